From an optimization exercise on the open Yosys and OpenROAD flow, aimed at small area; shortcuts taken in it are not production practice. The RTL was checked by simulation tests, not by an equivalence proof against the original design. Order is by start time. A run may have started before the one above it ended, and the first run may already hold edits. The series may have gaps, and a smaller design here may also do less where the tests do not look. In runs 10 to 12 the design's own scripts or RTL, not TritonCTS, make the clock network. The flow treats the clock pin as an ideal source. Dropping or thinning the clock tree relies on that and would not hold on a real chip. Power is estimated from default activity; no workload was simulated.

--- flow/config.mk ---
export PLATFORM = sky130hd
export DESIGN_NAME = watchdog_timer_block
export DESIGN_NICKNAME = watchdog_timer_block
export VERILOG_FILES = /design/flow/design.v
export SDC_FILE = /design/flow/constraint.sdc
export NUM_CORES = 4
export LEC_CHECK = 0
export CAP_MARGIN = 20
export CORE_MARGIN = 2
export CORE_UTILIZATION = 40
export SLEW_MARGIN = 20
--- flow/constraint.sdc ---
create_clock -name core_clock -period 8.0 [get_ports {clk}]
set_input_delay 1.6000 -clock core_clock [delete_from_list [all_inputs] [get_ports {clk}]]
set_output_delay 1.6000 -clock core_clock [all_outputs]
set_load 0.01 [all_outputs]
--- flow/design.v ---
module watchdog_timer_block (
    input  wire        clk,
    input  wire        rst,
    input  wire        sel,
    input  wire        wr,
    input  wire [15:0] off,
    input  wire [15:0] wdata,
    input  wire        tick_fire,
    input  wire        no_reboot,
    input  wire        smi_en,
    output reg  [15:0] rdata,
    output reg         smi,
    output reg         nmi,
    output reg         wdt_reset,
    output reg         tick_req,
    output reg         tick_cancel
);
    localparam [15:0] OFF_RLD   = 16'h0000;
    localparam [15:0] OFF_DIN   = 16'h0002;
    localparam [15:0] OFF_DOUT  = 16'h0003;
    localparam [15:0] OFF_STS1  = 16'h0004;
    localparam [15:0] OFF_STS2  = 16'h0006;
    localparam [15:0] OFF_CNT1  = 16'h0008;
    localparam [15:0] OFF_CNT2  = 16'h000a;
    localparam [15:0] OFF_MSG1  = 16'h000c;
    localparam [15:0] OFF_MSG2  = 16'h000d;
    localparam [15:0] OFF_WDCNT = 16'h000e;
    localparam [15:0] OFF_SWIRQ = 16'h0010;
    localparam [15:0] OFF_TMR   = 16'h0012;
    localparam [15:0] RLD_MASK  = 16'h03ff;
    localparam [15:0] STS1_MASK = 16'he870;
    localparam [15:0] STS2_MASK = 16'hfff8;
    localparam [15:0] CNT1_MASK = 16'hfeff;
    localparam [15:0] LOCK_MASK = 16'h1000;
    localparam        HALT_BIT  = 11;
    reg [15:0] reload_counter;
    reg [7:0]  data_in;
    reg [7:0]  data_out;
    reg [15:0] status1;
    reg [15:0] status2;
    reg [15:0] control1;
    reg [15:0] control2;
    reg [7:0]  message1;
    reg [7:0]  message2;
    reg [7:0]  watchdog_count;
    reg [7:0]  irq_select;
    reg [15:0] timer_value;
    reg [1:0]  n;
    reg        tick_pending;
    reg        reset_latched;
    reg [15:0] reload_counter_nx;
    reg [7:0]  data_in_nx;
    reg [7:0]  data_out_nx;
    reg [15:0] status1_nx;
    reg [15:0] status2_nx;
    reg [15:0] control1_nx;
    reg [15:0] control2_nx;
    reg [7:0]  message1_nx;
    reg [7:0]  message2_nx;
    reg [7:0]  watchdog_count_nx;
    reg [7:0]  irq_select_nx;
    reg [15:0] timer_value_nx;
    reg [1:0]  n_nx;
    reg        tick_pending_nx;
    reg        reset_latched_nx;
    reg        ev_smi;
    reg        ev_nmi;
    reg        ev_wdt_reset;
    reg        ev_renew;       
    reg        ev_cancel;      
    reg [15:0] decremented;
    wire do_read  = sel && !wr;
    wire do_write = sel && wr;
    always @(*) begin
        rdata = 16'h0000;
        if (do_read) begin
            case (off)
                OFF_RLD:   rdata = reload_counter;
                OFF_DIN:   rdata = {8'h00, data_in};
                OFF_DOUT:  rdata = {8'h00, data_out};
                OFF_STS1:  rdata = status1;
                OFF_STS2:  rdata = status2;
                OFF_CNT1:  rdata = control1;
                OFF_CNT2:  rdata = control2;
                OFF_MSG1:  rdata = {8'h00, message1};
                OFF_MSG2:  rdata = {8'h00, message2};
                OFF_WDCNT: rdata = {8'h00, watchdog_count};
                OFF_SWIRQ: rdata = {8'h00, irq_select};
                OFF_TMR:   rdata = timer_value;
                default:   rdata = 16'h0000;
            endcase
        end
    end
    always @(*) begin
        reload_counter_nx = reload_counter;
        data_in_nx        = data_in;
        data_out_nx       = data_out;
        status1_nx        = status1;
        status2_nx        = status2;
        control1_nx       = control1;
        control2_nx       = control2;
        message1_nx       = message1;
        message2_nx       = message2;
        watchdog_count_nx = watchdog_count;
        irq_select_nx     = irq_select;
        timer_value_nx    = timer_value;
        n_nx              = n;
        tick_pending_nx   = tick_pending;
        reset_latched_nx  = reset_latched;
        ev_smi       = 1'b0;
        ev_nmi       = 1'b0;
        ev_wdt_reset = 1'b0;
        ev_renew     = 1'b0;
        ev_cancel    = 1'b0;
        decremented  = 16'h0000;
        if (tick_fire && tick_pending_nx) begin
            tick_pending_nx   = 1'b0;
            decremented       = reload_counter_nx - 16'd1;
            reload_counter_nx = decremented;
            if ((decremented & RLD_MASK) != 16'h0000) begin
                tick_pending_nx = 1'b1;
                ev_renew        = 1'b1;
            end else begin
                status1_nx[3] = 1'b1;
                n_nx = n_nx + 2'd1;
                if (n_nx == 2'd2) begin
                    status1_nx[2:1] = 2'b11;
                    n_nx = 2'd0;
                    if (!no_reboot) begin
                        ev_wdt_reset     = 1'b1;
                        reset_latched_nx = 1'b1;
                    end else if (smi_en) begin
                        ev_smi = 1'b1;
                    end else begin
                        ev_nmi = 1'b1;
                    end
                end else if (smi_en) begin
                    ev_smi = 1'b1;
                end else begin
                    ev_nmi = 1'b1;
                end
                if (!reset_latched_nx) begin
                    reload_counter_nx = timer_value_nx;
                    tick_pending_nx   = 1'b1;
                    ev_renew          = 1'b1;
                end
            end
        end
        if (do_write) begin
            case (off)
                OFF_RLD: begin
                    n_nx = 2'd0;
                    if (!control1_nx[HALT_BIT] && timer_value_nx > 16'd1) begin
                        reload_counter_nx = timer_value_nx;
                        if (!reset_latched_nx) begin
                            tick_pending_nx = 1'b1;
                            ev_renew        = 1'b1;
                        end
                    end else begin
                        reload_counter_nx = wdata;
                    end
                end
                OFF_DIN: begin
                    data_in_nx    = wdata[7:0];
                    status1_nx[1] = 1'b1;
                    ev_smi        = 1'b1;
                end
                OFF_DOUT: begin
                    data_out_nx   = wdata[7:0];
                    status1_nx[2] = 1'b1;
                end
                OFF_STS1: status1_nx = wdata & STS1_MASK;
                OFF_STS2: status2_nx = wdata & STS2_MASK;
                OFF_CNT1: begin
                    control1_nx = (wdata & CNT1_MASK) | (control1_nx & LOCK_MASK);
                    if (!control1_nx[HALT_BIT] && timer_value_nx > 16'd1) begin
                        reload_counter_nx = timer_value_nx;
                        if (!reset_latched_nx) begin
                            tick_pending_nx = 1'b1;
                            ev_renew        = 1'b1;
                        end
                    end else begin
                        if (tick_pending_nx)
                            ev_cancel = 1'b1;
                        tick_pending_nx = 1'b0;
                        n_nx            = 2'd0;
                    end
                end
                OFF_CNT2:  control2_nx       = wdata;
                OFF_MSG1:  message1_nx       = wdata[7:0];
                OFF_MSG2:  message2_nx       = wdata[7:0];
                OFF_WDCNT: watchdog_count_nx = wdata[7:0];
                OFF_SWIRQ: irq_select_nx     = wdata[7:0];
                OFF_TMR:   timer_value_nx    = wdata;
                default: ;
            endcase
        end
    end
    always @(posedge clk) begin
        if (rst) begin
            reload_counter <= 16'h0000;
            data_in        <= 8'h00;
            data_out       <= 8'h00;
            status1        <= 16'h0000;
            status2        <= 16'h0000;
            control1       <= 16'h0000;
            control2       <= 16'h0008;
            message1       <= 8'h00;
            message2       <= 8'h00;
            watchdog_count <= 8'h00;
            irq_select     <= 8'h03;
            timer_value    <= 16'h0004;
            n              <= 2'd0;
            tick_pending   <= 1'b0;
            reset_latched  <= 1'b0;
            smi            <= 1'b0;
            nmi            <= 1'b0;
            wdt_reset      <= 1'b0;
            tick_req       <= 1'b0;
            tick_cancel    <= 1'b0;
        end else begin
            reload_counter <= reload_counter_nx;
            data_in        <= data_in_nx;
            data_out       <= data_out_nx;
            status1        <= status1_nx;
            status2        <= status2_nx;
            control1       <= control1_nx;
            control2       <= control2_nx;
            message1       <= message1_nx;
            message2       <= message2_nx;
            watchdog_count <= watchdog_count_nx;
            irq_select     <= irq_select_nx;
            timer_value    <= timer_value_nx;
            n              <= n_nx;
            tick_pending   <= tick_pending_nx;
            reset_latched  <= reset_latched_nx;
            smi            <= ev_smi;
            nmi            <= ev_nmi;
            wdt_reset      <= ev_wdt_reset;
            tick_req       <= ev_renew && tick_pending_nx;
            tick_cancel    <= ev_cancel;
        end
    end
endmodule
--- flow/run.sh ---
#!/bin/bash
# synth_recipe.tcl (not shown) runs the flow's synth.tcl, then flattens the netlist and writes it again
# the make line also repeats each setting of config.mk as NAME=value (left out here)
make -C /OpenROAD-flow-scripts/flow DESIGN_CONFIG=/design/flow/config.mk WORK_HOME=/design/flow/orfs CLKGATE_MAP_FILE= SYNTH_SCRIPT=/design/flow/synth_recipe.tcl finish
==> impl_results.md, run 1 <==
* Status: complete, no violations
* Layout cell share with drive strength beyond 1 at under 10%
* CP peak stage delay at 800 ps
* Mapped Nets at 959
* Hold path cells at 2
* Crit path from: off[13]
* Initial antenna violation count at 0
* Worst EP required at approximately 6400 ps
* Final count of hold timing violations at 0
* Post-layout min period at 6552 ps
* Async SR Flop Fraction at 0%
* Crit share post-route at 81.90%
* Flop2flop setup slack at 5130 ps
* Clk sink count at between 100 and 150
* Synth Instances at 918
* WL final at 25340 um
* Top cell type's share of synthesized area at between 30% and 40%
* Worst Hold Class: reg2reg
* Unrepaired setup endpoints after global routing: false
* Static Leak at 2.609 nW
* Die Ht at between 100 and 150 um
* Slew at the pin closest to its max-slew limit at 1069 ps
* Final ANT Viol Nets at 0
* CP max FO at 15
* DIE WIDTH at 138.6 um
* Sw Pwr at between 0.0003 and 0.0004 W
* Logic pwr share at 4.4%
* WP buf/inv at 2
* Synth top cells by count: nand2_1 (216), dfxtp_1 (143), a21oi_1 (114), clkbuf_1 (46), nor2_1 (45)
* Total Neg Setup Slack at 0 ps
* Slowest-stage cell, CP: nor2_1
* Most frequent CP cell: clkdlybuf4s50_1
* TritonCTS clock tree: built
* Switching share of power at 23.22%
* Number of flops mapped to enable cells by yosys at 0
* Synth unique cells at 79
* Vias in the first global route at 6773
* MaxCap Viol Count at 0
* # IOs at 60
* DR pass1 iterations at 5
* Final std cells w/o fill at 1183
* Average size of a mapped cell at ~7.9 sq um
* PostCTS Resize Cnt at 0
* WL/cell at 21.42 um
* Slew Viols, Final at 0
* Max frequency at 0.1526 GHz
* Clock transition at path regs at 60 ps
* WHS at 451.2 ps
* Endpoints failing setup at 0
* Vias at between 7000 and 8000
* Ys flop type: dfxtp_1
* PD cells at 194.5 mW/mm^2
* Clock power frac at 52.9%
* Root buffer cell: clkbuf_16
* Hpwl dp at roughly 17000 um
* Skew final at around 10 ps
* Total die area at 0.01920 sq mm
* CP Launch Type: input pin
* Synth-to-layout area growth at 18.45%
* Reg power frac at 42.7%
* Syn Std Cell Area at 0.007243 sq mm
* Crit end category: output port
* Yosys warns at 1
* R2r startpoint: reload_counter[0]
* Dpl cells at around 1200
* Min-Delay Endpoint: status1[13]
* Max clock buf depth at 2
* # nets final at 982
* GRT Residual Overflow at 0
* Critical Path AT at 4950 ps
* CTS Hold Bufs at 0
* Pwr Total at 0.001669 W
* Postcts setup bufs at 0
* Initial DRC count at ~840
* Tot GR Track Use at 26.24%
* H-tree level count at 4
* Rows at 49
* Peak VDD IR at 147.9 uV
* Crit path kind: in2out
* TritonCTS buffer count at 17
* Core box area at 0.01784 sq mm
* Area contributors post-synth: dfxtp_1 (40%), nand2_1 (11%), a21oi_1 (7.9%), a22oi_1 (3.7%), mux2i_1 (2.9%)
* Cell with the most instances after synthesis: nand2_1
* Synth area leader: dfxtp_1
* Largest net degree at the start of global routing at 70
* First-pass GRT wire length at 39370 um
* Gpl congestion at approximately 0.91
* DR DRC count at 0
* CP Cell Sequence: clkdlybuf4s50_1 > nor4_1 > nand3_1 > nor2_1 > a221oi_1 > a31oi_1 > clkdlybuf4s50_1
* Antenna Cells at 0
* Worst reg2reg path endpoint: tick_req
* Slew HR at between 20% and 30%
* Reg2Reg Depth at 8
* Int Power at 0.001281 W
* Clock Latency Late Sink at ~430 ps
* Vias/cell at around 6.1
* Worst hold start: status1[13]
* Register area share after synthesis at 39.52%
* Starting Density at 40.60%
* Critical path's top delay family: simple AND/OR/NAND/NOR gates
* Yosys reg bits at 143
* IO buf count at between 50 and 60
[layer usage]
| metal | track usage [%] | part of all wire [%] | vias to the layer above |
|---|---|---|---|
| met5 | 0 | 0 | - |
| met4 | 11.55 | 3.5 | 0 |
| met3 | 5.801 | 7.3 | 65 |
| met2 | 40.15 | 44 | 326 |
| met1 | 35.67 | 45 | 3441 |
| li1 | - | - | 3388 |
[cells by family (layout without fill, tap and decap cells)]
family	after synthesis	count (layout)	synth area share, %
DFF	143	143	39.52
xor gates and xnor gates	7	7	0.8464
and+or+nand+nor	403	403	27.07
adders and majority gates	2	2	0.3454
AOI/OAI and AO/OA	260	260	23.72
muxes	25	25	3.524
buffers and inverters	78	114	4.975
[per-stage QoR]
stage               area [sq um]  utilization (%)  worst slack, ps
global placement            7929            44.44             1499
global route                8579            48.09             1242
CTS                         8579            48.09             1475
floorplan                   7243                -             2903
detailed placement          7929            44.44             1492
finish                      8579            48.09             1448
[cells in the final DEF, fill, tap and decap left out, drive strengths merged, types with 3 or more instances in the layout]
master / instances
o21ai: 16
nand4: 6
nand2: 216
a222oi: 10
nor3b: 3
buf: 14
a211oi: 7
clkdlybuf4s50: 58
nor2: 45
and2: 10
nor3: 22
clkinv: 3
a21boi: 3
a21o: 5
a21oi: 114
and3: 7
nor4: 24
a22o: 9
mux2: 4
nor2b: 4
a31oi: 16
o21a: 3
xnor2: 5
o211ai: 5
a221oi: 10
or4: 9
a22oi: 36
o22ai: 6
o41ai: 3
inv: 15
bufinv: 4
nor4b: 3
mux2i: 21
nand3: 41
dfxtp: 143
clkbuf: 19
[power groups by stage]
stage	Clock [W]	Combinational, W	Sequential (W)
2_1_floorplan	0	0.0000333	0.000728
3_3_place_gp	0	0.0000728	0.000728
3_5_place_dp	0	0.0000725	0.000728
4_1_cts	0.000890	0.0000727	0.000712
5_1_grt	0.000921	0.0000781	0.000711
6_report	0.000883	0.0000740	0.000712
[state kept, by name, indices dropped and copies added, names as in the netlist, 2 cells and up]
register	cells
control2	16
reload_counter	16
timer_value	16
control1	15
status2	13
status1	10
data_in	8
data_out	8
irq_select	8
message1	8
message2	8
watchdog_count	8
n	2
[worst reg2reg max path, stage by stage, from the launching register on]
cell and delay [ps]:
dfxtp_1 420, inv_1 130, ha_1 250, or4b_4 530, nor4b_2 420, a211oi_4 180, o41ai_1 520, o22ai_2 130
a21boi_1 170
[area by class of cell]
| type | instances | area (sq um) |
|---|---|---|
| fillers | 1711 | 9261 |
| inverters | 10 | 37.54 |
| repair buffers | 72 | 685.7 |
| flip-flops and latches | 143 | 2863 |
| well taps | 229 | 286.5 |
| multi-input cells | 697 | 4056 |
| clock buffers | 19 | 452.9 |
| clock inverters | 13 | 197.7 |
[how the worst max path moves through the flow]
| stage | endpoint | slack [ps] | cells past startpoint |
|---|---|---|---|
| detailed placement | rdata[7] | 1490 | 7 |
| CTS | rdata[1] | 1470 | 7 |
| floorplan | rdata[0] | 2900 | 5 |
| finish | rdata[7] | 1450 | 7 |
| global placement | rdata[7] | 1500 | 7 |
| global route | rdata[1] | 1240 | 7 |
==> run 2, diff against run 1 <==
==> flow/design.v (replaced) <==
module watchdog_timer_block (
    input  wire        clk,
    input  wire        rst,
    input  wire        sel,
    input  wire        wr,
    input  wire [15:0] off,
    input  wire [15:0] wdata,
    input  wire        tick_fire,
    input  wire        no_reboot,
    input  wire        smi_en,
    output reg  [15:0] rdata,
    output reg         smi,
    output reg         nmi,
    output reg         wdt_reset,
    output reg         tick_req,
    output reg         tick_cancel
);
    reg [15:0] reload_counter;
    reg [7:0]  data_in;
    reg [7:0]  data_out;
    reg [15:0] status1;         
    reg [15:0] status2;         
    reg [15:0] control1;        
    reg [15:0] control2;
    reg [7:0]  message1;
    reg [7:0]  message2;
    reg [7:0]  watchdog_count;
    reg [7:0]  irq_select;
    reg [15:0] timer_value;
    reg        n;
    reg        tick_pending;
    reg        reset_latched;
    wire hi0 = ~|off[15:5];
    wire a_rld   = hi0 && off[4:0] == 5'h00;
    wire a_din   = hi0 && off[4:0] == 5'h02;
    wire a_dout  = hi0 && off[4:0] == 5'h03;
    wire a_sts1  = hi0 && off[4:0] == 5'h04;
    wire a_sts2  = hi0 && off[4:0] == 5'h06;
    wire a_cnt1  = hi0 && off[4:0] == 5'h08;
    wire a_cnt2  = hi0 && off[4:0] == 5'h0a;
    wire a_msg1  = hi0 && off[4:0] == 5'h0c;
    wire a_msg2  = hi0 && off[4:0] == 5'h0d;
    wire a_wdcnt = hi0 && off[4:0] == 5'h0e;
    wire a_swirq = hi0 && off[4:0] == 5'h10;
    wire a_tmr   = hi0 && off[4:0] == 5'h12;
    wire we = sel & wr & ~rst;
    wire w_rld   = we & a_rld;
    wire w_din   = we & a_din;
    wire w_dout  = we & a_dout;
    wire w_sts1  = we & a_sts1;
    wire w_cnt1  = we & a_cnt1;
    wire [15:0] wd  = wdata & {16{~rst}};
    wire [15:0] wd1 = wdata | {16{rst}};
    always @(*) begin
        rdata = ({16{a_rld}}   & reload_counter)
              | ({16{a_din}}   & {8'h00, data_in})
              | ({16{a_dout}}  & {8'h00, data_out})
              | ({16{a_sts1}}  & (status1 & 16'he87e))
              | ({16{a_sts2}}  & (status2 & 16'hfff8))
              | ({16{a_cnt1}}  & (control1 & 16'hfeff))
              | ({16{a_cnt2}}  & control2)
              | ({16{a_msg1}}  & {8'h00, message1})
              | ({16{a_msg2}}  & {8'h00, message2})
              | ({16{a_wdcnt}} & {8'h00, watchdog_count})
              | ({16{a_swirq}} & {8'h00, irq_select})
              | ({16{a_tmr}}   & timer_value);
    end
    wire t        = tick_fire & tick_pending;
    wire zero     = reload_counter[9:0] == 10'h001;    
    wire timeout  = t & zero;
    wire second   = timeout & n;
    wire ev_wdt   = second & ~no_reboot;
    wire ev_int   = timeout & ~ev_wdt;                  
    wire rl_after = reset_latched | ev_wdt;
    wire tp_after = tick_pending & ~ev_wdt;
    wire tv_gt1    = |timer_value[15:1];
    wire arm_old   = ~control1[11] & tv_gt1;
    wire arm_new   = ~wdata[11] & tv_gt1;
    wire arm_rld   = w_rld & arm_old;
    wire arm_cnt1  = w_cnt1 & arm_new;
    wire disarm    = w_cnt1 & ~arm_new;
    wire arm       = arm_rld | arm_cnt1;
    wire tp_nx     = disarm ? 1'b0 : (arm ? (tp_after | ~rl_after) : tp_after);
    wire [15:0] cnt_dec = reload_counter - {15'd0, t};
    wire ld_w  = rst | (w_rld & ~arm_old);
    wire ld_tv = arm | ev_int;
    always @(posedge clk) begin
        if (rst | (we & a_din))   data_in        <= wd[7:0];
        if (rst | (we & a_dout))  data_out       <= wd[7:0];
        if (rst | (we & a_sts2))  status2        <= wd & 16'hfff8;
        if (rst | (we & a_cnt2))  control2       <= {wd[15:4], wd1[3], wd[2:0]};
        if (rst | (we & a_msg1))  message1       <= wd[7:0];
        if (rst | (we & a_msg2))  message2       <= wd[7:0];
        if (rst | (we & a_wdcnt)) watchdog_count <= wd[7:0];
        if (rst | (we & a_swirq)) irq_select     <= {wd[7:2], wd1[1:0]};
        if (rst | (we & a_tmr))   timer_value    <= {wd[15:3], wd1[2], wd[1:0]};
        if (rst | w_cnt1) control1 <= {wd[15:13], wd[12] | control1[12] & ~rst, wd[11:9], 1'b0, wd[7:0]};
        if (rst | w_sts1) begin
            status1 <= wd & 16'he870;
        end else begin
            if (w_din | second)  status1[1] <= 1'b1;
            if (w_dout | second) status1[2] <= 1'b1;
            if (timeout)         status1[3] <= 1'b1;
        end
        if (ld_w)       reload_counter <= wd;
        else if (ld_tv) reload_counter <= timer_value;
        else            reload_counter <= cnt_dec;
        if (rst | w_rld | disarm) n <= 1'b0;
        else if (timeout)         n <= ~n;
        tick_pending  <= ~rst & tp_nx;
        reset_latched <= ~rst & rl_after;
        smi         <= ~rst & (w_din | ev_int & smi_en);
        nmi         <= ~rst & ev_int & ~smi_en;
        wdt_reset   <= ~rst & ev_wdt;
        tick_req    <= ~rst & tp_nx & (t | arm);
        tick_cancel <= ~rst & disarm & tp_after;
    end
endmodule
==> run 2 against run 1 <==
Compared with the run above: design area decreased by 11%; clock power is 12% lower; global-route usage down 4.0 points; still clean; register-to-register slack better by 280 ps; largest power group is now registers; critical path depth fell by 1; clock skew decreased by 2.5 ps; critical path type unchanged; highest routed layer unchanged; synthesized cell count fell by 46%; cell count down 34%.
==> impl_results.md, run 2 <==
* Crit end category: output port
* Routed wl met2 at 7929 um (-30%)
* Clock transition at path regs at 60 ps (about the same)
* Max frequency at 0.1491 GHz (-2.3%)
* Max clock buf depth at 2 (unchanged)
* PostCTS Resize Cnt at 0 (unchanged)
* Synth Instances at 497 (-46%)
* Antenna Cells at 0 (unchanged)
* Vias in the first global route at 4454 (-34%)
* Final ANT Viol Nets at 0 (unchanged)
* WL/cell at 22.53 um (+5.2%)
* Most frequent CP cell: clkdlybuf4s50_1
* Slew HR at 24.76% (-3.4 points)
* Worst hold start: reset_latched
* Slew at the pin closest to its max-slew limit at 1119 ps (+50.15 ps)
* Synth-to-layout area growth at 21.86%
* DR pass1 iterations at 7 (+2)
* Gpl congestion at 0.8726 (-4.2%)
* Reg2Reg Depth at 4 (-4)
* Pre-CTS setup slack at 1382 ps (-109.3 ps)
* DIE WIDTH at 129.5 um (-6.6%)
* Initial DRC count at 691 (-18%)
* Layout cell share with drive strength beyond 1 at 11.40% (+2.7 points)
* Yosys reg bits at 142 (-0.70%)
* Unrepaired setup endpoints after global routing: false
* CP Cell Sequence: clkdlybuf4s50_1 > or4b_2 > nor4_2 > a222oi_1 > nand4_1 > clkdlybuf4s50_1
* MaxCap Viol Count at 0 (unchanged)
* Skew final at 7.470 ps (-2.526 ps)
* Hold path cells at 2 (unchanged)
* H-tree level count at 4 (unchanged)
* Endpoints failing setup at 0 (unchanged)
* CP Launch Type: input pin
* Hpwl dp at 11680 um (-32%)
* Slowest-stage cell, CP: nor4_2
* Mapped Nets at 538 (-44%)
* CP peak stage delay at 850 ps (+50 ps)
* Initial antenna violation count at 0 (unchanged)
* PD cells at 224.9 mW/mm^2 (+16%)
* Ys flop type: edfxtp_1
* Synth top cells by count: edfxtp_1 (115), nand2_1 (46), a22oi_1 (27), dfxtp_1 (27), nor2_1 (26)
* Number of flops mapped to enable cells by yosys at 115 (+115)
* Final count of hold timing violations at 0 (unchanged)
* Static Leak at 2.645 nW (+1.4%)
* Top sig layer: met4
* WL final at 17600 um (-31%)
* Area contributors post-synth: edfxtp_1 (55%), dfxtp_1 (8.6%), a22oi_1 (3.2%), nand2_1 (2.7%), a222oi_1 (2.4%)
* Clock Latency Late Sink at 430 ps (about the same)
* Root buffer cell: clkbuf_16
* Critical Path AT at 5110 ps (+160 ps)
* Core box area at 0.01531 sq mm (-14%)
* Crit path kind: in2out
* WHS at 470.4 ps (+19.24 ps)
* # nets final at 598 (-39%)
* R2r startpoint: timer_value[5]
* Slew Viols, Final at 0 (unchanged)
* Cell with the most instances after synthesis: edfxtp_1
* Tot GR Track Use at 22.20% (-4.0 points)
* Status: complete, no violations
* Async SR Flop Fraction at 0% (unchanged)
* Peak VDD IR at 140.0 uV (-5.4%)
* Average size of a mapped cell at 12.67 sq um (+61%)
* Most frequent cells in the layout: edfxtp_1 (115), clkdlybuf4s50_1 (59), nand2_1 (46)
* Post-layout min period at 6707 ps (+154.2 ps)
* Vias at 4594 (-36%)
* Total die area at 0.01676 sq mm (-13%)
* Starting Density at 41.12% (+0.52 points)
* GRT Residual Overflow at 0 (unchanged)
* Clk sink count at 142 (-0.70%)
* Crit share post-route at 83.83% (+1.9 points)
* Commonest non-fill, non-tap cell in the layout: edfxtp_1
* Rows at 45 (-8.2%)
* Final worst slack at 1293 ps (-154.2 ps)
* Crit path from: off[2]
* Worst EP required at 6400 ps (about the same)
* DR DRC count at 0 (unchanged)
* Top cell type's share of synthesized area at 54.84% (+15 points)
* Top flop regs: control2: 16 flops, reload_counter: 16 flops, timer_value: 16 flops
* First-pass GRT wire length at 26780 um (-32%)
* Largest net degree at the start of global routing at 25 (-64%)
* Met1 WL at 7599 um (-33%)
* Utilization after layout at 50.11% (+2.0 points)
* Synth unique cells at 66 (-16%)
* # IOs at 60 (unchanged)
* Postcts setup bufs at 0 (unchanged)
* Yosys warns at 1 (unchanged)
* CP max FO at 18 (+3)
* IO buf count at 59 (unchanged)
* Die Ht at 129.5 um (-6.6%)
* Synth area leader: edfxtp_1
* Metal3 WL at 1714 um (-7.6%)
* TritonCTS clock tree: built
* Vias/cell at 5.882 (-3.6%)
* Syn Std Cell Area at 0.006297 sq mm (-13%)
* Pwr Total at 0.001726 W (+3.4%)
* CTS Hold Bufs at 0 (unchanged)
* TritonCTS buffer count at 17 (unchanged)
* Total Neg Setup Slack at 0 ps (unchanged)
* Register area share after synthesis at 63.42% (+24 points)
* Worst Hold Class: reg2reg
[run 2: cell count changes in the layout (fill, tap and decap cells not counted), moves of 10 or more]
cell      change
a31oi_1      -15
edfxtp_1    +115
nor2_1       -19
nand2_1     -170
nand3_1      -30
a21oi_1     -108
mux2i_1      -11
dfxtp_1     -116
inv_1        +10
[run 2: area by class of cell]
cell class                      count  area [sq um]
Clock buffer                       18         429.2
Clock inverter                     14         156.4
Fill cell                        1356          7641
Inverter                           19         71.32
Multi-Input combinational cell    307          2090
Sequential cell                   142          3994
Tap cell                          211         264.0
Timing Repair Buffer               70         669.4
[run 2: path summary, 6_finish.rpt]
path / slack (ps) / end
worst max register to register: 5410 / reload_counter[1]
worst max-delay path: 1290 / rdata[7]
worst min-delay path: 470 / reset_latched
worst min register to register: 470 / reset_latched
[run 2: cell families (layout without fill, tap and decap cells)]
| logic type | after synthesis | in the layout | synth area share [%] |
|---|---|---|---|
| compound gates | 105 | 105 | 12.80 |
| flops | 142 | 142 | 63.42 |
| mux | 11 | 11 | 1.768 |
| buf+inv | 48 | 121 | 3.497 |
| xor+xnor | 11 | 11 | 1.530 |
| fa+ha+maj | 2 | 2 | 0.3973 |
| simple gates | 178 | 178 | 16.59 |
[run 2: per-stage QoR]
| stage | std cells | instance area, sq um |
|---|---|---|
| CTS | 781 | 7674 |
| global placement | 748 | 7084 |
| global route | 781 | 7674 |
| floorplan | 497 | 6297 |
| finish | 781 | 7674 |
| detailed placement | 749 | 7088 |
[run 2: power breakdown]
part            total, W  internal, W  switching (W)
registers       0.000870     0.000852      0.0000182
logic          0.0000762    0.0000265      0.0000497
clock network   0.000780     0.000463       0.000317
total            0.00173      0.00134       0.000385
[run 2: routing by layer]
layer,up-vias,GRT usage (%)
li1,2099,-
met1,2243,30.60
met2,228,33.41
met3,24,7.473
met4,0,6.958
met5,-,0
[run 2: worst max-delay path: cells and delay by family]
family                 cells  cell delay, ps
AO/OA/AOI/OAI              1             400
buffers and inverters      2            1310
AND/OR/NAND/NOR            3            1790
==> run 3, diff against run 2 <==
==> flow/flow/run.sh (new file) <==
#!/bin/bash
cp standard.sh standard_sh_copy.log
export BUFFER_PORTS_ARGS="-buffer_cell sky130_fd_sc_hd__buf_1"
bash standard.sh > standard.log 2>&1
==> flow/standard.sh (new file) <==
#!/bin/bash
# synth_recipe.tcl (not shown) runs the flow's synth.tcl, then flattens the netlist and writes it again
# the make line also repeats each setting of config.mk as NAME=value (left out here)
make -C /OpenROAD-flow-scripts/flow DESIGN_CONFIG=/design/flow/config.mk WORK_HOME=/design/flow/orfs CLKGATE_MAP_FILE= SYNTH_SCRIPT=/design/flow/synth_recipe.tcl "${@:-finish}"
--- a/flow/config.mk
+++ b/flow/config.mk
@@ -7,5 +7,6 @@
 export LEC_CHECK = 0
 export CAP_MARGIN = 20
 export CORE_MARGIN = 2
-export CORE_UTILIZATION = 40
+export CORE_UTILIZATION = 60
+export CTS_BUF_LIST = sky130_fd_sc_hd__clkbuf_4
 export SLEW_MARGIN = 20
removed: flow/run.sh
==> run 3 against run 2 <==
Compared with the run above: still clean on timing, DRC and antenna; via count rose by 2.2%; worst setup slack better by 740 ps; design area shrank 9.5%; utilization increased by 17 points; sequential share of layout area up 5.4 points; count of clock-buffer cells in the layout grew 2; sequential power about the same; wire length fell by 2.6%; area after synthesis unchanged; critical path depth is 1 higher; critical endpoint is now rdata[0].
==> impl_results.md, run 3 <==
* Status: complete, no violations
* Largest net degree at the start of global routing at 25 (unchanged)
* DR DRC count at 0 (unchanged)
* CP Cell Sequence: buf_1 > or4_1 > or3_1 > nor4_4 > a222oi_1 > nand3_1 > buf_1
* Synth Instances at 497 (unchanged)
* CTS Hold Bufs at 0 (unchanged)
* WL final at 17140 um (-2.6%)
* Crit end category: output port
* Top flop regs: control2: 16 flops, reload_counter: 16 flops, timer_value: 16 flops
* Yosys reg bits at 142 (unchanged)
* Crit share post-route at 74.57% (-9.3 points)
* # IOs at 60 (unchanged)
* Final ANT Viol Nets at 0 (unchanged)
* PostCTS Resize Cnt at 0 (unchanged)
* Die Ht at 106.4 um (-18%)
* Unrepaired setup endpoints after global routing: false
* Tot GR Track Use at 32.21% (+10 points)
* Most frequent CP cell: buf_1
* Peak VDD IR at 169.6 uV (+21%)
* Layout cell share with drive strength beyond 1 at 11.97% (+0.57 points)
* Postcts setup bufs at 0 (unchanged)
* Pre-CTS setup slack at 2097 ps (+714.6 ps)
* Final worst slack at 2034 ps (+741.0 ps)
* Vias/cell at 6.670 (+13%)
* Async SR Flop Fraction at 0% (unchanged)
* Mapped Nets at 538 (unchanged)
* Multi-input logic area at 0.002111 sq mm (+1.0%)
* MaxCap Viol Count at 0 (unchanged)
* Synth area leader: edfxtp_1
* Ys flop type: edfxtp_1
* Static Leak at 2.392 nW (-9.5%)
* First-pass GRT wire length at 26440 um (-1.3%)
* Slew Viols, Final at 0 (unchanged)
* Vias at 4696 (+2.2%)
* Synth-to-layout area growth at 10.33%
* Filler cells at 799 (-41%)
* Initial DRC count at 802 (+16%)
* Clk sink count at 142 (unchanged)
* Clock Latency Late Sink at 530 ps (+100 ps)
* Slew at the pin closest to its max-slew limit at 1081 ps (-38.43 ps)
* Critical Path AT at 4370 ps (-740 ps)
* TritonCTS buffer count at 17 (unchanged)
* Max clock buf depth at 2 (unchanged)
* H-tree level count at 4 (unchanged)
* IO buf count at 59 (unchanged)
* WL/cell at 24.35 um (+8.1%)
* TritonCTS clock tree: built
* Worst Hold Class: reg2reg
* Synth top cells by count: edfxtp_1 (115), nand2_1 (46), a22oi_1 (27), dfxtp_1 (27), nor2_1 (26)
* Skew final at 13.76 ps (+6.285 ps)
* CP Launch Type: input pin
* Initial antenna violation count at 0 (unchanged)
* Root buffer cell: clkbuf_4
* PD cells at 205.3 mW/mm^2 (-8.7%)
* Vias in the first global route at 4492 (+0.85%)
* Utilization after layout at 67.60% (+17 points)
* Most frequent cells in the layout: edfxtp_1 (115), buf_1 (59), nand2_1 (46)
* Crit path kind: in2out
* Antenna Cells at 0 (unchanged)
* Total die area at 0.01133 sq mm (-32%)
* Syn Std Cell Area at 0.006297 sq mm (unchanged)
* Slew HR at 27.35% (+2.6 points)
* Cell with the most instances after synthesis: edfxtp_1
* Register area share after synthesis at 63.42% (unchanged)
* Top cell type's share of synthesized area at 54.84% (unchanged)
* DIE WIDTH at 106.4 um (-18%)
* Post-layout min period at 5966 ps (-741.0 ps)
* DR pass1 iterations at 5 (-2)
* Yosys warns at 1 (unchanged)
* Number of flops mapped to enable cells by yosys at 115 (unchanged)
* Commonest non-fill, non-tap cell in the layout: edfxtp_1
* WHS at 475.7 ps (+5.289 ps)
* Average size of a mapped cell at 12.67 sq um (unchanged)
* Slowest-stage cell, CP: nor4_4
* Synth unique cells at 66 (unchanged)
* Gpl congestion at 0.8752 (+0.30%)
* Clock transition at path regs at 110 ps (+50 ps)
* Starting Density at 61.27% (+20 points)
* Final count of hold timing violations at 0 (unchanged)
* Max frequency at 0.1676 GHz (+12%)
* FF+latch area at 0.003994 sq mm (unchanged)
* Pwr Total at 0.001426 W (-17%)
* Worst EP required at 6400 ps (about the same)
* Core box area at 0.01028 sq mm (-33%)
* Rows at 37 (-18%)
* GRT Residual Overflow at 0 (unchanged)
* Area contributors post-synth: edfxtp_1 (55%), dfxtp_1 (8.6%), a22oi_1 (3.2%), nand2_1 (2.7%), a222oi_1 (2.4%)
* Total Neg Setup Slack at 0 ps (unchanged)
* # nets final at 596 (-0.33%)
* Endpoints failing setup at 0 (unchanged)
* CP peak stage delay at 770 ps (-80 ps)
* Hpwl dp at 11260 um (-3.6%)
* CP max FO at 10 (-8)
[run 3: changes by cell type in the layout (fill, tap and decap cells not counted), sizes merged]
| cell | change |
|---|---|
| clkbuf | +2 |
| clkdlybuf4s50 | -59 |
| inv | -4 |
| clkinv | +2 |
| buf | +57 |
| bufinv | +1 |
| clkinvlp | -1 |
[run 3: through the flow]
step                      instances  area, sq um
after floorplan                 497         6297
after global routing            704         6948
final                           704         6948
after detailed placement        672         6629
after CTS                       704         6942
after global placement          672         6623
[run 3: worst paths after layout]
| kind | start | end | slack [ps] | depth (start not counted) |
|---|---|---|---|---|
| hold / removal | reset_latched | reset_latched | 480 | 2 |
| setup reg to reg | timer_value[1] | reload_counter[0] | 5470 | 4 |
| setup / recovery | off[11] | rdata[0] | 2030 | 7 |
| hold reg to reg | reset_latched | reset_latched | 480 | 2 |
[run 3: layer usage]
metal	track usage [%]	wire [um]
met1	47.88	7332
met2	46.38	7474
met3	8.768	1962
met4	10.39	374
met5	0	0
[run 3: power by group]
group          switching (W)  internal, W   total, W
registers          0.0000196     0.000850   0.000870
clock network       0.000262     0.000230   0.000491
logic              0.0000503    0.0000145  0.0000648
total               0.000332      0.00109    0.00143
[run 3: logic make-up after synthesis]
group / synth area share, %
compound gates: 12.80
xor+xnor: 1.530
fa+ha+maj: 0.3973
buf+inv: 3.497
flops: 63.42
mux: 1.768
simple gates: 16.59
[run 3: area by class of cell]
type | instances | share of cell area (%)
clock buffers | 20 | 2.161
multi-input cells | 307 | 30.38
repair buffers | 68 | 4.160
inverters | 19 | 1.026
flip-flops and latches | 142 | 57.48
clock inverters | 12 | 2.341
well taps | 136 | 2.449
[run 3: worst max-delay path, delay by kind of cell]
| kind | cells | cell delay, ps |
|---|---|---|
| and+or+nand+nor | 4 | 2330 |
| buffers and inverters | 2 | 230 |
| AOI/OAI and AO/OA | 1 | 200 |
==> run 4, diff against run 3 <==
==> flow/run.sh (new file) <==
#!/bin/bash
# synth_recipe.tcl (not shown) runs the flow's synth.tcl, then flattens the netlist and writes it again
# the make line also repeats each setting of config.mk as NAME=value (left out here)
make -C /OpenROAD-flow-scripts/flow DESIGN_CONFIG=/design/flow/config.mk WORK_HOME=/design/flow/orfs CLKGATE_MAP_FILE= SYNTH_SCRIPT=/design/flow/synth_recipe.tcl finish
--- a/flow/config.mk
+++ b/flow/config.mk
@@ -7,6 +7,6 @@
 export LEC_CHECK = 0
 export CAP_MARGIN = 20
 export CORE_MARGIN = 2
-export CORE_UTILIZATION = 60
-export CTS_BUF_LIST = sky130_fd_sc_hd__clkbuf_4
+export CORE_UTILIZATION = 70
+export CTS_BUF_LIST = sky130_fd_sc_hd__clkbuf_4 sky130_fd_sc_hd__clkbuf_8
 export SLEW_MARGIN = 20
removed: flow/flow/run.sh
removed: flow/standard.sh
==> run 4 against run 3 <==
Compared with the run above: wire length rose by 1.7%; combinational power rose by 17%; still clean; hold slack improved by 14 ps; sequential power barely moved; fmax fell by 11%; die area fell by 14%; power rose by 6.1%; largest cell class unchanged; clock power rose by 15%; sequential cell count did not move; synthesized cell count did not move.
==> impl_results.md, run 4 <==
* Status: complete, no violations
* Crit end category: output port
* Reg2Reg Depth at 4 (unchanged)
* Rows at 34 (-8.1%)
* Largest net degree at the start of global routing at 25 (unchanged)
* Synth-to-layout area growth at 16.79%
* Slew Viols, Final at 0 (unchanged)
* # IOs at 60 (unchanged)
* H-tree level count at 4 (unchanged)
* Logic pwr share at 5.0% (+0.5 points)
* Total die area at 0.009770 sq mm (-14%)
* Initial DRC count at 791 (-1.4%)
* Synth top cells by count: edfxtp_1 (115), nand2_1 (46), a22oi_1 (27), dfxtp_1 (27), nor2_1 (26)
* Final ANT Viol Nets at 0 (unchanged)
* Clock Latency Late Sink at 460 ps (-70 ps)
* Layout cell share with drive strength beyond 1 at 11.93% (-0.042 points)
* Clock transition at path regs at 80 ps (-30 ps)
* Gpl congestion at 0.9463 (+8.1%)
* Slew at the pin closest to its max-slew limit at 1123 ps (+42.17 ps)
* Critical path's top delay family: simple AND/OR/NAND/NOR gates
* Slowest-stage cell, CP: nor4_4
* Vias at 4861 (+3.5%)
* Clk sink count at 142 (unchanged)
* Worst reg2reg path endpoint: reload_counter[0]
* Hpwl dp at 11170 um (-0.79%)
* Ys flop type: edfxtp_1
* Int Power at 0.001138 W (+4.0%)
* Post-synthesis compound-gate area fraction at 12.80% (unchanged)
* Antenna Cells at 0 (unchanged)
* GRT Residual Overflow at 0 (unchanged)
* Clock power frac at 37.4% (+2.9 points)
* MaxCap Viol Count at 0 (unchanged)
* CTS Hold Bufs at 0 (unchanged)
* Final worst slack at 1262 ps (-771.9 ps)
* Synth unique cells at 66 (unchanged)
* Number of flops mapped to enable cells by yosys at 115 (unchanged)
* WL final at 17440 um (+1.7%)
* Commonest non-fill, non-tap cell in the layout: edfxtp_1
* PD cells at 205.7 mW/mm^2 (+0.22%)
* TritonCTS buffer count at 17 (unchanged)
* Reg power frac at 57.6% (-3.4 points)
* Post-route cell area at 0.007355 sq mm (+5.9%)
* R2r startpoint: timer_value[8]
* First-pass GRT wire length at 26500 um (+0.23%)
* Slew HR at 24.44% (-2.9 points)
* Unrepaired setup endpoints after global routing: false
* Skew final at 9.765 ps (-3.990 ps)
* Area contributors post-synth: edfxtp_1 (55%), dfxtp_1 (8.6%), a22oi_1 (3.2%), nand2_1 (2.7%), a222oi_1 (2.4%)
* Pre-CTS setup slack at 1524 ps (-572.8 ps)
* Max frequency at 0.1484 GHz (-11%)
* Xor/xnor cell area share of the yosys netlist at 1.530% (unchanged)
* Average size of a mapped cell at 12.67 sq um (unchanged)
* Synth area leader: edfxtp_1
* CP max FO at 10 (unchanged)
* Yosys warns at 1 (unchanged)
* Area share of and/or/nand/nor cells after synthesis at 16.59% (unchanged)
* Total Neg Setup Slack at 0 ps (unchanged)
* DR DRC count at 0 (unchanged)
* Max clock buf depth at 2 (unchanged)
* DR pass1 iterations at 7 (+2)
* Largest family of logic cells by synthesized area: simple AND/OR/NAND/NOR gates
* Most frequent CP cell: clkdlybuf4s50_1
* Crit share post-route at 84.22% (+9.6 points)
* Worst EP required at 6400 ps (about the same)
* Peak VDD IR at 168.6 uV (-0.56%)
* Register area share after synthesis at 63.42% (unchanged)
* Die Ht at 98.85 um (-7.1%)
* WP buf/inv at 2 (unchanged)
* Initial antenna violation count at 0 (unchanged)
* Core box area at 0.008721 sq mm (-15%)
* Starting Density at 72.21% (+11 points)
* # nets final at 598 (+0.34%)
* Endpoints failing setup at 0 (unchanged)
* Top flop regs: control2: 16 flops, reload_counter: 16 flops, timer_value: 16 flops
* Post-layout min period at 6738 ps (+772.0 ps)
* Static Leak at 2.571 nW (+7.5%)
* TritonCTS clock tree: built
* Final count of hold timing violations at 0 (unchanged)
* Vias/cell at 7.170 (+7.5%)
* PostCTS Resize Cnt at 0 (unchanged)
* Mapped Nets at 538 (unchanged)
* Sw Pwr at 0.0003749 W (+13%)
* Root buffer cell: clkbuf_8
* Min-Delay Endpoint: status1[3]
* Vias in the first global route at 4691 (+4.4%)
* Dpl cell area at 0.006963 sq mm (+5.0%)
* CP Launch Type: input pin
* Tot GR Track Use at 36.88% (+4.7 points)
* WL/cell at 25.72 um (+5.6%)
* Top cell type's share of synthesized area at 54.84% (unchanged)
* Critical Path AT at 5140 ps (+770 ps)
* Cell with the most instances after synthesis: edfxtp_1
* Adder-Cell Fraction of Synth Area at 0.3974% (unchanged)
* IO buf count at 59 (unchanged)
* Hold path cells at 2 (unchanged)
* Mux contribution to synthesized area at 1.768% (unchanged)
* DIE WIDTH at 98.85 um (-7.1%)
* CP Cell Sequence: clkdlybuf4s50_1 > or4_1 > or3_1 > nor4_4 > a22oi_1 > nand4_1 > clkdlybuf4s50_1
* Syn Std Cell Area at 0.006297 sq mm (unchanged)
* Worst Hold Class: reg2reg
* Flop2flop setup slack at 5450 ps (-20 ps)
* Synth Instances at 497 (unchanged)
* CP peak stage delay at 750 ps (-20 ps)
* Yosys reg bits at 142 (unchanged)
* Async SR Flop Fraction at 0% (unchanged)
* Switching share of power at 24.78% (+1.5 points)
* Most frequent cells in the layout: edfxtp_1 (115), clkdlybuf4s50_1 (59), nand2_1 (46)
* Postcts setup bufs at 0 (unchanged)
* Crit path kind: in2out
* Worst hold start: status1[3]
run 4: cell count changes in the layout (fill, tap and decap cells not counted), moves of 2 or more:
cell             change
clkbuf_8            +17
inv_8                +3
inv_6                +3
clkdlybuf4s50_1     +59
buf_1               -59
nor4_1               +2
buf_4                +2
clkbuf_4            -19
bufinv_16            -2
nor4_2               -2
run 4: through the flow:
step / power (W) / hold WS (ps) / cells / util, %
global route: 0.001540 / 496.2 / 678 / 84.33
global placement: 0.0009555 / 454.4 / 646 / 79.84
floorplan: 0.0009130 / 431.3 / 497 / -
CTS: 0.001509 / 479.5 / 678 / 84.33
detailed placement: 0.0009595 / 460.7 / 646 / 79.84
finish: 0.001513 / 490.0 / 678 / 84.33
run 4: power groups by stage:
| stage | sequential (W) | combinational [W] | clock [W] |
|---|---|---|---|
| CTS | 0.000870 | 0.0000741 | 0.000564 |
| global route | 0.000875 | 0.0000800 | 0.000586 |
| floorplan | 0.000877 | 0.0000356 | 0 |
| finish | 0.000872 | 0.0000757 | 0.000566 |
| detailed placement | 0.000886 | 0.0000733 | 0 |
| global placement | 0.000883 | 0.0000722 | 0 |
run 4: layout make-up:
| type | count | area (sq um) |
|---|---|---|
| clock inverter | 14 | 150.1 |
| timing repair buffer | 70 | 673.1 |
| inverter | 19 | 71.32 |
| fill | 472 | 1366 |
| clock buffer | 18 | 241.5 |
| tap | 108 | 135.1 |
| multi-input combinational | 307 | 2090 |
| sequential | 142 | 3994 |
run 4: worst register-to-register path: cells and delay by family, from the launching register on:
| kind | cells | cell delay (ps) |
|---|---|---|
| flip-flops | 1 | 470 |
| AO/OA/AOI/OAI | 2 | 830 |
| AND/OR/NAND/NOR | 2 | 1150 |
run 4: routing by layer:
metal	up-vias	part of all wire (%)	track usage, %
met2	434	46	54.00
met5	-	0	0
met3	70	15	11.06
met1	2261	36	51.21
li1	2096	-	-
met4	0	3.4	17.49
run 4: worst max-delay path by stage:
stage / slack (ps) / from / cells after the start / endpoint
floorplan: 2950 / off[10] / 7 / rdata[5]
CTS: 1380 / off[11] / 7 / rdata[6]
detailed placement: 1520 / off[11] / 7 / rdata[0]
finish: 1260 / off[11] / 7 / rdata[6]
global route: 1160 / off[6] / 7 / rdata[6]
global placement: 1570 / off[2] / 8 / rdata[2]
run 4: kinds of logic (layout without fill, tap and decap cells):
kind of cell,after synthesis,count (layout)
and+or+nand+nor,178,178
DFF,142,142
AOI/OAI and AO/OA,105,105
buffers and inverters,48,121
xor gates and xnor gates,11,11
muxes,11,11
adders and majority gates,2,2
==> run 5, diff against run 4 <==
--- a/flow/design.v
+++ b/flow/design.v
@@ -84,27 +84,40 @@
     wire [15:0] cnt_dec = reload_counter - {15'd0, t};
     wire ld_w  = rst | (w_rld & ~arm_old);
     wire ld_tv = arm | ev_int;
+    wire s_w = w_rld & ~arm_old;
+    wire s_t = ~rst & ~s_w & ld_tv;
+    wire s_d = ~rst & ~s_w & ~ld_tv;
+    function [7:0] ld8(input e, input h, input [7:0] d, input [7:0] q);
+        ld8 = ({8{e}} & d) | ({8{h}} & q);
+    endfunction
+    function [15:0] ld16(input e, input h, input [15:0] d, input [15:0] q);
+        ld16 = ({16{e}} & d) | ({16{h}} & q);
+    endfunction
+    wire e_din   = we & a_din;    wire h_din   = ~rst & ~e_din;
+    wire e_dout  = we & a_dout;   wire h_dout  = ~rst & ~e_dout;
+    wire e_sts2  = we & a_sts2;   wire h_sts2  = ~rst & ~e_sts2;
+    wire e_cnt2  = we & a_cnt2;   wire h_cnt2  = ~rst & ~e_cnt2;
+    wire e_msg1  = we & a_msg1;   wire h_msg1  = ~rst & ~e_msg1;
+    wire e_msg2  = we & a_msg2;   wire h_msg2  = ~rst & ~e_msg2;
+    wire e_wdcnt = we & a_wdcnt;  wire h_wdcnt = ~rst & ~e_wdcnt;
+    wire e_swirq = we & a_swirq;  wire h_swirq = ~rst & ~e_swirq;
+    wire e_tmr   = we & a_tmr;    wire h_tmr   = ~rst & ~e_tmr;
+    wire                          h_cnt1  = ~rst & ~w_cnt1;
+    wire                          h_sts1  = ~rst & ~w_sts1;
     always @(posedge clk) begin
-        if (rst | (we & a_din))   data_in        <= wd[7:0];
-        if (rst | (we & a_dout))  data_out       <= wd[7:0];
-        if (rst | (we & a_sts2))  status2        <= wd & 16'hfff8;
-        if (rst | (we & a_cnt2))  control2       <= {wd[15:4], wd1[3], wd[2:0]};
-        if (rst | (we & a_msg1))  message1       <= wd[7:0];
-        if (rst | (we & a_msg2))  message2       <= wd[7:0];
-        if (rst | (we & a_wdcnt)) watchdog_count <= wd[7:0];
-        if (rst | (we & a_swirq)) irq_select     <= {wd[7:2], wd1[1:0]};
-        if (rst | (we & a_tmr))   timer_value    <= {wd[15:3], wd1[2], wd[1:0]};
-        if (rst | w_cnt1) control1 <= {wd[15:13], wd[12] | control1[12] & ~rst, wd[11:9], 1'b0, wd[7:0]};
-        if (rst | w_sts1) begin
-            status1 <= wd & 16'he870;
-        end else begin
-            if (w_din | second)  status1[1] <= 1'b1;
-            if (w_dout | second) status1[2] <= 1'b1;
-            if (timeout)         status1[3] <= 1'b1;
-        end
-        if (ld_w)       reload_counter <= wd;
-        else if (ld_tv) reload_counter <= timer_value;
-        else            reload_counter <= cnt_dec;
+        data_in        <= ld8(e_din,   h_din,   wdata[7:0], data_in);
+        data_out       <= ld8(e_dout,  h_dout,  wdata[7:0], data_out);
+        status2        <= ld16(e_sts2, h_sts2,  wdata & 16'hfff8, status2);
+        control2       <= ld16(e_cnt2, h_cnt2,  wdata, control2) | {12'h000, rst, 3'b000};
+        message1       <= ld8(e_msg1,  h_msg1,  wdata[7:0], message1);
+        message2       <= ld8(e_msg2,  h_msg2,  wdata[7:0], message2);
+        watchdog_count <= ld8(e_wdcnt, h_wdcnt, wdata[7:0], watchdog_count);
+        irq_select     <= ld8(e_swirq, h_swirq, wdata[7:0], irq_select) | {6'h00, rst, rst};
+        timer_value    <= ld16(e_tmr,  h_tmr,   wdata, timer_value) | {13'h0000, rst, 2'b00};
+        control1       <= ld16(w_cnt1, h_cnt1,  {wdata[15:13], wdata[12] | control1[12], wdata[11:9], 1'b0, wdata[7:0]}, control1);
+        status1 <= ld16(w_sts1, h_sts1, wdata & 16'he870, status1)
+                 | {12'h000, timeout & h_sts1, (w_dout | second) & h_sts1, (w_din | second) & h_sts1, 1'b0};
+        reload_counter <= ({16{s_w}} & wdata) | ({16{s_t}} & timer_value) | ({16{s_d}} & cnt_dec);
         if (rst | w_rld | disarm) n <= 1'b0;
         else if (timeout)         n <= ~n;
         tick_pending  <= ~rst & tp_nx;
==> flow/flow/run.sh (new file) <==
#!/bin/bash
# Layout flow: the standard flow (standard.sh) with these changes:
#  - synthesis maps the logic with an area-oriented ABC script (flow/abc_area.script)
#    in place of ORFS's abc_speed.script; the rest of synthesis is unchanged, so the
#    registers are the standard synthesis's;
#  - port buffers use the smallest buffer cell (buf_1);
#  - CTS builds its tree from clkbuf_4 without dummy loads, then flow/post_cts.tcl
#    upsizes to clkbuf_8 the clock buffers whose clock pins would see a high slew.
set -euo pipefail
here=$PWD
rm -rf "$here/scripts_area"
cp -r "$FLOW_HOME/scripts" "$here/scripts_area"
cp "$here/flow/abc_area.script" "$here/scripts_area/abc_speed.script"
export BUFFER_PORTS_ARGS="-buffer_cell sky130_fd_sc_hd__buf_1"
export CTS_ARGS="-sink_clustering_enable -repair_clock_nets -dont_use_dummy_load -buf_list sky130_fd_sc_hd__clkbuf_4"
export POST_CTS_TCL="$here/flow/post_cts.tcl"
SCRIPTS_DIR="$here/scripts_area" bash standard.sh synth > "$here/synth.log" 2>&1
bash standard.sh > "$here/layout.log" 2>&1
==> flow/flow/abc_area.script (new file) <==
&get -n
&st
&dc2
&dch -f
&nf -a -R 1000 -p -F 10 -A 10
&st
&dch -f
&nf -a -R 1000 -p -F 10 -A 10
&put
==> flow/flow/post_cts.tcl (new file) <==
# After CTS: a clock buffer whose flip-flop clock pins see a slew over 105 ps
# (placement estimate) is upsized from clkbuf_4 to clkbuf_8.
estimate_parasitics -placement
set upsized 0
foreach inst [get_cells -hierarchical *] {
  if {[get_property $inst ref_name] ne "sky130_fd_sc_hd__clkbuf_4"} { continue }
  set out [get_pins -of_objects $inst -filter "direction == output"]
  set worst 0
  foreach p [get_pins -of_objects [get_nets -of_objects $out] -filter "direction == input"] {
    set s [get_property $p slew_max]
    if {$s > $worst} { set worst $s }
  }
  if {$worst > 0.105} {
    replace_cell $inst sky130_fd_sc_hd__clkbuf_8
    incr upsized
  }
}
puts "post_cts: upsized $upsized clock buffers"
detailed_placement
estimate_parasitics -placement
==> flow/standard.sh (new file) <==
#!/bin/bash
# synth_recipe.tcl (not shown) runs the flow's synth.tcl, then flattens the netlist and writes it again
# the make line also repeats each setting of config.mk as NAME=value (left out here)
make -C /OpenROAD-flow-scripts/flow DESIGN_CONFIG=/design/flow/config.mk WORK_HOME=/design/flow/orfs CLKGATE_MAP_FILE= SYNTH_SCRIPT=/design/flow/synth_recipe.tcl "${@:-finish}"
--- a/flow/config.mk
+++ b/flow/config.mk
@@ -7,6 +7,6 @@
 export LEC_CHECK = 0
 export CAP_MARGIN = 20
 export CORE_MARGIN = 2
-export CORE_UTILIZATION = 70
-export CTS_BUF_LIST = sky130_fd_sc_hd__clkbuf_4 sky130_fd_sc_hd__clkbuf_8
+export CORE_UTILIZATION = 60
+export GPL_TIMING_DRIVEN = 0
 export SLEW_MARGIN = 20
removed: flow/run.sh
==> run 5 against run 4 <==
Compared with the run above: hold slack worse by 41 ps; fmax rose by 12%; critical path depth is 1 higher; first-iteration DRC count down 29%; register-to-register slack worse by 570 ps; global-route usage fell by 5.0 points; utilization shrank 14 points; synthesized cell count grew 3.2%; clock power decreased by 41%; combinational power shrank 41%; die area barely moved.
==> impl_results.md, run 5 <==
* Status: complete, no violations
* PD cells at 178.6 mW/mm^2 (-13%)
* Final ANT Viol Nets at 0 (unchanged)
* Vias/cell at 6.941 (-3.2%)
* Worst Hold Class: reg2reg
* Slew HR at 25.20% (+0.76 points)
* Synth Instances at 513 (+3.2%)
* Gpl congestion at 0.8435 (-11%)
* Tot GR Track Use at 31.86% (-5.0 points)
* Commonest non-fill, non-tap cell in the layout: dfxtp_1
* Yosys warns at 1 (unchanged)
* Final count of hold timing violations at 0 (unchanged)
* Crit end category: output port
* Cell with the most instances after synthesis: dfxtp_1
* DR pass1 iterations at 8 (+1)
* Vias at 4935 (+1.5%)
* Total Neg Setup Slack at 0 ps (unchanged)
* Post-layout min period at 6011 ps (-726.7 ps)
* Area contributors post-synth: dfxtp_1 (53%), a22o_1 (18%), a222oi_1 (3.9%), a22oi_1 (3.8%), nand2_1 (2.8%)
* Yosys reg bits at 142 (unchanged)
* DIE WIDTH at 98.87 um (about the same)
* Top flop regs: control2: 16 flops, reload_counter: 16 flops, timer_value: 16 flops
* Crit path kind: in2out
* Slew Viols, Final at 0 (unchanged)
* Syn Std Cell Area at 0.005400 sq mm (-14%)
* Pwr Total at 0.001090 W (-28%)
* Worst EP required at 6400 ps (about the same)
* Unrepaired setup endpoints after global routing: false
* Die Ht at 98.87 um (about the same)
* Synth unique cells at 36 (-45%)
* Peak VDD IR at 136.2 uV (-19%)
* Most frequent cells in the layout: dfxtp_1 (142), a22o_1 (113), buf_1 (58)
* MaxCap Viol Count at 0 (unchanged)
* Clk sink count at 142 (unchanged)
* Total die area at 0.009775 sq mm (about the same)
* Slew at the pin closest to its max-slew limit at 1118 ps (-5.156 ps)
* Register area share after synthesis at 52.64% (-11 points)
* Core box area at 0.008721 sq mm (unchanged)
* TritonCTS clock tree: built
* WL/cell at 21.74 um (-15%)
* Layout cell share with drive strength beyond 1 at 7.960% (-4.0 points)
* GRT Residual Overflow at 0 (unchanged)
* Top cell type's share of synthesized area at 52.64% (-2.2 points)
* Number of flops mapped to enable cells by yosys at 0 (-100%)
* CP Launch Type: input pin
* WL final at 15460 um (-11%)
* # nets final at 646 (+8.0%)
* Largest net degree at the start of global routing at 26 (+4.0%)
* Rows at 34 (unchanged)
* Average size of a mapped cell at 10.53 sq um (-17%)
* Async SR Flop Fraction at 0% (unchanged)
* Ys flop type: dfxtp_1
* Mapped Nets at 554 (+3.0%)
* DR DRC count at 0 (unchanged)
* Initial antenna violation count at 0 (unchanged)
* Skew final at 28.12 ps (+18.36 ps)
* Filler cells at 709 (+50%)
* # IOs at 60 (unchanged)
* Antenna Cells at 0 (unchanged)
* Clock Latency Late Sink at 410 ps (-50 ps)
* IO buf count at 59 (unchanged)
* Synth-to-layout area growth at 13.00%
* Max frequency at 0.1664 GHz (+12%)
* Crit share post-route at 75.14% (-9.1 points)
* Critical Path AT at 4410 ps (-730 ps)
* Starting Density at 61.92% (-10 points)
* CP max FO at 13 (+3)
* Static Leak at 2.212 nW (-14%)
* Synth top cells by count: dfxtp_1 (142), a22o_1 (113), nand2_1 (41), nor2_1 (32), a22oi_1 (27)
* Endpoints failing setup at 0 (unchanged)
* Synth area leader: dfxtp_1
* First-pass GRT wire length at 24540 um (-7.4%)
* Initial DRC count at 559 (-29%)
* Post-route cell area at 0.006102 sq mm (-17%)
* Clock transition at path regs at 80 ps (about the same)
* Dpl cell area at 0.005938 sq mm (-15%)
* Vias in the first global route at 4739 (+1.0%)
* Hpwl dp at 10830 um (-3.1%)
## run 5: cell types whose count changed in the layout (fill, tap and decap cells not counted), moves of 8 or more
cell             delta
nand4_1            -10
dfxtp_1           +115
buf_1              +58
buf_4               -9
edfxtp_1          -115
clkbuf_8           -12
o22ai_1            -10
clkdlybuf4s50_1    -59
clkbuf_4           +11
mux2i_1            -10
inv_1              -19
buf_2               +8
a22o_1            +111
a21oi_1             +8
## run 5: metal layers
metal | part of all wire [%] | GRT usage [%] | vias to the layer above
li1 | - | - | 2258
met1 | 42 | 42.75 | 2369
met2 | 46 | 49.69 | 275
met3 | 9.2 | 7.872 | 33
met4 | 2.4 | 12.64 | 0
met5 | 0 | 0 | -
## run 5: power by group
part | internal, W | switching, W
Combinational | 0.00000935 | 0.0000352
Sequential | 0.000708 | 0.00000114
Clock | 0.000125 | 0.000211
Total | 0.000842 | 0.000247
## run 5: path summary, 6_finish.rpt
path                startpoint                 to  slack, ps  depth (start not counted)
max                     off[5]           rdata[4]       1990                          8
min                control2[3]        control2[3]        450                          2
max reg2reg  reload_counter[5]  reload_counter[7]       4880                          8
min reg2reg        control2[3]        control2[3]        450                          2
## run 5: layout make-up
cell class                 instances  area (sq um)  share of cell area (%)
multi-input combinational        366          2618                   42.90
tap                              108         135.1                   2.214
inverter                           5         18.77                  0.3076
sequential                       142          2843                   46.59
timing repair buffer              73         329.1                   5.393
clock buffer                      17         158.9                   2.604
## run 5: metrics by stage
stage               hold slack [ps]  cells  setup slack [ps]  util [%]
floorplan                     414.8    513              2256         -
global placement              424.6    680             169.3     66.01
detailed placement            433.1    694              2015     68.09
global route                  455.9    711              1802     69.97
finish                        448.9    711              1989     69.97
## run 5: critical path, stage by stage
cell      delay (ps)
buf_1             70
nor4_1           280
nand3_1          410
or3b_1           550
nor2_1           870
a222oi_1         280
nand3_1          190
buf_1            160
## run 5: cells by family (layout without fill, tap and decap cells)
kind of cell | after synthesis | after routing | share of synthesized area (%)
DFF | 142 | 142 | 52.64
xor gates and xnor gates | 10 | 10 | 1.622
and+or+nand+nor | 144 | 144 | 13.00
adders and majority gates | 2 | 2 | 0.4633
buffers and inverters | 5 | 95 | 0.3476
AOI/OAI and AO/OA | 210 | 210 | 31.93
==> run 6, diff against run 5 <==
--- a/flow/design.v
+++ b/flow/design.v
@@ -84,9 +84,6 @@
     wire [15:0] cnt_dec = reload_counter - {15'd0, t};
     wire ld_w  = rst | (w_rld & ~arm_old);
     wire ld_tv = arm | ev_int;
-    wire s_w = w_rld & ~arm_old;
-    wire s_t = ~rst & ~s_w & ld_tv;
-    wire s_d = ~rst & ~s_w & ~ld_tv;
     function [7:0] ld8(input e, input h, input [7:0] d, input [7:0] q);
         ld8 = ({8{e}} & d) | ({8{h}} & q);
     endfunction
@@ -117,7 +114,9 @@
         control1       <= ld16(w_cnt1, h_cnt1,  {wdata[15:13], wdata[12] | control1[12], wdata[11:9], 1'b0, wdata[7:0]}, control1);
         status1 <= ld16(w_sts1, h_sts1, wdata & 16'he870, status1)
                  | {12'h000, timeout & h_sts1, (w_dout | second) & h_sts1, (w_din | second) & h_sts1, 1'b0};
-        reload_counter <= ({16{s_w}} & wdata) | ({16{s_t}} & timer_value) | ({16{s_d}} & cnt_dec);
+        if (ld_w)       reload_counter <= wd;
+        else if (ld_tv) reload_counter <= timer_value;
+        else            reload_counter <= cnt_dec;
         if (rst | w_rld | disarm) n <= 1'b0;
         else if (timeout)         n <= ~n;
         tick_pending  <= ~rst & tp_nx;
--- a/flow/config.mk
+++ b/flow/config.mk
@@ -8,5 +8,4 @@
 export CAP_MARGIN = 20
 export CORE_MARGIN = 2
 export CORE_UTILIZATION = 60
-export GPL_TIMING_DRIVEN = 0
 export SLEW_MARGIN = 20
==> run 6 against run 5 <==
Compared with the run above: critical endpoint unchanged; still clean; register-to-register slack got worse by 280 ps; global-route usage up 1.9 points; power grew 0.65%.
==> impl_results.md, run 6 <==
* Total die area at 0.009925 sq mm (+1.5%)
* Slew HR at 22.85% (-2.4 points)
* Pre-CTS setup slack at 2133 ps (+117.5 ps)
* Crit share post-route at 71.45% (-3.7 points)
* CP Launch Type: input pin
* Pwr Total at 0.001097 W (+0.65%)
* First-pass GRT wire length at 25880 um (+5.5%)
* Rows at 34 (unchanged)
* Max frequency at 0.1750 GHz (+5.2%)
* Endpoints failing setup at 0 (unchanged)
* TritonCTS clock tree: built
* Sw Pwr at 0.0002532 W (+2.4%)
* Die Ht at 99.63 um (+0.76%)
* Ys flop type: dfxtp_1
* Vias at 5089 (+3.1%)
* Logic pwr share at 4.2% (about the same)
* CP max FO at 10 (-3)
* MaxCap Viol Count at 0 (unchanged)
* Final count of hold timing violations at 0 (unchanged)
* PD cells at 177.3 mW/mm^2 (-0.73%)
* Area contributors post-synth: dfxtp_1 (52%), a22o_1 (18%), nand2_1 (4.3%), a222oi_1 (3.8%), a22oi_1 (2.3%)
* Final worst slack at 2284 ps (+295.2 ps)
* # nets final at 671 (+3.9%)
* WL final at 16210 um (+4.9%)
* Antenna Cells at 0 (unchanged)
* Starting Density at 62.30% (+0.38 points)
* Synth-to-layout area growth at 12.77%
* Top flop regs: control2: 16 flops, reload_counter: 16 flops, timer_value: 16 flops
* Unrepaired setup endpoints after global routing: false
* GRT Residual Overflow at 0 (unchanged)
* # IOs at 60 (unchanged)
* Post-layout min period at 5716 ps (-295.2 ps)
* Worst Hold Class: reg2reg
* Tot GR Track Use at 33.74% (+1.9 points)
* Clock transition at path regs at 70 ps (about the same)
* Vias/cell at 6.914 (-0.38%)
* Yosys warns at 1 (unchanged)
* Total Neg Setup Slack at 0 ps (unchanged)
* Core box area at 0.008806 sq mm (+0.98%)
* Average size of a mapped cell at 10.27 sq um (-2.4%)
* Reg power frac at 64.6% (-0.4 points)
* Number of flops mapped to enable cells by yosys at 0 (unchanged)
* Critical Path AT at 4120 ps (-290 ps)
* Cell with the most instances after synthesis: dfxtp_1
* DR pass1 iterations at 7 (-1)
* Worst EP required at 6400 ps (about the same)
* Synth top cells by count: dfxtp_1 (142), a22o_1 (114), nand2_1 (63), nor2_1 (28), a222oi_1 (21)
* Vias in the first global route at 4841 (+2.2%)
* Commonest non-fill, non-tap cell in the layout: dfxtp_1
* Hpwl dp at 10840 um (+0.11%)
* Initial antenna violation count at 0 (unchanged)
* Peak VDD IR at 122.1 uV (-10%)
* Synth Instances at 534 (+4.1%)
* Int Power at 0.0008435 W (+0.15%)
* Clk sink count at 142 (unchanged)
* Clock Latency Late Sink at 410 ps (about the same)
* Layout cell share with drive strength beyond 1 at 7.006% (-0.95 points)
* Static Leak at 2.405 nW (+8.7%)
* Status: complete, no violations
* Switching share of power at 23.08% (+0.38 points)
* Crit path kind: in2out
* Mapped Nets at 575 (+3.8%)
* Final ANT Viol Nets at 0 (unchanged)
* Largest net degree at the start of global routing at 33 (+27%)
* Post-route cell area at 0.006187 sq mm (+1.4%)
* Syn Std Cell Area at 0.005487 sq mm (+1.6%)
* Most frequent cells in the layout: dfxtp_1 (142), a22o_1 (114), nand2_1 (63)
* Clock power frac at 31.1% (+0.2 points)
* Yosys reg bits at 142 (unchanged)
* Initial DRC count at 525 (-6.1%)
* Top cell type's share of synthesized area at 51.81% (-0.83 points)
* Slew at the pin closest to its max-slew limit at 1153 ps (+35.19 ps)
* Gpl congestion at 0.8776 (+4.0%)
* Skew final at 30.05 ps (+1.924 ps)
* Register area share after synthesis at 51.81% (-0.83 points)
* Dpl cell area at 0.006015 sq mm (+1.3%)
* Async SR Flop Fraction at 0% (unchanged)
* Crit end category: output port
* IO buf count at 59 (unchanged)
* Slew Viols, Final at 0 (unchanged)
* WL/cell at 22.02 um (+1.3%)
* Synth unique cells at 39 (+8.3%)
* DIE WIDTH at 99.63 um (+0.76%)
* Synth area leader: dfxtp_1
* DR DRC count at 0 (unchanged)
-- run 6: logic make-up after synthesis --
logic type	Yosys count	synth area share (%)
xor gates and xnor gates	13	2.075
adders and majority gates	2	0.4560
and+or+nand+nor	166	14.46
DFF	142	51.81
buffers and inverters	4	0.2736
AOI/OAI and AO/OA	207	30.92
-- run 6: layout make-up --
type | instances | area, sq um
timing repair buffer | 77 | 356.6
clock buffer | 17 | 158.9
inverter | 4 | 15.01
tap | 108 | 135.1
multi-input combinational | 388 | 2679
sequential | 142 | 2843
fill | 715 | 2619
-- run 6: critical path, stage by stage --
cell      delay (ps)
buf_1             70
nor4_1           260
nand3_1          320
or3b_1           510
nor2_1           730
a22o_1           230
a221oi_1          60
nand3_1          160
buf_1            160
-- run 6: final timing paths --
kind	to	depth (start not counted)	slack [ps]	from
setup / recovery	rdata[4]	9	2280	off[6]
hold / removal	control2[3]	2	450	control2[3]
setup reg to reg	reload_counter[4]	8	4600	reload_counter[4]
hold reg to reg	control2[3]	2	450	control2[3]
-- run 6: power groups by stage --
stage | Sequential [W] | Clock [W] | Combinational (W)
after floorplan | 0.000725 | 0 | 0.0000146
after global placement | 0.000725 | 0 | 0.0000434
after detailed placement | 0.000725 | 0 | 0.0000444
after global routing | 0.000709 | 0.000378 | 0.0000494
final | 0.000709 | 0.000342 | 0.0000463
-- run 6: metal layers --
layer | GRT usage [%] | vias up | part of all wire [%]
li1 | - | 2326 | -
met1 | 47.16 | 2438 | 43
met2 | 51.40 | 301 | 45
met3 | 8.644 | 24 | 10
met4 | 10.96 | 0 | 1.4
met5 | 0 | - | 0
-- run 6: stage by stage --
step	utilization, %	hold WS, ps	cells
2_1_floorplan	-	416.5	534
3_3_place_gp	68.27	426.4	719
6_report	70.26	449.6	736
3_5_place_dp	68.30	435.5	719
5_1_grt	70.26	468.9	736
==> run 7, diff against run 6 <==
--- a/flow/design.v
+++ b/flow/design.v
@@ -84,6 +84,9 @@
     wire [15:0] cnt_dec = reload_counter - {15'd0, t};
     wire ld_w  = rst | (w_rld & ~arm_old);
     wire ld_tv = arm | ev_int;
+    wire s_w = w_rld & ~arm_old;
+    wire s_t = ~rst & ~s_w & ld_tv;
+    wire s_d = ~rst & ~s_w & ~ld_tv;
     function [7:0] ld8(input e, input h, input [7:0] d, input [7:0] q);
         ld8 = ({8{e}} & d) | ({8{h}} & q);
     endfunction
@@ -114,9 +117,7 @@
         control1       <= ld16(w_cnt1, h_cnt1,  {wdata[15:13], wdata[12] | control1[12], wdata[11:9], 1'b0, wdata[7:0]}, control1);
         status1 <= ld16(w_sts1, h_sts1, wdata & 16'he870, status1)
                  | {12'h000, timeout & h_sts1, (w_dout | second) & h_sts1, (w_din | second) & h_sts1, 1'b0};
-        if (ld_w)       reload_counter <= wd;
-        else if (ld_tv) reload_counter <= timer_value;
-        else            reload_counter <= cnt_dec;
+        reload_counter <= ({16{s_w}} & wdata) | ({16{s_t}} & timer_value) | ({16{s_d}} & cnt_dec);
         if (rst | w_rld | disarm) n <= 1'b0;
         else if (timeout)         n <= ~n;
         tick_pending  <= ~rst & tp_nx;
--- a/flow/config.mk
+++ b/flow/config.mk
@@ -5,7 +5,8 @@
 export SDC_FILE = /design/flow/constraint.sdc
 export NUM_CORES = 4
 export LEC_CHECK = 0
-export CAP_MARGIN = 20
+export CAP_MARGIN = 0
 export CORE_MARGIN = 2
-export CORE_UTILIZATION = 60
-export SLEW_MARGIN = 20
+export CORE_UTILIZATION = 70
+export GPL_TIMING_DRIVEN = 0
+export SLEW_MARGIN = 0
==> run 7 against run 6 <==
Compared with the run above: count of clock-buffer cells in the layout unchanged; clock skew rose by 2.8 ps; largest cell class unchanged; worst setup slack worse by 350 ps; fmax fell by 5.7%; cell count shrank 4.5%; still clean on timing, DRC and antenna; critical path type unchanged.
==> impl_results.md, run 7 <==
* Peak VDD IR at 159.6 uV (+31%)
* Max frequency at 0.1649 GHz (-5.7%)
* Largest net degree at the start of global routing at 26 (-21%)
* Crit path from: off[5]
* Total Neg Setup Slack at 0 ps (unchanged)
* Total die area at 0.008433 sq mm (-15%)
* Mapped Nets at 554 (-3.7%)
* Commonest non-fill, non-tap cell in the layout: dfxtp_1
* Number of flops mapped to enable cells by yosys at 0 (unchanged)
* Gpl congestion at 0.9071 (+3.4%)
* Final count of hold timing violations at 0 (unchanged)
* Synth Instances at 513 (-3.9%)
* Clock Latency Late Sink at 420 ps (about the same)
* GRT Residual Overflow at 0 (unchanged)
* Area contributors post-synth: dfxtp_1 (53%), a22o_1 (18%), a222oi_1 (3.9%), a22oi_1 (3.8%), nand2_1 (2.8%)
* Static Leak at 2.193 nW (-8.8%)
* Top flop regs: control2: 16 flops, reload_counter: 16 flops, timer_value: 16 flops
* Slew Viols, Final at 0 (unchanged)
* Syn Std Cell Area at 0.005400 sq mm (-1.6%)
* Pwr Total at 0.001080 W (-1.5%)
* Core box area at 0.007607 sq mm (-14%)
* # IOs at 60 (unchanged)
* R2r startpoint: reload_counter[5]
* Post-layout min period at 6063 ps (+347.0 ps)
* Slew at the pin closest to its max-slew limit at 1379 ps (+226.2 ps)
* Final ANT Viol Nets at 0 (unchanged)
* Tot GR Track Use at 36.41% (+2.7 points)
* Layout cell share with drive strength beyond 1 at 6.656% (-0.35 points)
* Crit share post-route at 75.78% (+4.3 points)
* Top cell type's share of synthesized area at 52.64% (+0.83 points)
* Starting Density at 70.99% (+8.7 points)
* DR DRC count at 0 (unchanged)
* Critical Path AT at 4460 ps (+340 ps)
* DR pass1 iterations at 11 (+4)
* Slew HR at 7.715% (-15 points)
* Vias/cell at 7.255 (+4.9%)
* PD cells at 177.7 mW/mm^2 (+0.24%)
* Antenna Cells at 0 (unchanged)
* Utilization after layout at 79.90% (+9.6 points)
* Vias at 5100 (+0.22%)
* WL/cell at 21.91 um (-0.49%)
* Rows at 32 (-5.9%)
* DIE WIDTH at 91.83 um (-7.8%)
* WL final at 15410 um (-4.9%)
* Crit end category: output port
* CP max FO at 13 (+3)
* Initial DRC count at 606 (+15%)
* Yosys reg bits at 142 (unchanged)
* TritonCTS clock tree: built
* Async SR Flop Fraction at 0% (unchanged)
* # nets final at 644 (-4.0%)
* Vias in the first global route at 4745 (-2.0%)
* Register area share after synthesis at 52.64% (+0.83 points)
* Worst Hold Class: reg2reg
* Synth top cells by count: dfxtp_1 (142), a22o_1 (113), nand2_1 (41), nor2_1 (32), a22oi_1 (27)
* Clock transition at path regs at 70 ps (about the same)
* MaxCap Viol Count at 0 (unchanged)
* Die Ht at 91.83 um (-7.8%)
* Synth area leader: dfxtp_1
* Synth-to-layout area growth at 12.56%
* Yosys warns at 1 (unchanged)
* Average size of a mapped cell at 10.53 sq um (+2.5%)
* Worst EP required at 6400 ps (about the same)
* Endpoints failing setup at 0 (unchanged)
* Unrepaired setup endpoints after global routing: false
* Ys flop type: dfxtp_1
* Skew final at 32.85 ps (+2.804 ps)
* First-pass GRT wire length at 23970 um (-7.4%)
* Synth unique cells at 36 (-7.7%)
* Initial antenna violation count at 0 (unchanged)
* Worst hold start: reset_latched
* IO buf count at 59 (unchanged)
* Cell with the most instances after synthesis: dfxtp_1
* Crit path kind: in2out
* CP Launch Type: input pin
* Hpwl dp at 10670 um (-1.5%)
* Most frequent cells in the layout: dfxtp_1 (142), a22o_1 (113), buf_1 (59)
* Clk sink count at 142 (unchanged)
* Status: complete, no violations
[run 7: cell count changes in the layout (fill, tap and decap cells not counted), sizes merged, moves of 4 or more]
cell	previous run	this run
nor2b	5	1
o21ai	9	15
buf	77	71
a221o	0	6
a22oi	17	27
nand2	63	41
o211ai	9	0
nor2	28	32
a21o	8	1
[run 7: kinds of logic (layout without fill, tap and decap cells)]
kind of cell / count (synthesis) / count (layout) / synth area share (%)
AO/OA/AOI/OAI: 210 / 210 / 31.93
AND/OR/NAND/NOR: 144 / 144 / 13.00
flip-flops: 142 / 142 / 52.64
XOR/XNOR: 10 / 10 / 1.622
buffers and inverters: 5 / 93 / 0.3476
adder cells (fa/ha/maj): 2 / 2 / 0.4633
[run 7: worst paths after layout]
kind	end	slack (ps)	cells past startpoint
worst max register to register	reload_counter[7]	4900	8
worst min-delay path	reset_latched	450	2
worst min register to register	reset_latched	450	2
worst max-delay path	rdata[4]	1940	8
[run 7: layout make-up]
type                            instances  area, sq um
Fill cell                             518         1529
Multi-Input combinational cell        366         2601
Inverter                                5        18.77
Clock buffer                           17        146.4
Sequential cell                       142         2843
Tap cell                              102        127.6
Timing Repair Buffer                   71        341.6
[run 7: per-layer routing]
metal	track usage (%)	share of wire, %
met5	0	0
met4	15.92	3.1
met3	8.710	11
met2	58.21	47
met1	47.23	39
[run 7: metrics by stage]
stage	hold slack (ps)	area, sq um	std cells	worst slack (ps)
after global placement	424.3	5749	674	387.1
after global routing	474.1	6078	703	1785
after detailed placement	433.9	5926	686	2051
after floorplan	414.8	5400	513	2256
final	447.5	6078	703	1937
[run 7: critical path, stage by stage]
cell      delay (ps)
buf_1             70
nor4_1           300
nand3_1          390
or3b_1           540
nor2_1           910
a222oi_1         290
nand3_1          190
buf_1            160
[run 7: power breakdown]
group	total [W]	leakage (nW)	switching, W	internal, W
Combinational	0.0000440	0.963	0.0000348	0.00000917
Sequential	0.000709	1.14	0.00000109	0.000708
Clock	0.000327	0.0860	0.000212	0.000115
Total	0.00108	2.19	0.000248	0.000832
==> run 8, diff against run 7 <==
--- a/flow/design.v
+++ b/flow/design.v
@@ -66,7 +66,13 @@
               | ({16{a_tmr}}   & timer_value);
     end
     wire t        = tick_fire & tick_pending;
-    wire zero     = reload_counter[9:0] == 10'h001;    
+    wire [16:1] y;
+    assign y[1] = 1'b1;
+    genvar gi;
+    generate for (gi = 1; gi < 16; gi = gi + 1) begin : g_y
+        assign y[gi+1] = y[gi] & ~reload_counter[gi];
+    end endgenerate
+    wire zero     = reload_counter[0] & y[10];         
     wire timeout  = t & zero;
     wire second   = timeout & n;
     wire ev_wdt   = second & ~no_reboot;
@@ -80,8 +86,9 @@
     wire arm_cnt1  = w_cnt1 & arm_new;
     wire disarm    = w_cnt1 & ~arm_new;
     wire arm       = arm_rld | arm_cnt1;
-    wire tp_nx     = disarm ? 1'b0 : (arm ? (tp_after | ~rl_after) : tp_after);
-    wire [15:0] cnt_dec = reload_counter - {15'd0, t};
+    wire tp_nx     = disarm ? 1'b0 : (arm ? ~rl_after : tp_after);    
+    wire [15:0] brw = {y[15:1] & {15{t & ~reload_counter[0]}}, t};
+    wire [15:0] cnt_dec = reload_counter ^ brw;
     wire ld_w  = rst | (w_rld & ~arm_old);
     wire ld_tv = arm | ev_int;
     wire s_w = w_rld & ~arm_old;
--- a/flow/flow/run.sh
+++ b/flow/flow/run.sh
@@ -5,7 +5,8 @@
 #    registers are the standard synthesis's;
 #  - port buffers use the smallest buffer cell (buf_1);
 #  - CTS builds its tree from clkbuf_4 without dummy loads, then flow/post_cts.tcl
-#    upsizes to clkbuf_8 the clock buffers whose clock pins would see a high slew.
+#    upsizes to clkbuf_8 the clock buffers whose clock pins would see a high slew;
+#  - the repair after placement uses no buffer larger than buf_2 (flow/pre_resize.tcl).
 set -euo pipefail
 here=$PWD
 rm -rf "$here/scripts_area"
@@ -14,5 +15,6 @@
 export BUFFER_PORTS_ARGS="-buffer_cell sky130_fd_sc_hd__buf_1"
 export CTS_ARGS="-sink_clustering_enable -repair_clock_nets -dont_use_dummy_load -buf_list sky130_fd_sc_hd__clkbuf_4"
 export POST_CTS_TCL="$here/flow/post_cts.tcl"
+export PRE_RESIZE_TCL="$here/flow/pre_resize.tcl"
 SCRIPTS_DIR="$here/scripts_area" bash standard.sh synth > "$here/synth.log" 2>&1
 bash standard.sh > "$here/layout.log" 2>&1
--- a/flow/flow/post_cts.tcl
+++ b/flow/flow/post_cts.tcl
@@ -1,4 +1,4 @@
-# After CTS: a clock buffer whose flip-flop clock pins see a slew over 105 ps
+# After CTS: a clock buffer whose flip-flop clock pins see a slew over 95 ps
 # (placement estimate) is upsized from clkbuf_4 to clkbuf_8.
 estimate_parasitics -placement
 set upsized 0
@@ -10,7 +10,7 @@
     set s [get_property $p slew_max]
     if {$s > $worst} { set worst $s }
   }
-  if {$worst > 0.105} {
+  if {$worst > 0.095} {
     replace_cell $inst sky130_fd_sc_hd__clkbuf_8
     incr upsized
   }
==> flow/flow/pre_resize.tcl (new file) <==
# Before the post-placement repair: buffers larger than buf_2 are not used, so that
# repair fixes slew and capacitance with small buffers and driver sizing.
set_dont_use {sky130_fd_sc_hd__buf_4 sky130_fd_sc_hd__buf_6 sky130_fd_sc_hd__buf_8 sky130_fd_sc_hd__buf_12 sky130_fd_sc_hd__buf_16}
puts "pre_resize: buffers larger than buf_2 set dont_use"
--- a/flow/config.mk
+++ b/flow/config.mk
@@ -5,8 +5,8 @@
 export SDC_FILE = /design/flow/constraint.sdc
 export NUM_CORES = 4
 export LEC_CHECK = 0
-export CAP_MARGIN = 0
+export CAP_MARGIN = 10
 export CORE_MARGIN = 2
 export CORE_UTILIZATION = 70
 export GPL_TIMING_DRIVEN = 0
-export SLEW_MARGIN = 0
+export SLEW_MARGIN = 10
==> run 8 against run 7 <==
Compared with the run above: largest power group unchanged; the layout now fails its checks (capacitance limit, slew limit); power up 2.9%; sequential cell count unchanged; critical endpoint is now rdata[7]; largest cell class unchanged; synthesized cell count down 2.9%; die area down 0.41%; hold slack better by 11 ps.
==> impl_results.md, run 8 <==
* Post-synthesis compound-gate area fraction at 33.51% (+1.6 points)
* Synth area leader: dfxtp_1
* Final std cells w/o fill at 682 (-3.0%)
* MaxCap Viol Count at 1 (+1)
* Layout cell share with drive strength beyond 1 at 7.376% (+0.72 points)
* Critical path's top delay family: simple AND/OR/NAND/NOR gates
* Dpl cell area at 0.005833 sq mm (-1.6%)
* Slew HR at -0.1028% (-7.8 points)
* Crit path kind: in2out
* Clock transition at path regs at 80 ps (about the same)
* Synth-to-layout area growth at 11.82%
* Syn Std Cell Area at 0.005376 sq mm (-0.44%)
* GRT Residual Overflow at 0 (unchanged)
* IO buf count at 59 (unchanged)
* Average size of a mapped cell at 10.80 sq um (+2.6%)
* Worst reg2reg path endpoint: reload_counter[15]
* R2r startpoint: reload_counter[3]
* Worst hold start: irq_select[0]
* Most frequent cells in the layout: dfxtp_1 (142), a22o_1 (121), buf_1 (59)
* First-pass GRT wire length at 26760 um (+12%)
* Mux contribution to synthesized area at 0% (unchanged)
* Static Leak at 2.169 nW (-1.1%)
* Cell with the most instances after synthesis: dfxtp_1
* Top cell type's share of synthesized area at 52.87% (+0.23 points)
* Vias at 5321 (+4.3%)
* Total Neg Setup Slack at 0 ps (unchanged)
* DIE WIDTH at 91.64 um (-0.21%)
* Post-layout min period at 6090 ps (+27.48 ps)
* Hold path cells at 2 (unchanged)
* Starting Density at 73.34% (+2.4 points)
* Vias in the first global route at 5138 (+8.3%)
* CP Launch Type: input pin
* Skew final at 19.34 ps (-13.51 ps)
* Die Ht at 91.64 um (-0.21%)
* Vias/cell at 7.802 (+7.5%)
* CP max FO at 8 (-5)
* # nets final at 626 (-2.8%)
* Slew at the pin closest to its max-slew limit at 1490 ps (+110.9 ps)
* Worst EP required at 6400 ps (about the same)
* Crit share post-route at 76.13% (+0.34 points)
* DR pass1 iterations at 8 (-3)
* Unrepaired setup endpoints after global routing: false
* Yosys reg bits at 142 (unchanged)
* WL final at 17180 um (+11%)
* # IOs at 60 (unchanged)
* Critical Path AT at 4490 ps (+30 ps)
* Rows at 31 (-3.1%)
* Hpwl dp at 11230 um (+5.2%)
* Post-route cell area at 0.006012 sq mm (-1.1%)
* Mapped Nets at 539 (-2.7%)
* CP peak stage delay at 1080 ps (+170 ps)
* Endpoints failing setup at 0 (unchanged)
* Flop2flop setup slack at 5110 ps (+210 ps)
* Commonest non-fill, non-tap cell in the layout: dfxtp_1
* Initial DRC count at 797 (+32%)
* PD cells at 184.8 mW/mm^2 (+4.0%)
* Status: finished with violations
* Total die area at 0.008398 sq mm (-0.41%)
* Number of flops mapped to enable cells by yosys at 0 (unchanged)
* Largest net degree at the start of global routing at 26 (unchanged)
* Xor/xnor cell area share of the yosys netlist at 1.629% (+0.0072 points)
* Final count of hold timing violations at 0 (unchanged)
* Max frequency at 0.1642 GHz (-0.45%)
* Synth top cells by count: dfxtp_1 (142), a22o_1 (121), nor2_1 (36), a22oi_1 (26), nand2_1 (20)
* Clock Latency Late Sink at 420 ps (about the same)
* Tot GR Track Use at 41.14% (+4.7 points)
* WP buf/inv at 2 (unchanged)
* Register area share after synthesis at 52.87% (+0.23 points)
* Adder-Cell Fraction of Synth Area at 0.4654% (+0.0020 points)
* Synth unique cells at 38 (+5.6%)
* Crit end category: output port
* Worst Hold Class: reg2reg
* Gpl congestion at 0.9024 (-0.52%)
* Initial antenna violation count at 0 (unchanged)
* Reg2Reg Depth at 8 (unchanged)
* TritonCTS clock tree: built
* Slew Viols, Final at 1 (+1)
* Async SR Flop Fraction at 0% (unchanged)
* Dpl cells at 665 (-3.1%)
* Ys flop type: dfxtp_1
* Slowest-stage cell, CP: nor3_1
* Final ANT Viol Nets at 0 (unchanged)
* WL/cell at 25.18 um (+15%)
* Synth Instances at 498 (-2.9%)
* Core box area at 0.007331 sq mm (-3.6%)
* CP Cell Sequence: buf_1 > nor4_1 > nand3_1 > or3_1 > nor3_1 > a22o_1 > a221oi_1 > nand3_1 > buf_1
* Peak VDD IR at 143.6 uV (-10%)
* Yosys warns at 1 (unchanged)
* Area share of and/or/nand/nor cells after synthesis at 10.96% (-2.0 points)
* Area contributors post-synth: dfxtp_1 (53%), a22o_1 (20%), a22oi_1 (3.6%), a222oi_1 (3.0%), nor2_1 (2.5%)
* Utilization after layout at 82.01% (+2.1 points)
* Top flop regs: control2: 16 flops, reload_counter: 16 flops, timer_value: 16 flops
* DR DRC count at 0 (unchanged)
* Largest family of logic cells by synthesized area: compound AO/OA/AOI/OAI gates
* Min-Delay Endpoint: irq_select[0]
* Antenna Cells at 0 (unchanged)
* Clk sink count at 142 (unchanged)
* Layout Check Fails: capacitance limit, slew limit
-- run 8: cell types whose count changed in the layout (fill, tap and decap cells not counted), sizes merged, moves of 3 or more --
cell    change
o21ai       -4
clkinv      +3
a222oi      -5
buf         -3
nor2        +4
a22o        +8
nor3        +4
nand2      -21
a221oi      +9
nor3b       -3
a21oi       -7
nor4        -3
-- run 8: worst max-delay path by stage --
stage	endpoint	slack [ps]	startpoint	cells past startpoint
5_1_grt	rdata[7]	1740	off[10]	9
6_report	rdata[7]	1910	off[6]	9
2_1_floorplan	reload_counter[10]	2370	off[10]	7
3_3_place_gp	reload_counter[9]	210	off[6]	8
3_5_place_dp	rdata[7]	2020	off[6]	9
-- run 8: worst register-to-register path: cells and delay by family (launching register included) --
family | cells | cell delay [ps]
DFF | 1 | 370
xor gates and xnor gates | 1 | 130
and+or+nand+nor | 6 | 2130
AOI/OAI and AO/OA | 1 | 100
-- run 8: cell type report --
class / instances / area [sq um]
Sequential cell: 142 / 2843
Timing Repair Buffer: 68 / 266.5
Clock buffer: 17 / 171.4
Multi-Input combinational cell: 348 / 2577
Inverter: 8 / 30.03
Fill cell: 458 / 1319
Tap cell: 99 / 123.9
-- run 8: logic make-up after synthesis --
family	Yosys count
fa+ha+maj	2
flops	142
xor+xnor	10
compound gates	215
simple gates	121
buf+inv	8
-- run 8: metal layers --
layer  up-vias  routed length, um  global-route usage [%]
li1       2208                  -                       -
met2       525               7485                   63.91
met1      2481               6330                   52.81
met4         0                864                   21.72
met5         -                  0                       0
met3       107               2495                   10.60
-- run 8: per-stage QoR --
| stage | setup slack, ps | total power, W | hold WS (ps) |
|---|---|---|---|
| after floorplan | 2375 | 0.0007394 | 415.6 |
| after global placement | 212.7 | 0.0007648 | 424.4 |
| after detailed placement | 2025 | 0.0007681 | 436.1 |
| after global routing | 1737 | 0.001138 | 483.4 |
| final | 1910 | 0.001111 | 458.6 |
-- run 8: where the power goes --
part | internal, W | leakage (nW) | switching, W
logic | 0.00000919 | 0.929 | 0.0000367
clock network | 0.000136 | 0.0963 | 0.000221
registers | 0.000707 | 1.14 | 0.00000110
total | 0.000852 | 2.17 | 0.000258
==> run 9, diff against run 8 <==
--- a/flow/config.mk
+++ b/flow/config.mk
@@ -5,8 +5,8 @@
 export SDC_FILE = /design/flow/constraint.sdc
 export NUM_CORES = 4
 export LEC_CHECK = 0
-export CAP_MARGIN = 10
+export CAP_MARGIN = 20
 export CORE_MARGIN = 2
 export CORE_UTILIZATION = 70
 export GPL_TIMING_DRIVEN = 0
-export SLEW_MARGIN = 10
+export SLEW_MARGIN = 20
==> run 9 against run 8 <==
Compared with the run above: the run now finishes clean; first-iteration DRC count is 17% higher; utilization increased by 0.55 points; combinational power is 0.9% higher; sequential cell count unchanged; area after synthesis unchanged; fmax is 2.0% higher; sequential power hardly changed; power increased by 0.57%; non-clock buffer count unchanged; critical path depth rose by 1; clock skew increased by 12 ps; count of clock-buffer cells in the layout is the same; largest cell class unchanged.
==> impl_results.md, run 9 <==
* Synth top cells by count: dfxtp_1 (142), a22o_1 (121), nor2_1 (36), a22oi_1 (26), nand2_1 (20)
* Skew final at 31.82 ps (+12.48 ps)
* Static Leak at 2.178 nW (+0.38%)
* Clock Latency Late Sink at 440 ps (+20 ps)
* WL/cell at 25.55 um (+1.4%)
* Mux contribution to synthesized area at 0% (unchanged)
* DR pass1 iterations at 12 (+4)
* Final count of hold timing violations at 0 (unchanged)
* Top cell type's share of synthesized area at 52.87% (unchanged)
* R2r startpoint: reload_counter[3]
* Post-synthesis compound-gate area fraction at 33.51% (unchanged)
* Xor/xnor cell area share of the yosys netlist at 1.629% (unchanged)
* IO buf count at 59 (unchanged)
* Worst Hold Class: reg2reg
* CP Cell Sequence: buf_1 > nor4_1 > nand3_1 > or4_1 > nor2_1 > a222oi_1 > clkinv_1 > a221oi_1 > nand3_1 > buf_1
* CP peak stage delay at 890 ps (-190 ps)
* Vias in the first global route at 5033 (-2.0%)
* Mapped Nets at 539 (unchanged)
* Slowest-stage cell, CP: nor2_1
* Critical Path AT at 4370 ps (-120 ps)
* Clock transition at path regs at 80 ps (about the same)
* Initial antenna violation count at 0 (unchanged)
* Yosys warns at 1 (unchanged)
* Adder-Cell Fraction of Synth Area at 0.4654% (unchanged)
* Initial DRC count at 929 (+17%)
* Unrepaired setup endpoints after global routing: false
* Average size of a mapped cell at 10.80 sq um (unchanged)
* Cell with the most instances after synthesis: dfxtp_1
* CP Launch Type: input pin
* Async SR Flop Fraction at 0% (unchanged)
* WL final at 17420 um (+1.4%)
* # IOs at 60 (unchanged)
* Core box area at 0.007331 sq mm (unchanged)
* Most frequent cells in the layout: dfxtp_1 (142), a22o_1 (121), buf_1 (58)
* Total Neg Setup Slack at 0 ps (unchanged)
* Gpl congestion at 0.9024 (unchanged)
* DIE WIDTH at 91.64 um (unchanged)
* First-pass GRT wire length at 26660 um (-0.36%)
* TritonCTS clock tree: built
* Area contributors post-synth: dfxtp_1 (53%), a22o_1 (20%), a22oi_1 (3.6%), a222oi_1 (3.0%), nor2_1 (2.5%)
* Area share of and/or/nand/nor cells after synthesis at 10.96% (unchanged)
* Max frequency at 0.1675 GHz (+2.0%)
* Crit end category: output port
* Flop2flop setup slack at 5210 ps (+100 ps)
* Yosys reg bits at 142 (unchanged)
* CP max FO at 10 (+2)
* Rows at 31 (unchanged)
* Post-layout min period at 5969 ps (-121.0 ps)
* # nets final at 626 (unchanged)
* Synth Instances at 498 (unchanged)
* Die Ht at 91.64 um (unchanged)
* Endpoints failing setup at 0 (unchanged)
* Tot GR Track Use at 41.38% (+0.24 points)
* Number of flops mapped to enable cells by yosys at 0 (unchanged)
* Slew HR at 28.30% (+28 points)
* Slew Viols, Final at 0 (-1)
* Top flop regs: control2: 16 flops, reload_counter: 16 flops, timer_value: 16 flops
* DR DRC count at 0 (unchanged)
* Vias/cell at 7.849 (+0.60%)
* Worst EP required at 6400 ps (about the same)
* Reg2Reg Depth at 8 (unchanged)
* Antenna Cells at 0 (unchanged)
* Crit share post-route at 74.61% (-1.5 points)
* Starting Density at 73.34% (unchanged)
* Synth unique cells at 38 (unchanged)
* Peak VDD IR at 133.4 uV (-7.1%)
* Clk sink count at 142 (unchanged)
* Status: complete, no violations
* Largest family of logic cells by synthesized area: compound AO/OA/AOI/OAI gates
* GRT Residual Overflow at 0 (unchanged)
* Crit path kind: in2out
* MaxCap Viol Count at 0 (-1)
* Largest net degree at the start of global routing at 26 (unchanged)
* Layout cell share with drive strength beyond 1 at 8.576% (+1.2 points)
* Register area share after synthesis at 52.87% (unchanged)
* Hpwl dp at 11240 um (about the same)
* Worst hold start: irq_select[0]
* Synth area leader: dfxtp_1
* Pre-CTS setup slack at 2222 ps (+197.5 ps)
* Slew at the pin closest to its max-slew limit at 1072 ps (-418.5 ps)
* Total die area at 0.008398 sq mm (unchanged)
* Syn Std Cell Area at 0.005376 sq mm (unchanged)
* PD cells at 184.6 mW/mm^2 (about the same)
* Vias at 5353 (+0.60%)
* Final ANT Viol Nets at 0 (unchanged)
* Final worst slack at 2031 ps (+121.0 ps)
* Commonest non-fill, non-tap cell in the layout: dfxtp_1
* Synth-to-layout area growth at 12.57%
* Hold path cells at 2 (unchanged)
* Min-Delay Endpoint: irq_select[0]
* Worst reg2reg path endpoint: reload_counter[15]
* Ys flop type: dfxtp_1
[run 9: critical path, delay by kind of cell]
family / cells / cell delay, ps
AOI/OAI and AO/OA: 2 / 270
buffers and inverters: 3 / 350
and+or+nand+nor: 5 / 2150
[run 9: worst max path at each step]
stage            start            endpoint  slack, ps  cells past startpoint
2_1_floorplan  off[10]  reload_counter[10]       2370                      7
3_3_place_gp    off[6]   reload_counter[9]        210                      8
3_5_place_dp   off[10]            rdata[3]       2220                     10
5_1_grt        off[10]            rdata[9]       1960                      9
6_report        off[6]            rdata[3]       2030                     10
[run 9: cell families after synthesis]
group	count (synthesis)
XOR/XNOR	10
buffers and inverters	8
AO/OA/AOI/OAI	215
adder cells (fa/ha/maj)	2
flip-flops	142
AND/OR/NAND/NOR	121
[run 9: layout make-up]
type / instances / area, sq um
clock buffer: 17 / 177.7
fill: 473 / 1279
inverter: 8 / 30.03
multi-input combinational: 348 / 2610
sequential: 142 / 2843
tap: 99 / 123.9
timing repair buffer: 68 / 267.8
[run 9: metrics by stage]
stage               hold slack (ps)  power [W]  std cells  utilization, %  cell area (sq um)
floorplan                     415.6  0.0007394        498               -               5376
finish                        443.6   0.001117        682           82.56               6052
global route                  483.3   0.001143        682           82.56               6052
global placement              424.4  0.0007648        656           78.05               5722
detailed placement            432.2  0.0007686        665           79.93               5859
[run 9: metal layers]
layer / track usage [%] / routed length [um] / vias up
li1: - / - / 2208
met1: 55.02 / 6432 / 2514
met2: 61.89 / 7608 / 519
met3: 11.83 / 2495 / 112
met4: 20.58 / 887 / 0
met5: 0 / 0 / -
[run 9: report_power, final]
part	switching [W]	leakage (nW)	total, W	internal, W
combinational	0.0000370	0.934	0.0000463	0.00000932
sequential	0.00000111	1.14	0.000709	0.000708
clock	0.000222	0.0989	0.000362	0.000141
total	0.000260	2.18	0.00112	0.000858
==> run 10, diff against run 9 <==
==> flow/flow/run.sh (replaced) <==
#!/bin/bash
# Layout flow: the standard flow (standard.sh) with these changes:
#  - synthesis maps the logic with an area-oriented ABC script (flow/abc_area.script)
#    in place of ORFS's abc_speed.script; the rest of synthesis is unchanged, so the
#    registers are the standard synthesis's;
#  - port buffers use the smallest buffer cell (buf_1);
#  - after CTS, flow/clock_tree.tcl replaces CTS's tree by a smaller two-level one
#    (2 clkbuf_4 roots, 8 clkbuf_8 leaves over geometric groups of flip-flops);
#  - the repair after placement uses no buffer larger than buf_2 (flow/pre_resize.tcl).
set -euo pipefail
here=$PWD
rm -rf "$here/scripts_area"
cp -r "$FLOW_HOME/scripts" "$here/scripts_area"
cp "$here/flow/abc_area.script" "$here/scripts_area/abc_speed.script"
export BUFFER_PORTS_ARGS="-buffer_cell sky130_fd_sc_hd__buf_1"
export CTS_ARGS="-sink_clustering_enable -repair_clock_nets -dont_use_dummy_load -buf_list sky130_fd_sc_hd__clkbuf_4"
export POST_CTS_TCL="$here/flow/clock_tree.tcl"
export PRE_RESIZE_TCL="$here/flow/pre_resize.tcl"
SCRIPTS_DIR="$here/scripts_area" bash standard.sh synth > "$here/synth.log" 2>&1
bash standard.sh > "$here/layout.log" 2>&1
==> flow/flow/clock_tree.tcl (new file) <==
# After CTS: replace its clock tree by a balanced two-level one. The clock port
# drives NROOT root buffers (ROOTCELL); each drives NLEAF/NROOT leaf buffers
# (LEAFCELL), and each leaf drives the clock pins of one geometric group of
# flip-flops (groups of near-equal size from recursive cuts of the placement).
set NROOT 2
set NLEAF 8
set ROOTCELL sky130_fd_sc_hd__clkbuf_4
set LEAFCELL sky130_fd_sc_hd__clkbuf_8
set block [ord::get_db_block]
set port_net [[$block findBTerm clk] getNet]
proc center {inst} { set bb [$inst getBBox]; return [list [expr {([$bb xMin]+[$bb xMax])/2}] [expr {([$bb yMin]+[$bb yMax])/2}]] }
set sinks {}
foreach inst [$block getInsts] {
  if {![string match "sky130_fd_sc_hd__*df*" [[$inst getMaster] getName]]} { continue }
  lappend sinks [concat [list [$inst findITerm CLK]] [center $inst]]
}
proc tree_bufs {net} {
  set res {}
  foreach it [$net getITerms] {
    if {[$it getIoType] ne "INPUT"} { continue }
    set inst [$it getInst]
    if {[string match "sky130_fd_sc_hd__*df*" [[$inst getMaster] getName]]} { continue }
    lappend res $inst
    foreach o [$inst getITerms] {
      if {[$o getIoType] eq "OUTPUT" && [$o getNet] ne "NULL"} { set res [concat $res [tree_bufs [$o getNet]]] }
    }
  }
  return $res
}
set old [tree_bufs $port_net]
foreach s $sinks { [lindex $s 0] disconnect }
foreach inst $old {
  set nets {}
  foreach it [$inst getITerms] {
    if {[$it getNet] ne "NULL" && [$it getIoType] eq "OUTPUT"} { lappend nets [$it getNet] }
    $it disconnect
  }
  odb::dbInst_destroy $inst
  foreach n $nets { if {[llength [$n getITerms]] == 0} { odb::dbNet_destroy $n } }
}
puts "mytree: removed [llength $old] clock tree cells, [llength $sinks] sinks"
# split items {obj x y} into parts groups of near-equal size by recursive cuts at
# the longer side of the bounding box
proc split_groups {grp parts} {
  if {$parts <= 1} { return [list $grp] }
  set xs {}; set ys {}
  foreach s $grp { lappend xs [lindex $s 1]; lappend ys [lindex $s 2] }
  set xs [lsort -real $xs]; set ys [lsort -real $ys]
  set idx [expr {([lindex $xs end]-[lindex $xs 0]) >= ([lindex $ys end]-[lindex $ys 0]) ? 1 : 2}]
  set sorted [lsort -real -index $idx $grp]
  set p1 [expr {$parts/2}]
  set h [expr {round(double([llength $sorted]) * $p1 / $parts)}]
  return [concat [split_groups [lrange $sorted 0 [expr {$h-1}]] $p1] [split_groups [lrange $sorted $h end] [expr {$parts-$p1}]]]
}
proc centroid {grp} {
  set sx 0; set sy 0
  foreach s $grp { set sx [expr {$sx + [lindex $s 1]}]; set sy [expr {$sy + [lindex $s 2]}] }
  return [list [expr {int($sx / [llength $grp])}] [expr {int($sy / [llength $grp])}]]
}
proc add_buf {name cell xy in_net out_name} {
  set block [ord::get_db_block]
  set buf [odb::dbInst_create $block [[ord::get_db] findMaster $cell] $name]
  $buf setLocation [lindex $xy 0] [lindex $xy 1]
  $buf setPlacementStatus PLACED
  set net [odb::dbNet_create $block $out_name]
  $net setSigType CLOCK
  [$buf findITerm A] connect $in_net
  [$buf findITerm X] connect $net
  return $net
}
set leaves {}
set k 0
foreach grp [split_groups $sinks $NLEAF] {
  lappend leaves [list $grp [centroid $grp] $k]
  incr k
}
if {$NROOT > 0} {
  set litems {}
  foreach l $leaves { lappend litems [list $l [lindex $l 1 0] [lindex $l 1 1]] }
  set r 0
  foreach rg [split_groups $litems $NROOT] {
    set rnet [add_buf "clkroot_$r" $ROOTCELL [centroid $rg] $port_net "clknet_root_$r"]
    foreach li $rg {
      set l [lindex $li 0]
      set lnet [add_buf "clkleaf_[lindex $l 2]" $LEAFCELL [lindex $l 1] $rnet "clknet_leaf_[lindex $l 2]"]
      foreach s [lindex $l 0] { [lindex $s 0] connect $lnet }
    }
    incr r
  }
} else {
  foreach l $leaves {
    set lnet [add_buf "clkleaf_[lindex $l 2]" $LEAFCELL [lindex $l 1] $port_net "clknet_leaf_[lindex $l 2]"]
    foreach s [lindex $l 0] { [lindex $s 0] connect $lnet }
  }
}
puts "mytree: $NROOT roots ($ROOTCELL), $NLEAF leaves ($LEAFCELL)"
detailed_placement
estimate_parasitics -placement
removed: flow/flow/post_cts.tcl
==> run 10 against run 9 <==
Compared with the run above: register-to-register slack gained 70 ps; hold slack gained 5.5 ps; via count shrank 2.2%; still clean on timing, DRC and antenna; first-iteration DRC count shrank 6.4%; combinational power is essentially flat; area after synthesis is the same.
==> impl_results.md, run 10 <==
* Status: complete, no violations
* Core box area at 0.007331 sq mm (unchanged)
* Slew at the pin closest to its max-slew limit at 1075 ps (+3.432 ps)
* R2r startpoint: reload_counter[3]
* PD cells at 177.7 mW/mm^2 (-3.8%)
* Yosys warns at 1 (unchanged)
* Logic pwr share at 4.3% (+0.2 points)
* Crit share post-route at 74.68% (about the same)
* Min-Delay Endpoint: irq_select[0]
* Starting Density at 73.34% (unchanged)
* Pwr Total at 0.001066 W (-4.6%)
* Crit end category: output port
* Endpoints failing setup at 0 (unchanged)
* Clock Latency Late Sink at 380 ps (-60 ps)
* Post-layout min period at 5974 ps (+5.060 ps)
* Peak VDD IR at 109.7 uV (-18%)
* DR pass1 iterations at 8 (-4)
* CP Cell Sequence: buf_1 > nor4_1 > nand3_1 > or4_1 > nor2_1 > a222oi_1 > clkinv_1 > a221oi_1 > nand3_1 > buf_1
* Top cell type's share of synthesized area at 52.87% (unchanged)
* Dpl cell area at 0.005859 sq mm (unchanged)
* Final ANT Viol Nets at 0 (unchanged)
* Critical Path AT at 4370 ps (about the same)
* Yosys reg bits at 142 (unchanged)
* Initial DRC count at 870 (-6.4%)
* Synth Instances at 498 (unchanged)
* # IOs at 60 (unchanged)
* Die Ht at 91.64 um (unchanged)
* Worst reg2reg path endpoint: reload_counter[15]
* Crit path kind: in2out
* Register area share after synthesis at 52.87% (unchanged)
* Clock transition at path regs at 110 ps (+30 ps)
* Synth-to-layout area growth at 11.59%
* FF+latch area at 0.002843 sq mm (unchanged)
* Average size of a mapped cell at 10.80 sq um (unchanged)
* Layout cell share with drive strength beyond 1 at 7.465% (-1.1 points)
* Slowest-stage cell, CP: nor2_1
* WL/cell at 25.63 um (+0.31%)
* Worst EP required at 6400 ps (about the same)
* Largest net degree at the start of global routing at 26 (unchanged)
* # nets final at 620 (-0.96%)
* Dpl cells at 665 (unchanged)
* Reg power frac at 66.5% (+3.1 points)
* Final std cells w/o fill at 675 (-1.0%)
* Ys flop type: dfxtp_1
* Gpl congestion at 0.9024 (unchanged)
* Int Power at 0.0008202 W (-4.4%)
* MaxCap Viol Count at 0 (unchanged)
* Number of flops mapped to enable cells by yosys at 0 (unchanged)
* Clk sink count at 142 (unchanged)
* First-pass GRT wire length at 26680 um (about the same)
* Filler cells at 464 (-1.9%)
* CP max FO at 10 (unchanged)
* Rows at 31 (unchanged)
* Clock power frac at 29.2% (-3.2 points)
* Cell with the most instances after synthesis: dfxtp_1
* Worst hold start: irq_select[0]
* Max frequency at 0.1674 GHz (about the same)
* Slew Viols, Final at 0 (unchanged)
* Total Neg Setup Slack at 0 ps (unchanged)
* DIE WIDTH at 91.64 um (unchanged)
* Total die area at 0.008398 sq mm (unchanged)
* Tot GR Track Use at 40.16% (-1.2 points)
* Antenna Cells at 0 (unchanged)
* Skew final at 19.06 ps (-12.75 ps)
* Hold path cells at 2 (unchanged)
* Worst Hold Class: reg2reg
* Final count of hold timing violations at 0 (unchanged)
* Switching share of power at 23.06% (-0.19 points)
* Mapped Nets at 539 (unchanged)
* Reg2Reg Depth at 8 (unchanged)
* Flop2flop setup slack at 5280 ps (+70 ps)
* Vias at 5237 (-2.2%)
* Most frequent cells in the layout: dfxtp_1 (142), a22o_1 (121), buf_1 (58)
* Commonest non-fill, non-tap cell in the layout: dfxtp_1
* Multi-input logic area at 0.002610 sq mm (unchanged)
* Synth area leader: dfxtp_1
* CP peak stage delay at 890 ps (about the same)
* Synth top cells by count: dfxtp_1 (142), a22o_1 (121), nor2_1 (36), a22oi_1 (26), nand2_1 (20)
* Synth unique cells at 38 (unchanged)
* DR DRC count at 0 (unchanged)
* Top flop regs: control2: 16 flops, reload_counter: 16 flops, timer_value: 16 flops
* GRT Residual Overflow at 0 (unchanged)
* Hpwl dp at 11240 um (unchanged)
* Pre-CTS setup slack at 2222 ps (unchanged)
* Initial antenna violation count at 0 (unchanged)
* Unrepaired setup endpoints after global routing: false
* Syn Std Cell Area at 0.005376 sq mm (unchanged)
* Static Leak at 2.145 nW (-1.5%)
* Async SR Flop Fraction at 0% (unchanged)
* Vias/cell at 7.759 (-1.2%)
* WL final at 17300 um (-0.72%)
* Sw Pwr at 0.0002458 W (-5.4%)
* Post-route cell area at 0.006000 sq mm (-0.87%)
* Slew HR at 28.07% (-0.23 points)
* CP Launch Type: input pin
* Vias in the first global route at 5013 (-0.40%)
* IO buf count at 59 (unchanged)
* Final worst slack at 2026 ps (-5.060 ps)
* Area contributors post-synth: dfxtp_1 (53%), a22o_1 (20%), a22oi_1 (3.6%), a222oi_1 (3.0%), nor2_1 (2.5%)
-- run 10: cell count changes in the layout (fill, tap and decap cells not counted), sizes merged --
| cell | change |
|---|---|
| clkbuf | -7 |
-- run 10: cell families (layout without fill, tap and decap cells) --
kind of cell | Yosys count | in the layout | share of synthesized area (%)
AOI/OAI and AO/OA | 215 | 215 | 33.51
buffers and inverters | 8 | 86 | 0.5586
xor gates and xnor gates | 10 | 10 | 1.629
adders and majority gates | 2 | 2 | 0.4654
DFF | 142 | 142 | 52.87
and+or+nand+nor | 121 | 121 | 10.96
-- run 10: power groups by stage --
| stage | Clock [W] | Sequential, W | Combinational [W] |
|---|---|---|---|
| 2_1_floorplan | 0 | 0.000725 | 0.0000146 |
| 3_3_place_gp | 0 | 0.000725 | 0.0000398 |
| 5_1_grt | 0.000328 | 0.000709 | 0.0000481 |
| 3_5_place_dp | 0 | 0.000725 | 0.0000434 |
| 6_report | 0.000311 | 0.000709 | 0.0000462 |
-- run 10: stage by stage --
stage / utilization (%) / hold slack, ps
floorplan: - / 415.6
global route: 81.84 / 486.9
global placement: 78.05 / 424.4
finish: 81.84 / 449.1
detailed placement: 79.93 / 432.2
-- run 10: how the worst max path moves through the flow --
stage	slack, ps	start	cells past startpoint	end
floorplan	2370	off[10]	7	reload_counter[10]
global placement	210	off[6]	8	reload_counter[9]
detailed placement	2220	off[10]	10	rdata[3]
global route	1940	off[10]	9	rdata[9]
finish	2030	off[6]	10	rdata[3]
-- run 10: area by class of cell --
| class | count | area share [%] |
|---|---|---|
| Multi-Input combinational cell | 348 | 43.50 |
| Tap cell | 99 | 2.065 |
| Sequential cell | 142 | 47.38 |
| Inverter | 8 | 0.5005 |
| Timing Repair Buffer | 68 | 4.463 |
| Buffer | 10 | 2.086 |
-- run 10: layer usage --
metal | up-vias | GRT usage (%) | part of all wire (%)
li1 | 2192 | - | -
met1 | 2496 | 54.97 | 38
met2 | 460 | 61.76 | 45
met3 | 89 | 7.724 | 13
met4 | 0 | 18.56 | 4.5
met5 | - | 0 | 0
-- run 10: worst max-delay path: cells and delay by family --
kind                   cells  cell delay, ps
AOI/OAI and AO/OA          2             260
buffers and inverters      3             350
and+or+nand+nor            5            2150
==> run 11, diff against run 10 <==
==> flow/flow/abc_area.script (replaced) <==
&get -n
&st
&dc2
&dch -f
&nf -a -R 1000 -p -F 10 -A 10
&st
&dch -f
&nf -a -R 1000 -p -F 10 -A 10
&put
mfs3 -a
--- a/flow/config.mk
+++ b/flow/config.mk
@@ -7,6 +7,6 @@
 export LEC_CHECK = 0
 export CAP_MARGIN = 20
 export CORE_MARGIN = 2
-export CORE_UTILIZATION = 70
+export CORE_UTILIZATION = 77
 export GPL_TIMING_DRIVEN = 0
 export SLEW_MARGIN = 20
==> run 11 against run 10 <==
Compared with the run above: critical path type unchanged; first-iteration DRC count grew 6.1%; critical path depth did not move; worst setup slack worse by 200 ps; clock power down 2%; hold slack improved by 6.0 ps; cell count down 3.0%; power decreased by 0.47%; die area shrank 8.9%; area after synthesis fell by 0.16%; register-to-register slack got worse by 200 ps; wire length decreased by 0.28%; via count up 3.2%; still clean on timing, DRC and antenna.
==> impl_results.md, run 11 <==
* Static Leak at 2.135 nW (-0.49%)
* Crit path kind: in2out
* WHS at 455.1 ps (+6.048 ps)
* Peak VDD IR at 116.5 uV (+6.2%)
* Worst reg2reg path endpoint: reload_counter[9]
* Final worst slack at 1824 ps (-201.6 ps)
* Layout cell share with drive strength beyond 1 at 7.304% (-0.16 points)
* DR DRC count at 0 (unchanged)
* Yosys warns at 1 (unchanged)
* Average size of a mapped cell at 10.80 sq um (about the same)
* Hpwl dp at 11250 um (about the same)
* Clk sink count at 142 (unchanged)
* Status: complete, no violations
* WL final at 17250 um (-0.28%)
* Vias at 5407 (+3.2%)
* CP Launch Type: input pin
* Vias in the first global route at 4904 (-2.2%)
* PD cells at 178.0 mW/mm^2 (+0.16%)
* Ys flop type: dfxtp_1
* # nets final at 619 (-0.16%)
* CP max FO at 10 (unchanged)
* Clock Latency Late Sink at 380 ps (about the same)
* GRT Residual Overflow at 0 (unchanged)
* WL/cell at 26.34 um (+2.8%)
* Worst EP required at 6400 ps (about the same)
* CP Cell Sequence: buf_1 > nor4_1 > nand3_1 > or4_1 > nor3_2 > buf_2 > a22o_1 > a221oi_1 > nand3_1 > buf_1
* Most frequent cells in the layout: dfxtp_1 (142), a22o_1 (121), buf_1 (58)
* Crit end category: output port
* Die Ht at 87.49 um (-4.5%)
* Commonest non-fill, non-tap cell in the layout: dfxtp_1
* DIE WIDTH at 87.49 um (-4.5%)
* Slowest-stage cell, CP: nor3_2
* Pre-CTS setup slack at 2079 ps (-143.3 ps)
* Total die area at 0.007655 sq mm (-8.9%)
* Worst Hold Class: reg2reg
* Top cell type's share of synthesized area at 52.96% (+0.086 points)
* Final ANT Viol Nets at 0 (unchanged)
* Unrepaired setup endpoints after global routing: false
* Reg2Reg Depth at 8 (unchanged)
* Post-layout min period at 6176 ps (+201.6 ps)
* DR pass1 iterations at 8 (unchanged)
* Critical Path AT at 4580 ps (+210 ps)
* Synth unique cells at 37 (-2.6%)
* CP peak stage delay at 760 ps (-130 ps)
* Vias/cell at 8.255 (+6.4%)
* Endpoints failing setup at 0 (unchanged)
* Total Neg Setup Slack at 0 ps (unchanged)
* Min-Delay Endpoint: irq_select[0]
* Cell with the most instances after synthesis: dfxtp_1
* Mapped Nets at 538 (-0.19%)
* Top flop regs: control2: 16 flops, reload_counter: 16 flops, timer_value: 16 flops
* Yosys reg bits at 142 (unchanged)
* Largest net degree at the start of global routing at 25 (-3.8%)
* Initial DRC count at 923 (+6.1%)
* # IOs at 60 (unchanged)
* Register area share after synthesis at 52.96% (+0.086 points)
* Worst hold start: irq_select[0]
* WP buf/inv at 3 (unchanged)
* Slew Viols, Final at 0 (unchanged)
* Max frequency at 0.1619 GHz (-3.3%)
* R2r startpoint: timer_value[1]
* Critical path's top delay family: simple AND/OR/NAND/NOR gates
* Initial antenna violation count at 0 (unchanged)
* Final count of hold timing violations at 0 (unchanged)
* Number of flops mapped to enable cells by yosys at 0 (unchanged)
* Syn Std Cell Area at 0.005368 sq mm (-0.16%)
* Skew final at 10.86 ps (-8.201 ps)
* Dpl cells at 645 (-3.0%)
* Flop2flop setup slack at 5080 ps (-200 ps)
* Slew at the pin closest to its max-slew limit at 1112 ps (+36.56 ps)
* Core box area at 0.006756 sq mm (-7.8%)
* Synth top cells by count: dfxtp_1 (142), a22o_1 (121), nor2_1 (38), a22oi_1 (26), nand2_1 (19)
* Tot GR Track Use at 44.24% (+4.1 points)
* Synth-to-layout area growth at 11.07%
* Starting Density at 79.44% (+6.1 points)
* Crit share post-route at 77.20% (+2.5 points)
* MaxCap Viol Count at 0 (unchanged)
* Slew HR at 25.62% (-2.4 points)
* First-pass GRT wire length at 25850 um (-3.1%)
* Synth area leader: dfxtp_1
* Antenna Cells at 0 (unchanged)
* Clock transition at path regs at 110 ps (about the same)
* Gpl congestion at 0.8998 (-0.29%)
* IO buf count at 59 (unchanged)
* Rows at 30 (-3.2%)
* Area contributors post-synth: dfxtp_1 (53%), a22o_1 (20%), a22oi_1 (3.6%), a222oi_1 (3.0%), nor2_1 (2.7%)
* Final std cells w/o fill at 655 (-3.0%)
* Hold path cells at 2 (unchanged)
* Async SR Flop Fraction at 0% (unchanged)
* Synth Instances at 497 (-0.20%)
## run 11: area by class of cell
class                   count  area [sq um]
fillers                   319         794.5
repair buffers             68         267.8
inverters                   8         30.03
flip-flops and latches    142          2843
well taps                  80         100.1
plain buffers              10         125.1
multi-input cells         347          2596
## run 11: metrics by stage
stage                     area, sq um  util, %  total power, W
after global placement           5689    84.20       0.0007645
after floorplan                  5368        -       0.0007393
after global routing             5962    88.24        0.001079
final                            5962    88.24        0.001061
after detailed placement         5812    86.02       0.0007678
## run 11: how the worst max path moves through the flow
stage	startpoint	to	slack [ps]	depth (start not counted)
5_1_grt	off[5]	rdata[0]	1740	10
3_3_place_gp	off[10]	reload_counter[15]	190	9
3_5_place_dp	off[10]	rdata[0]	2080	10
2_1_floorplan	off[10]	reload_counter[10]	2370	7
6_report	off[5]	rdata[0]	1820	10
## run 11: layer usage
metal	track usage [%]	part of all wire [%]	vias up
met1	59.19	36	2529
met3	9.194	14	119
met2	69.21	44	566
li1	-	-	2193
met5	0	0	-
met4	19.86	5.8	0
## run 11: cells by family (layout without fill, tap and decap cells)
family / count (synthesis) / count (layout) / synth area share (%)
adder cells (fa/ha/maj): 2 / 2 / 0.4661
XOR/XNOR: 10 / 10 / 1.632
AO/OA/AOI/OAI: 215 / 215 / 33.57
AND/OR/NAND/NOR: 120 / 120 / 10.82
flip-flops: 142 / 142 / 52.96
buffers and inverters: 8 / 86 / 0.5595
## run 11: power breakdown
group          internal [W]   total, W  switching, W
registers          0.000708   0.000709   0.000000960
logic            0.00000926  0.0000465     0.0000373
clock network      0.000103   0.000306      0.000203
## run 11: worst reg2reg max path, cell delays in order, from the launching register on
cell	delay, ps
dfxtp_1	360
nor4_1	350
and4_1	270
nor2_1	90
nor3b_2	690
nor2_1	80
nand3_1	520
nor2_1	160
a221o_1	280
==> run 12, diff against run 11 <==
--- a/flow/config.mk
+++ b/flow/config.mk
@@ -7,6 +7,6 @@
 export LEC_CHECK = 0
 export CAP_MARGIN = 20
 export CORE_MARGIN = 2
-export CORE_UTILIZATION = 77
+export CORE_UTILIZATION = 74
 export GPL_TIMING_DRIVEN = 0
 export SLEW_MARGIN = 20
==> run 12 against run 11 <==
Compared with the run above: still clean; area after synthesis unchanged; synthesized cell count stayed put; wire length fell by 2.5%; sequential share of layout area fell by 0.15 points; fmax rose by 4.0%; hold slack hardly changed; clock power increased by 3%; via count is 4.8% lower; die area rose by 3.9%; global-route usage fell by 1.9 points; largest cell class unchanged.
==> impl_results.md, run 12 <==
* Commonest non-fill, non-tap cell in the layout: dfxtp_1
* Tot GR Track Use at 42.36% (-1.9 points)
* Max frequency at 0.1684 GHz (+4.0%)
* Total Neg Setup Slack at 0 ps (unchanged)
* Gpl congestion at 0.8801 (-2.2%)
* Peak VDD IR at 190.4 uV (+64%)
* DIE WIDTH at 89.17 um (+1.9%)
* Layout cell share with drive strength beyond 1 at 7.292% (-0.013 points)
* Post-layout min period at 5940 ps (-236.2 ps)
* Async SR Flop Fraction at 0% (unchanged)
* Register area share after synthesis at 52.96% (unchanged)
* Slew HR at 27.47% (+1.9 points)
* Initial DRC count at 750 (-19%)
* Status: complete, no violations
* Slowest-stage cell, CP: nor2_1
* Slew Viols, Final at 0 (unchanged)
* Endpoints failing setup at 0 (unchanged)
* Worst Hold Class: reg2reg
* Number of flops mapped to enable cells by yosys at 0 (unchanged)
* R2r startpoint: reload_counter[3]
* Cell with the most instances after synthesis: dfxtp_1
* Yosys reg bits at 142 (unchanged)
* PD cells at 178.6 mW/mm^2 (+0.36%)
* MaxCap Viol Count at 0 (unchanged)
* Largest net degree at the start of global routing at 25 (unchanged)
* Synth area leader: dfxtp_1
* CP Launch Type: input pin
* Synth Instances at 497 (unchanged)
* Unrepaired setup endpoints after global routing: false
* Crit path from: off[6]
* Area contributors post-synth: dfxtp_1 (53%), a22o_1 (20%), a22oi_1 (3.6%), a222oi_1 (3.0%), nor2_1 (2.7%)
* Syn Std Cell Area at 0.005368 sq mm (unchanged)
* Crit share post-route at 74.24% (-3.0 points)
* Initial antenna violation count at 0 (unchanged)
* Static Leak at 2.141 nW (+0.28%)
* Skew final at 23.63 ps (+12.77 ps)
* Multi-input logic area at 0.002586 sq mm (-0.39%)
* Mapped Nets at 538 (unchanged)
* WL/cell at 24.91 um (-5.4%)
* Hpwl dp at 11090 um (-1.4%)
* CP Cell Sequence: buf_1 > nor4_1 > nand3_1 > or4_1 > nor2_1 > a222oi_1 > clkinv_1 > a221oi_1 > nand3_1 > buf_1
* Synth top cells by count: dfxtp_1 (142), a22o_1 (121), nor2_1 (38), a22oi_1 (26), nand2_1 (19)
* Vias at 5149 (-4.8%)
* Most frequent cells in the layout: dfxtp_1 (142), a22o_1 (121), buf_1 (58)
* Clock transition at path regs at 110 ps (about the same)
* Synth-to-layout area growth at 11.42%
* Total die area at 0.007950 sq mm (+3.9%)
* DR pass1 iterations at 8 (unchanged)
* # IOs at 60 (unchanged)
* Top flop regs: control2: 16 flops, reload_counter: 16 flops, timer_value: 16 flops
* Average size of a mapped cell at 10.80 sq um (unchanged)
* CP max FO at 10 (unchanged)
* Synth unique cells at 37 (unchanged)
* Vias/cell at 7.628 (-7.6%)
* CP peak stage delay at 870 ps (+110 ps)
* Critical Path AT at 4340 ps (-240 ps)
* DR DRC count at 0 (unchanged)
* IO buf count at 59 (unchanged)
* Worst hold start: irq_select[0]
* Pwr Total at 0.001068 W (+0.67%)
* Crit path kind: in2out
* Core box area at 0.007137 sq mm (+5.6%)
* WL final at 16810 um (-2.5%)
* First-pass GRT wire length at 25420 um (-1.7%)
* Antenna Cells at 0 (unchanged)
* Worst EP required at 6400 ps (about the same)
* GRT Residual Overflow at 0 (unchanged)
* Vias in the first global route at 4720 (-3.8%)
* Yosys warns at 1 (unchanged)
* Clk sink count at 142 (unchanged)
* Rows at 31 (+3.3%)
* Slew at the pin closest to its max-slew limit at 1084 ps (-27.65 ps)
* Starting Density at 75.21% (-4.2 points)
* Crit end category: output port
* Final count of hold timing violations at 0 (unchanged)
* Die Ht at 89.17 um (+1.9%)
* Clock Latency Late Sink at 390 ps (about the same)
* Top cell type's share of synthesized area at 52.96% (unchanged)
* Final ANT Viol Nets at 0 (unchanged)
* Filler cells at 426 (+34%)
* FF+latch area at 0.002843 sq mm (unchanged)
* # nets final at 620 (+0.16%)
* Ys flop type: dfxtp_1
[run 12: report_power, final]
part,switching (W),total [W],internal (W)
Combinational,0.0000362,0.0000454,0.00000920
Clock,0.000211,0.000314,0.000103
Sequential,0.00000104,0.000709,0.000708
[run 12: worst paths after layout]
check / endpoint / slack, ps / cells past startpoint
setup / recovery: rdata[3] / 2060 / 10
hold / removal: irq_select[0] / 450 / 2
hold reg to reg: irq_select[0] / 450 / 2
setup reg to reg: reload_counter[15] / 5220 / 8
[run 12: metrics by stage]
| step | utilization (%) | instance area, sq um | cells | setup WS (ps) | hold slack, ps |
|---|---|---|---|---|---|
| 6_report | 83.80 | 5981 | 675 | 2060 | 455.0 |
| 3_5_place_dp | 81.85 | 5842 | 665 | 2116 | 436.4 |
| 3_3_place_gp | 80.05 | 5713 | 655 | 304.1 | 425.0 |
| 5_1_grt | 83.80 | 5981 | 675 | 1755 | 472.8 |
| 2_1_floorplan | - | 5368 | 497 | 2374 | 415.6 |
[run 12: layout make-up]
class                           count  share of cell area [%]
Buffer                             10                   2.092
Inverter                            8                  0.5021
Timing Repair Buffer               69                   4.561
Multi-Input combinational cell    347                   43.24
Tap cell                           99                   2.071
Sequential cell                   142                   47.53
[run 12: cell families after synthesis]
group | count (synthesis) | share of synthesized area, %
AND/OR/NAND/NOR | 120 | 10.82
adder cells (fa/ha/maj) | 2 | 0.4661
buffers and inverters | 8 | 0.5595
flip-flops | 142 | 52.96
AO/OA/AOI/OAI | 215 | 33.57
XOR/XNOR | 10 | 1.632
[run 12: layer usage]
metal / vias up / part of all wire [%] / track usage (%) / wire, um
met5: - / 0 / 0 / 0
met4: 0 / 4.6 / 20.76 / 779
met3: 68 / 14 / 11.73 / 2286
met2: 481 / 45 / 62.76 / 7509
met1: 2400 / 37 / 57.44 / 6239
li1: 2200 / - / - / -
[run 12: critical path, delay by kind of cell]
family          cells  cell delay [ps]
simple gates        5             2100
buf+inv             3              330
compound gates      2              310

## what the ideal ports hide
The results above use ideal ports. As a check the final layouts listed here were re-extracted and re-timed, cells and wires unchanged. Step 1: set_driving_cell puts a clkbuf_16 on clk and a buf_2 on each other input, an assumption about the parent block. Step 2, shift: input delay + t, output delay - t, t = (earliest + latest rising clock arrival at the registers) / 2. This alone moves slack from input paths to output paths. Slacks: no drivers / after step 1 / after step 2; pairs: no drivers / after step 1.
| run | t, ns | setup slack, ns | worst hold slack (ns) | worst data-port slew with drivers (ns) | pins driven straight from the clock port |
|---|---|---|---|---|---|
| run 1 | 0.474 | 1.448 / 1.427 / 1.427 | 0.451 / 0.451 / 0.451 | 0.05 | 1 |
| run 2 | 0.469 | 1.293 / 1.267 / 1.267 | 0.470 / 0.470 / 0.470 | 0.04 | 1 |
| run 3 | 0.559 | 2.034 / 2.010 / 2.010 | 0.476 / 0.476 / 0.476 | 0.04 | 1 |
| run 4 | 0.481 | 1.262 / 1.237 / 1.237 | 0.490 / 0.490 / 0.490 | 0.04 | 1 |
| run 5 | 0.436 | 1.989 / 1.968 / 1.968 | 0.449 / 0.449 / 0.449 | 0.04 | 1 |
| run 6 | 0.432 | 2.284 / 2.263 / 2.263 | 0.450 / 0.450 / 0.450 | 0.04 | 1 |
| run 7 | 0.431 | 1.937 / 1.915 / 1.915 | 0.447 / 0.447 / 0.447 | 0.05 | 1 |
| run 8 | 0.446 | 1.910 / 1.888 / 1.888 | 0.459 / 0.459 / 0.459 | 0.03 | 1 |
| run 9 | 0.461 | 2.031 / 2.009 / 2.009 | 0.444 / 0.444 / 0.444 | 0.04 | 1 |
| run 10 | 0.414 | 2.026 / 2.004 / 2.004 | 0.449 / 0.449 / 0.449 | 0.03 | 2 |
| run 11 | 0.409 | 1.824 / 1.774 / 1.774 | 0.455 / 0.455 / 0.455 | 0.06 | 2 |
| run 12 | 0.427 | 2.060 / 2.039 / 2.039 | 0.455 / 0.455 / 0.455 | 0.04 | 2 |
The setup slack of run 11, which loses most, moves by -0.050 ns with the drivers and by -0.050 ns with both steps.
